Background: an optimization exercise with open tools, aiming at small area, a short achievable clock period and few clock cycles per item. Do not read the settings as production practice. Only simulation tests tie the RTL to the original design; equivalence was not proved. Runs are listed by start time; runs that overlapped did not see each other's results, and the first one shown may already differ from the original design. Not every run is shown, and edits may drop behaviour that the tests do not exercise. Power and IR drop assume default switching activity.

<file path="design/flow/design.v">
module packed_array_indexer #(
    parameter W        = 64,
    parameter E        = 4,
    parameter CAPACITY = 500,
    parameter IDX_W    = 9
) (
    input  wire             clk,
    input  wire             rst,
    input  wire             req_valid,
    output wire             req_ready,
    input  wire [2:0]       req_op,
    input  wire [IDX_W-1:0] req_index,
    input  wire [W-1:0]     req_value,
    output wire             rsp_valid,
    input  wire             rsp_ready,
    output wire [1:0]       rsp_status,
    output wire             rsp_applied,
    output wire [W-1:0]     rsp_data
);
    localparam EPW       = W / E;
    localparam NUM_WORDS = (CAPACITY + EPW - 1) / EPW;
    localparam [W-1:0] ELEM_MASK = {{(W-E){1'b0}}, {E{1'b1}}};
    localparam [2:0] OP_AT = 3'd0, OP_SET = 3'd1, OP_INC = 3'd2, OP_DEC = 3'd3,
                     OP_SIZE = 3'd4, OP_RDWORD = 3'd5;
    localparam [1:0] ST_OK = 2'b00, ST_INDEX_OUT_OF_RANGE = 2'b01, ST_ILLEGAL_OP = 2'b10;
    wire [NUM_WORDS*W-1:0] words_flat;
    reg                    wr_en;
    reg  [IDX_W-1:0]       wr_word;
    reg  [W-1:0]           wr_data;
    genvar k;
    generate
        for (k = 0; k < NUM_WORDS; k = k + 1) begin : g_word
            reg [W-1:0] word_q;
            always @(posedge clk) begin
                if (rst)
                    word_q <= {W{1'b0}};
                else if (wr_en && wr_word == k)
                    word_q <= wr_data;
            end
            assign words_flat[k*W +: W] = word_q;
        end
    endgenerate
    reg         pending;
    reg [1:0]   rsp_status_q;
    reg         rsp_applied_q;
    reg [W-1:0] rsp_data_q;
    assign req_ready   = !pending && !rst;
    assign rsp_valid   = pending && !rst;
    assign rsp_status  = rsp_status_q;
    assign rsp_applied = rsp_applied_q;
    assign rsp_data    = rsp_data_q;
    wire accept = req_valid && req_ready;
    wire             elem_ok  = req_index < CAPACITY;
    wire             word_ok  = req_index < NUM_WORDS;
    wire [IDX_W-1:0] word_idx = req_index / EPW;
    wire [IDX_W-1:0] slot     = req_index % EPW;
    wire [31:0]      shift    = W - (slot + 1) * E;
    wire [W-1:0] old_word   = elem_ok ? words_flat[word_idx*W +: W] : {W{1'b0}};
    wire [W-1:0] field_mask = ELEM_MASK << shift;
    wire [W-1:0] cur_val    = (old_word >> shift) & ELEM_MASK;
    wire [W-1:0] dump_word  = word_ok ? words_flat[req_index*W +: W] : {W{1'b0}};
    reg [1:0]   x_status;
    reg         x_applied;
    reg [W-1:0] x_data;
    reg [W-1:0] new_val;
    always @(*) begin
        x_status  = ST_OK;
        x_applied = 1'b0;
        x_data    = {W{1'b0}};
        new_val   = cur_val;
        case (req_op)
            OP_AT: begin
                if (!elem_ok) x_status = ST_INDEX_OUT_OF_RANGE;
                else          x_data   = cur_val;
            end
            OP_SET: begin
                if (!elem_ok) begin
                    x_status = ST_INDEX_OUT_OF_RANGE;
                end else if (req_value > ELEM_MASK) begin
                    x_data = cur_val;
                end else begin
                    new_val   = req_value;
                    x_applied = 1'b1;
                    x_data    = req_value;
                end
            end
            OP_INC: begin
                if (!elem_ok) begin
                    x_status = ST_INDEX_OUT_OF_RANGE;
                end else if (cur_val == ELEM_MASK) begin
                    x_data = cur_val;
                end else begin
                    new_val   = cur_val + 1'b1;
                    x_applied = 1'b1;
                    x_data    = cur_val + 1'b1;
                end
            end
            OP_DEC: begin
                if (!elem_ok) begin
                    x_status = ST_INDEX_OUT_OF_RANGE;
                end else if (cur_val == {W{1'b0}}) begin
                    x_data = cur_val;
                end else begin
                    new_val   = cur_val - 1'b1;
                    x_applied = 1'b1;
                    x_data    = cur_val - 1'b1;
                end
            end
            OP_SIZE: begin
                x_data = CAPACITY;
            end
            OP_RDWORD: begin
                if (!word_ok) x_status = ST_INDEX_OUT_OF_RANGE;
                else          x_data   = dump_word;
            end
            default: begin
                x_status = ST_ILLEGAL_OP;
            end
        endcase
    end
    always @(*) begin
        wr_en   = accept && x_applied;
        wr_word = word_idx;
        wr_data = (old_word & ~field_mask) | (new_val << shift);
    end
    always @(posedge clk) begin
        if (rst)
            pending <= 1'b0;
        else if (accept)
            pending <= 1'b1;
        else if (pending && rsp_ready)
            pending <= 1'b0;
    end
    always @(posedge clk) begin
        if (accept) begin
            rsp_status_q  <= x_status;
            rsp_applied_q <= x_applied;
            rsp_data_q    <= x_data;
        end
    end
endmodule
</file>
<file path="design/flow/run.sh">
#!/bin/bash
# synth_recipe.tcl (not shown) runs the flow's synth.tcl, then flattens the netlist and writes it again
# the make line also repeats each setting of config.mk as NAME=value (left out here)
make -C /OpenROAD-flow-scripts/flow DESIGN_CONFIG=/design/flow/config.mk WORK_HOME=/design/flow/orfs CLKGATE_MAP_FILE= SYNTH_SCRIPT=/design/flow/synth_recipe.tcl finish
</file>
<file path="design/flow/config.mk">
export PLATFORM = sky130hd
export DESIGN_NAME = packed_array_indexer
export DESIGN_NICKNAME = packed_array_indexer
export VERILOG_FILES = /design/flow/design.v
export SDC_FILE = /design/flow/constraint.sdc
export NUM_CORES = 4
export LEC_CHECK = 0
export CAP_MARGIN = 20
export CORE_MARGIN = 2
export CORE_UTILIZATION = 35
export PLACE_DENSITY = 0.5
export SLEW_MARGIN = 20
</file>
<file path="design/flow/constraint.sdc">
create_clock -name core_clock -period 7.5 [get_ports {clk}]
set_input_delay 1.5000 -clock core_clock [delete_from_list [all_inputs] [get_ports {clk}]]
set_output_delay 1.5000 -clock core_clock [all_outputs]
set_load 0.01 [all_outputs]
</file>
==> impl_metrics.ini, run 1 <==
[finish]
final_area_sq_um = 122800
fin_cells = 13951
mostFrequentLayoutCells = dfxtp_1, nor2_1, a211oi_1, mux4_2, mux2i_1
final_util = 0.4064
drive_gt1_frac = 0.2140
layout_commonest_cell = dfxtp_1
area_growth_syn_to_layout_pct = 15.76
nets = 9863

[global_route]
antenna_found_initial = 38
grt_overflow_total = 0
grt_use_total = 0.3057
grt_pass1_wl_mm = 680.8
first_global_vias = 87658
grt_max_degree = 212

[floorplanning]
die_y_microns = 554.4
initial_core_util = 0.3511
io_pins = 149
rows = 202
die-width_microns = 554.4
design.core.area_sq_um = 302000
die-area_sq_um = 307400

[yosys]
syn_inst = 10088
yosysWarnings = 1
synth_top_flop_cell = dfxtp_1
synth_area_sq_um = 106000
ys_seq_area_frac = 0.4058
synth_seq_cells = 2116
synth_cell_types = 91
synth_edf_count = 67
async_flop_share = 0
avgSynthCellArea_sq_um = 10.51

[timing]
period_share = 0.9325
rsz0062_at_grt = no
finalHoldViolations = 0
fin_crit_ns = 6.994
max_slew.worst_pin.slew_ns = 1.246
fin_setup_tns_ns = 0
maxSlewHeadroom = 0.1606
maxSlewViolCount = 0
finalSetupViolations = 0
clock_skew_ns = 0.07181
fmax_mhz = 143.0

[place]
dpl.cell_count = 13512
port_buffers = 148
place.detailed.hpwl_mm = 297.7
place_area_sq_um = 114700
place_congestion = 0.9231

[power]
p_switching_mw = 6.997
p_per_area_nw_per_um2 = 212.1
peakVddDrop_uv = 193.0
p_leak_nw = 38.91
clkPwrFrac = 0.467
pwr-share-comb = 0.097
p_sw_frac = 0.2687
internal_power_mw = 19.04
power_frac_seq = 0.436

[setup_path]
setup.worst_path.start_class = input port
path_class = in -> reg
worstPathRequired_ns = 8.33
cp.arrival_ns = 7.82
reg2reg_setup_slack_ns = 1.66
crit_path_end_kind = flip-flop
worstPathMaxFanout = 45

[clock_tree]
clockBufferDepth = 4
cts-resized-gates = 0
postCtsHoldBufs = 0
cts_buffers = 239
htreeDepth = 4
cts_sinks = 2116
cts_tree = done
cts_setup_buffers = 0
clk_latency_ns = 0.97
clock-root-buffer = clkbuf_16
clkSlewWorstSetupHoldPaths_ns = 0.06

[routing]
highest_layer = met5
ant_nets = 0
m1WireLength_mm = 191.8
vias = 90912
firstDrtPassIters = 6
drt_iter0_drc = 11801
met2_length_mm = 212.5
met3_length_mm = 50.26
route.detailed.drc = 0
routed_wl_mm = 484.3
routed_via_density = 6.517
wl_per_cell_microns = 34.71

[outcome]
status = no timing/DRC/antenna violations

[worst_hold_path]
hp-class = reg -> reg

[job]
drv_cap = 0
-- cell families after synthesis --
kind of cell | count (synthesis) | share of synthesized area
and+or+nand+nor | 2504 | 0.1019
adders and majority gates | 8 | 0.0009440
buffers and inverters | 1276 | 0.05661
AOI/OAI and AO/OA | 2666 | 0.1761
muxes | 1514 | 0.2583
DFF | 2116 | 0.4058
xor gates and xnor gates | 4 | 0.0003304
-- cell usage after synthesis (all sizes together) (5+ instances only) --
cell type	number	area (sq um)
nor4	25	181.4
nor3	77	515.5
and2	24	150.1
a21o	6	45.04
o221ai	75	656.9
o2111ai	8	70.07
mux2	30	337.8
o31ai	5	42.54
a211o	30	262.8
a211oi	1522	11440
a221oi	31	289.0
ha	8	100.1
a2111oi	9	80.08
clkbuf	805	3022
nor2b	49	306.5
a41oi	5	43.79
and4	6	52.55
a32oi	13	113.9
dfxtp	2049	41020
and3	11	68.82
inv	16	60.05
nand2	151	569.3
o21ai	469	2347
nor2	1631	6122
a21oi	141	705.7
nand2b	11	68.82
o211ai	11	87.58
or4	6	45.04
mux4	975	21960
a2bb2oi	11	96.34
nand4	13	100.1
a22o	44	385.4
a22oi	76	575.6
nand3	474	2402
mux2i	509	5095
edfxtp	67	2012
or2	5	31.28
a31oi	44	275.3
o22ai	130	813.3
a311oi	5	43.79
buf	453	2914
or3	7	48.80
-- power by group through the flow --
stage	Sequential, mW	Clock (mW)	Combinational [mW]
2_1_floorplan	11.6	0	1.35
3_3_place_gp	11.6	0	2.46
3_5_place_dp	11.6	0	2.46
4_1_cts	11.3	12.3	2.46
5_1_grt	11.3	12.7	2.57
6_report	11.3	12.2	2.53
-- worst max-delay path, stage by stage --
cell and delay (ns):
buf_8 0.26, buf_12 0.32, buf_12 0.34, mux4_2 0.58, a22o_1 0.20, a2111oi_0 0.74, a31oi_1 0.29, buf_4 0.26
a32o_1 0.25, a21oi_1 0.27, o31a_1 0.37, or3_4 0.22, a221oi_4 0.08, buf_12 0.18, buf_12 0.16, nor3_4 0.86
buf_4 0.39, nor2_1 0.07, a211oi_1 0.22
-- through the flow --
| step | hold WS, ns | worst slack, ns | power, mW |
|---|---|---|---|
| 2_1_floorplan | 0.4430 | 0.1038 | 12.95 |
| 3_3_place_gp | 0.4575 | -0.1838 | 14.05 |
| 3_5_place_dp | 0.4653 | -0.2380 | 14.06 |
| 4_1_cts | 0.4720 | 0.6853 | 26.08 |
| 5_1_grt | 0.4903 | 0.5219 | 26.64 |
| 6_report | 0.4761 | 0.5060 | 26.03 |
-- worst paths after layout --
check | to | from | depth (start not counted)
max | g_word[6].word_q[58]$_SDFFE_PP0P_ | req_index[4] | 19
min | g_word[27].word_q[47]$_SDFFE_PP0P_ | g_word[27].word_q[47]$_SDFFE_PP0P_ | 2
min reg2reg | g_word[27].word_q[47]$_SDFFE_PP0P_ | g_word[27].word_q[47]$_SDFFE_PP0P_ | 2
max reg2reg | g_word[6].word_q[58]$_SDFFE_PP0P_ | g_word[23].word_q[49]$_SDFFE_PP0P_ | 17
-- state kept, by name, indices dropped and copies added (netlist names) --
register and flops:
rsp_data_q 64, rsp_status_q 2, rsp_applied_q 1, g_word.word_q 2048, pending 1
-- routing by layer --
layer	up-vias	global-route usage
met3	1316	0.06636
met2	5522	0.4643
met1	45982	0.4052
met5	-	0.003125
met4	28	0.1637
li1	38064	-
-- cell type report --
cell class / instances / area, sq um
multi-input cells: 6696 / 57810
well taps: 3978 / 4977
clock inverters: 91 / 993.5
flip-flops and latches: 2116 / 43030
inverters: 18 / 90.09
repair buffers: 704 / 8810
clock buffers: 339 / 7019
diodes: 9 / 22.52
fillers: 28570 / 179300
Testbench counts, summed over its fixed seeds: cycles 64,000, items 32,000.
==> inputs of run 2 (changes only) <==
==> design/flow/design.v (replaced) <==
module packed_array_indexer #(
    parameter W        = 64,
    parameter E        = 4,
    parameter CAPACITY = 500,
    parameter IDX_W    = 9
) (
    input  wire             clk,
    input  wire             rst,
    input  wire             req_valid,
    output wire             req_ready,
    input  wire [2:0]       req_op,
    input  wire [IDX_W-1:0] req_index,
    input  wire [W-1:0]     req_value,
    output wire             rsp_valid,
    input  wire             rsp_ready,
    output wire [1:0]       rsp_status,
    output wire             rsp_applied,
    output wire [W-1:0]     rsp_data
);
    localparam EPW       = W / E;                          
    localparam NUM_WORDS = (CAPACITY + EPW - 1) / EPW;     
    localparam [2:0] OP_AT = 3'd0, OP_SET = 3'd1, OP_INC = 3'd2, OP_DEC = 3'd3,
                     OP_SIZE = 3'd4, OP_RDWORD = 3'd5;
    localparam [1:0] ST_OK = 2'b00, ST_INDEX_OUT_OF_RANGE = 2'b01, ST_ILLEGAL_OP = 2'b10;
    reg pending;
    assign req_ready = !pending && !rst;
    assign rsp_valid = pending && !rst;
    wire accept = req_valid && !pending && !rst;
    always @(posedge clk) begin
        if (rst)
            pending <= 1'b0;
        else if (accept)
            pending <= 1'b1;
        else if (rsp_ready)
            pending <= 1'b0;
    end
    reg  [E*CAPACITY-1:0]  mem;
    wire [NUM_WORDS*W-1:0] words;     
    genvar k, s;
    generate
        for (k = 0; k < NUM_WORDS; k = k + 1) begin : g_w
            for (s = 0; s < EPW; s = s + 1) begin : g_s
                if (k * EPW + s < CAPACITY)
                    assign words[k*W + W-E*(s+1) +: E] = mem[E*(k*EPW+s) +: E];
                else
                    assign words[k*W + W-E*(s+1) +: E] = {E{1'b0}};
            end
        end
    endgenerate
    wire        is_rdw   = (req_op == OP_RDWORD);
    wire [4:0]  ridx     = is_rdw ? req_index[4:0] : req_index[8:4];
    wire [W-1:0] rword   = words[ridx*W +: W];
    wire elem_ok = req_index < CAPACITY;
    wire word_ok = req_index < NUM_WORDS;
    wire op_elem = !req_op[2];                     
    wire op_wr   = op_elem && (req_op[1:0] != 2'd0);
    reg  [W-1:0] wq;         
    reg  [3:0]   slot_q;
    reg  [4:0]   widx_q;
    reg  [1:0]   op_q;
    reg  [E-1:0] val_q;
    reg          big_q;      
    reg          elem_q;     
    reg          rdw_q;      
    reg          size_q;
    reg  [1:0]   st_q;
    reg          wr_q;       
    always @(posedge clk) begin
        if (accept) begin
            wq     <= rword;
            slot_q <= req_index[3:0];
            widx_q <= req_index[8:4];
            op_q   <= req_op[1:0];
            val_q  <= req_value[E-1:0];
            big_q  <= |req_value[W-1:E];
            elem_q <= op_elem && elem_ok;
            rdw_q  <= is_rdw && word_ok;
            size_q <= (req_op == OP_SIZE);
            st_q   <= req_op[2] & req_op[1]          ? ST_ILLEGAL_OP :
                      (op_elem && !elem_ok) ||
                      (is_rdw && !word_ok)           ? ST_INDEX_OUT_OF_RANGE : ST_OK;
        end
    end
    always @(posedge clk) begin
        if (rst)
            wr_q <= 1'b0;
        else if (accept)
            wr_q <= op_wr && elem_ok;
    end
    wire [E-1:0] cur = wq[W-E*(slot_q+1) +: E];
    reg  [E-1:0] res;
    reg          app;
    always @(*) begin
        res = cur;
        app = 1'b0;
        case (op_q)
            2'd1: if (!big_q)        begin res = val_q;       app = 1'b1; end
            2'd2: if (cur != 4'hF)   begin res = cur + 1'b1;  app = 1'b1; end
            2'd3: if (cur != 4'h0)   begin res = cur - 1'b1;  app = 1'b1; end
            default: ;
        endcase
    end
    assign rsp_status  = st_q;
    assign rsp_applied = elem_q && app;
    assign rsp_data    = rdw_q  ? wq :
                         elem_q ? {{(W-E){1'b0}}, res} :
                         size_q ? CAPACITY : {W{1'b0}};
    reg [W-1:0] mword;
    integer j;
    always @(*) begin
        for (j = 0; j < EPW; j = j + 1)
            mword[W-E*(j+1) +: E] = (slot_q == j) ? res : wq[W-E*(j+1) +: E];
    end
    wire [W-1:0] wdata = rst ? {W{1'b0}} : mword;
    generate
        for (k = 0; k < NUM_WORDS; k = k + 1) begin : g_wr
            wire wen = rst || (wr_q && widx_q == k);
            for (s = 0; s < EPW; s = s + 1) begin : g_ws
                if (k * EPW + s < CAPACITY) begin : g_e
                    always @(posedge clk)
                        if (wen)
                            mem[E*(k*EPW+s) +: E] <= wdata[W-E*(s+1) +: E];
                end
            end
        end
    endgenerate
endmodule
==> impl_metrics.ini, run 2 <==
[global_route]
first_global_vias = 43413
grt_max_degree = 129
grt_pass1_wl_mm = 342.4
grt_overflow_total = 0
antenna_found_initial = 8
grt_use_total = 0.2039

[setup_path]
worstPathRequired_ns = 6.00
cp.arrival_ns = 5.72
slowest_stage = clkdlybuf4s50_1
worstPathMaxFanout = 18
critical-path-max-stage-delay_ns = 0.66
setup.worst_path.start_class = flip-flop
path_class = reg -> out
cp-startpoint = slot_q[1]$_DFFE_PP_
critPathTopFamily = compound AO/OA/AOI/OAI gates
path_buf_inv = 4
reg2reg_setup_slack_ns = 2.03
cp_cell_sequence = inv_1, ha_1, buf_4, and4bb_1, a31oi_1, o211ai_2, and4_1, a31oi_4, and2_1, inv_1, ha_1, nand2b_1, o21ai_0, o311a_1, clkdlybuf4s50_1
crit_path_end_kind = primary output
rr_startpoint = slot_q[1]$_DFFE_PP_

[timing]
max_slew.worst_pin.slew_ns = 1.142
fin_crit_ns = 7.218
period_share = 0.9624
finalHoldViolations = 0
fmax_mhz = 138.5
fin_setup_tns_ns = 0
finalSetupViolations = 0
rsz0062_at_grt = no
maxSlewHeadroom = 0.2388
clock_skew_ns = 0.05019
maxSlewViolCount = 0

[floorplanning]
die_y_microns = 489.8
design.core.area_sq_um = 235000
die-area_sq_um = 239900
initial_core_util = 0.3515
die-width_microns = 489.8
io_pins = 149
rows = 178

[yosys]
synth_edf_count = 2085
async_flop_share = 0
ys_seq_area_frac = 0.7586
netlist_top_cells_area = edfxtp_1, mux4_2, nand2_1
synth_area_sq_um = 82590
synth_cell_types = 75
avgSynthCellArea_sq_um = 19.91
synth_top_flop_cell = edfxtp_1
syn_inst = 4148
synth_seq_cells = 2087
yosysWarnings = 1
synthTopCellsByCount = edfxtp_1, mux4_2, nand2_1, nand3_1, clkbuf_1
synth.most_common_cell = edfxtp_1
synth_top_cell_area_share = 0.7581
yosysTopAreaCell = edfxtp_1

[place]
place_area_sq_um = 89250
place_congestion = 0.8100
place.detailed.hpwl_mm = 128.1
port_buffers = 148

[clock_tree]
htreeDepth = 4
clk_latency_ns = 0.87
clock-root-buffer = clkbuf_16
postCtsHoldBufs = 0
cts_tree = done
cts_sinks = 2087
clockBufferDepth = 3
cts_buffers = 214
cts_setup_buffers = 0
clkSlewWorstSetupHoldPaths_ns = 0.07

[finish]
mostFrequentLayoutCells = edfxtp_1, mux4_2, nand2_1, clkbuf_16, nand3_1
layout_commonest_cell = edfxtp_1
final_util = 0.4087
layout.area.seq_sq_um = 62650
fillCellCount = 20757
reg.largest.list = mem x2000, wq x64, widx_q x5
nets = 4532
drive_gt1_frac = 0.2380
largest_reg_flops = 2000
area_growth_syn_to_layout_pct = 16.27
largest_register = mem
multi_input_area_sq_um = 19620
final_area_sq_um = 96030

[power]
p_leak_nw = 32.49
internal_power_mw = 20.45
p_switching_mw = 6.400
p_per_area_nw_per_um2 = 279.6
p_sw_frac = 0.2384
total_power_mw = 26.85
clkPwrFrac = 0.376
peakVddDrop_uv = 253.1
pwr-share-comb = 0.099
power_frac_seq = 0.524

[outcome]
status = no timing/DRC/antenna violations

[routing]
firstDrtPassIters = 5
vias = 42707
routed_via_density = 5.501
wl_per_cell_microns = 31.61
ant_nets = 0
drt_iter0_drc = 4065
route.detailed.drc = 0
routed_wl_mm = 245.4

[job]
drv_cap = 0

[worst_hold_path]
hold_path.startpoint = pending$_SDFFE_PP0P_
hp-class = reg -> reg
-- run 2: changes by cell type after synthesis, moves of 456 or more --
cell / delta
mux2i_1: -456
a211oi_1: -1494
nor2_1: -1533
clkbuf_1: -688
edfxtp_1: +2018
dfxtp_1: -2047
-- run 2: cell families after synthesis --
group	after synthesis	synth area share
flip-flops	2087	0.7586
multiplexers	586	0.1511
XOR/XNOR	2	0.0005605
AO/OA/AOI/OAI	265	0.02166
buffers and inverters	253	0.01407
AND/OR/NAND/NOR	948	0.05298
adder cells (fa/ha/maj)	7	0.001060
-- run 2: tightest hold or removal path, delay by kind of cell, from the launching register on --
family | cells | cell delay (ns)
AOI/OAI and AO/OA | 1 | 0.07
DFF | 1 | 0.31
and+or+nand+nor | 1 | 0.08
-- run 2: path summary, 6_finish.rpt --
kind | endpoint | cells past startpoint
worst max register to register | mem[995]$_DFFE_PP_ | 18
worst min register to register | pending$_SDFFE_PP0P_ | 2
worst max-delay path | rsp_applied | 15
worst min-delay path | pending$_SDFFE_PP0P_ | 2
-- run 2: repair_timing --
| action | CTS | global route |
|---|---|---|
| gates resized for setup | 0 | 1 |
| endpoints found under the setup margin | 0 | 1 |
| hold endpoints to repair | 0 | 0 |
-- run 2: final cells by class --
cell class,count,share of cell area
sequential,2087,0.6524
antenna,12,0.0003127
clock buffer,263,0.05768
inverter,12,0.0005212
tap,3150,0.04104
multi-input combinational,1808,0.2043
clock inverter,109,0.01054
timing repair buffer,322,0.03321
-- run 2: routing by layer --
layer	share of wire	track usage	vias up
li1	-	-	17509
met1	0.41	0.2650	23511
met4	0.032	0.06629	2
met3	0.048	0.02525	341
met5	0.000061	0	-
met2	0.51	0.3549	1344
-- run 2: power by group through the flow --
stage,clock network (mW),logic (mW),registers [mW]
CTS,10.3,2.69,14.1
floorplan,0,1.62,14.2
global placement,0,2.67,14.3
detailed placement,0,2.69,14.3
global route,10.8,2.84,14.1
finish,10.1,2.67,14.1
-- run 2: stage by stage --
stage	setup slack (ns)	cells	hold slack, ns
floorplan	2.204	4148	0.4732
global placement	1.231	7364	0.4904
detailed placement	1.171	7366	0.5073
CTS	0.2174	7738	0.5175
global route	0.02777	7754	0.5584
finish	0.2823	7763	0.5163
Testbench counts for the RTL of run 2, summed over its fixed seeds: cycles 64,000, items 32,000.
==> inputs of run 3 (changes only) <==
--- a/design/flow/design.v
+++ b/design/flow/design.v
@@ -55,11 +55,26 @@
     wire op_elem = !req_op[2];                     
     wire op_wr   = op_elem && (req_op[1:0] != 2'd0);
+    wire [W-1:0] rslots;
+    for (s = 0; s < EPW; s = s + 1) begin : g_rs
+        assign rslots[E*s +: E] = rword[W-E*(s+1) +: E];
+    end
+    wire [E-1:0] cur = rslots[E*req_index[3:0] +: E];
+    reg  [E-1:0] res;
+    reg          app;
+    always @(*) begin
+        res = cur;
+        app = 1'b0;
+        case (req_op[1:0])
+            2'd1: if (req_value <= 64'd15) begin res = req_value[E-1:0]; app = 1'b1; end
+            2'd2: if (cur != 4'hF)         begin res = cur + 1'b1;       app = 1'b1; end
+            2'd3: if (cur != 4'h0)         begin res = cur - 1'b1;       app = 1'b1; end
+            default: ;
+        endcase
+    end
     reg  [W-1:0] wq;         
+    reg  [E-1:0] lo_q;       
+    reg          ap_q;
     reg  [3:0]   slot_q;
     reg  [4:0]   widx_q;
-    reg  [1:0]   op_q;
-    reg  [E-1:0] val_q;
-    reg          big_q;      
-    reg          elem_q;     
     reg          rdw_q;      
     reg          size_q;
@@ -69,10 +84,10 @@
         if (accept) begin
             wq     <= rword;
+            lo_q   <= (is_rdw && word_ok) ? rword[E-1:0] :
+                      (op_elem && elem_ok) ? res :
+                      (req_op == OP_SIZE)  ? 4'd4 : 4'd0;
+            ap_q   <= op_elem && elem_ok && app;
             slot_q <= req_index[3:0];
             widx_q <= req_index[8:4];
-            op_q   <= req_op[1:0];
-            val_q  <= req_value[E-1:0];
-            big_q  <= |req_value[W-1:E];
-            elem_q <= op_elem && elem_ok;
             rdw_q  <= is_rdw && word_ok;
             size_q <= (req_op == OP_SIZE);
@@ -88,27 +103,14 @@
             wr_q <= op_wr && elem_ok;
     end
-    wire [E-1:0] cur = wq[W-E*(slot_q+1) +: E];
-    reg  [E-1:0] res;
-    reg          app;
-    always @(*) begin
-        res = cur;
-        app = 1'b0;
-        case (op_q)
-            2'd1: if (!big_q)        begin res = val_q;       app = 1'b1; end
-            2'd2: if (cur != 4'hF)   begin res = cur + 1'b1;  app = 1'b1; end
-            2'd3: if (cur != 4'h0)   begin res = cur - 1'b1;  app = 1'b1; end
-            default: ;
-        endcase
-    end
     assign rsp_status  = st_q;
-    assign rsp_applied = elem_q && app;
-    assign rsp_data    = rdw_q  ? wq :
-                         elem_q ? {{(W-E){1'b0}}, res} :
-                         size_q ? CAPACITY : {W{1'b0}};
+    assign rsp_applied = ap_q;
+    assign rsp_data[W-1:9] = rdw_q ? wq[W-1:9] : {(W-9){1'b0}};
+    assign rsp_data[8:4]   = rdw_q ? wq[8:4] : {5{size_q}};
+    assign rsp_data[3:0]   = lo_q;
     reg [W-1:0] mword;
     integer j;
     always @(*) begin
         for (j = 0; j < EPW; j = j + 1)
-            mword[W-E*(j+1) +: E] = (slot_q == j) ? res : wq[W-E*(j+1) +: E];
+            mword[W-E*(j+1) +: E] = (slot_q == j) ? lo_q : wq[W-E*(j+1) +: E];
     end
     wire [W-1:0] wdata = rst ? {W{1'b0}} : mword;
--- a/design/flow/config.mk
+++ b/design/flow/config.mk
@@ -6,7 +6,9 @@
 export NUM_CORES = 4
 export LEC_CHECK = 0
+export ABC_CLOCK_PERIOD_IN_PS = 3000
 export CAP_MARGIN = 20
 export CORE_MARGIN = 2
-export CORE_UTILIZATION = 35
-export PLACE_DENSITY = 0.5
+export CORE_UTILIZATION = 50
+export PLACE_DENSITY = 0.6
+export SETUP_SLACK_MARGIN = 3.5
 export SLEW_MARGIN = 20
==> impl_metrics.ini, run 3 <==
[timing]
period_share = 0.6771
clock_skew_ns = 0.02508
rsz0062_at_grt = yes
maxSlewHeadroom = 0.1941
finalHoldViolations = 0
fin_crit_ns = 5.078
finalSetupViolations = 0
max_slew.worst_pin.slew_ns = 1.209
maxSlewViolCount = 0
fin_setup_tns_ns = 0
fmax_mhz = 196.9

[yosys]
synth_xor_area_frac = 0
synth_comb_area_leader = multiplexers
synth-simple-area-share = 0.08605
async_flop_share = 0
synth_top_flop_cell = edfxtp_1
yosysTopAreaCell = edfxtp_1
synth.most_common_cell = edfxtp_1
muxShareOfSynthArea = 0.08916
yosys.area_share.adder = 0.0002864
yosysWarnings = 1
synth_area_sq_um = 87390
synth_top_cell_area_share = 0.7154
synth_cell_types = 96
syn_inst = 5921
synth_compound_area_frac = 0.07674
synth_seq_cells = 2084
ys_seq_area_frac = 0.7159
avgSynthCellArea_sq_um = 14.76
netlist_top_cells_area = edfxtp_1, mux2i_1, nand2_1
synth_edf_count = 2082
synthTopCellsByCount = edfxtp_1, nand2_1, mux2i_1, nand3_1, a21oi_1

[place]
port_buffers = 148
place.detailed.hpwl_mm = 186.3
place_congestion = 0.9332
dpl.cell_count = 8389

[clock_tree]
cts_sinks = 2084
clkSlewWorstSetupHoldPaths_ns = 0.06
cts_tree = done
postCtsHoldBufs = 0
clockBufferDepth = 3
clk_latency_ns = 0.87
cts_buffers = 208
htreeDepth = 4
clock-root-buffer = clkbuf_16

[power]
p_leak_nw = 37.74
p_per_area_nw_per_um2 = 267.7
peakVddDrop_uv = 280.6
total_power_mw = 27.49

[finish]
fillCellCount = 13467
area_growth_syn_to_layout_pct = 17.49
largest_register = mem
largest_reg_flops = 2000
fin_cells = 8927
layout_commonest_cell = edfxtp_1
mostFrequentLayoutCells = edfxtp_1, nand2_1, mux2i_1, buf_4, nand3_1
drive_gt1_frac = 0.1677
reg.largest.list = mem x2000, wq x64, widx_q x5
nets = 6506

[floorplanning]
io_pins = 149
rows = 153
die-width_microns = 422.1
die_y_microns = 422.1
design.core.area_sq_um = 173800
initial_core_util = 0.5027
die-area_sq_um = 178100

[global_route]
antenna_found_initial = 17
grt_use_total = 0.3629
grt_max_degree = 84
grt_pass1_wl_mm = 448.5
grt_overflow_total = 0
first_global_vias = 55127

[routing]
ant_nets = 0
route.detailed.drc = 0
vias = 58994
wl_per_cell_microns = 36.92
routed_wl_mm = 329.6
firstDrtPassIters = 6
routed_via_density = 6.608
drt_iter0_drc = 9125

[job]
drv_cap = 0

[worst_hold_path]
hp-class = reg -> reg

[setup_path]
cp.arrival_ns = 5.69
worstPathRequired_ns = 8.11
path_class = in -> reg
worstPathMaxFanout = 14
crit_path_end_kind = flip-flop
setup.worst_path.start_class = input port

[outcome]
status = no timing/DRC/antenna violations
[run 3: cells by family after synthesis]
kind of cell / count (synthesis)
multiplexers: 750
buffers and inverters: 438
AND/OR/NAND/NOR: 1673
flip-flops: 2084
adder cells (fa/ha/maj): 2
AO/OA/AOI/OAI: 974
[run 3: final timing paths]
path	slack (ns)	depth (start not counted)	from	to
max	2.42	19	req_index[2]	lo_q[2]$_DFFE_PP_
min	0.50	2	pending$_SDFFE_PP0P_	pending$_SDFFE_PP0P_
max reg2reg	3.74	18	mem[820]$_DFFE_PP_	lo_q[2]$_DFFE_PP_
min reg2reg	0.50	2	pending$_SDFFE_PP0P_	pending$_SDFFE_PP0P_
[run 3: timing repair]
item	in CTS	in global routing
cloned	23	4
setup buffers	102	20
pin swaps	53	38
setup endpoints to repair	112	17
resized for setup	246	65
[run 3: where the power goes]
group          switching, mW  internal [mW]  total (mW)
sequential             0.254           13.8        14.0
combinational           2.43           1.15        3.58
clock                   4.45           5.43        9.88
[run 3: metrics by stage]
step / util / hold slack (ns) / setup slack, ns / area [sq um]
3_5_place_dp: 0.5358 / 0.4896 / 0.2655 / 93140
5_1_grt: 0.5906 / 0.5164 / 2.421 / 102700
3_3_place_gp: 0.5355 / 0.4887 / 0.3130 / 93080
6_report: 0.5907 / 0.5005 / 2.422 / 102700
4_1_cts: 0.5865 / 0.4988 / 2.571 / 101900
2_1_floorplan: - / 0.4582 / 2.356 / 87600
[run 3: critical path: stages]
cell and delay, ns:
buf_6 0.26, buf_6 0.25, nand2_2 0.23, mux2_4 0.42, o221ai_2 0.26, nand4_1 0.24, a2111oi_4 0.51, a2111oi_2 0.09
buf_4 0.17, a211oi_4 0.36, a211oi_4 0.12, buf_12 0.16, buf_6 0.12, ha_4 0.17, o21ai_2 0.13, nand2_1 0.08
o21ai_1 0.13, a21oi_1 0.08, a221o_1 0.35
[run 3: final cells by class]
type,count,area [sq um],share of cell area
Sequential cell,2084,62560,0.6093
Multi-Input combinational cell,3399,23470,0.2286
Timing Repair Buffer,675,7189,0.07002
Clock buffer,261,5489,0.05346
Tap cell,2325,2909,0.02833
Clock inverter,116,800.8,0.007799
Inverter,56,226.5,0.002206
Antenna cell,11,27.53,0.0002681
[run 3: routing by layer]
layer | track usage | wire (microns) | vias to the layer above
li1 | - | - | 23897
met1 | 0.4895 | 121000 | 29893
met4 | 0.2179 | 23670 | 10
met3 | 0.07423 | 38310 | 948
met2 | 0.5458 | 146600 | 4246
met5 | 0 | 65 | -
Testbench counts for the RTL of run 3, summed over its fixed seeds: cycles 64,000, items 32,000.
==> inputs of run 4 (changes only) <==
--- a/design/flow/design.v
+++ b/design/flow/design.v
@@ -48,35 +48,45 @@
         end
     endgenerate
-    wire        is_rdw   = (req_op == OP_RDWORD);
-    wire [4:0]  ridx     = is_rdw ? req_index[4:0] : req_index[8:4];
-    wire [W-1:0] rword   = words[ridx*W +: W];
-    wire elem_ok = req_index < CAPACITY;
-    wire word_ok = req_index < NUM_WORDS;
-    wire op_elem = !req_op[2];                     
-    wire op_wr   = op_elem && (req_op[1:0] != 2'd0);
-    wire [W-1:0] rslots;
-    for (s = 0; s < EPW; s = s + 1) begin : g_rs
-        assign rslots[E*s +: E] = rword[W-E*(s+1) +: E];
+    wire        is_rdw  = (req_op == OP_RDWORD);
+    wire        elem_ok = req_index < CAPACITY;
+    wire        word_ok = req_index < NUM_WORDS;
+    wire        op_elem = !req_op[2];                     
+    wire        op_wr   = op_elem && (req_op[1:0] != 2'd0);
+    wire [NUM_WORDS-1:0] rsel;       
+    wire [EPW-1:0]       ssel;       
+    pai_decode u_dec (
+        .idx(req_index), .is_rdw(is_rdw), .rsel(rsel), .ssel(ssel)
+    );
+    wire [W-1:0] rword;
+    genvar b;
+    for (b = 0; b < W; b = b + 1) begin : g_rd
+        wire [NUM_WORDS-1:0] col;
+        for (k = 0; k < NUM_WORDS; k = k + 1) begin : g_c
+            assign col[k] = words[k*W + b];
+        end
+        pai_andor #(.N(NUM_WORDS)) u_or (.d(col), .sel(rsel), .y(rword[b]));
     end
-    wire [E-1:0] cur = rslots[E*req_index[3:0] +: E];
-    reg  [E-1:0] res;
-    reg          app;
-    always @(*) begin
-        res = cur;
-        app = 1'b0;
-        case (req_op[1:0])
-            2'd1: if (req_value <= 64'd15) begin res = req_value[E-1:0]; app = 1'b1; end
-            2'd2: if (cur != 4'hF)         begin res = cur + 1'b1;       app = 1'b1; end
-            2'd3: if (cur != 4'h0)         begin res = cur - 1'b1;       app = 1'b1; end
-            default: ;
-        endcase
+    wire [E-1:0] cur;
+    for (b = 0; b < E; b = b + 1) begin : g_el
+        wire [EPW-1:0] col;
+        for (k = 0; k < EPW; k = k + 1) begin : g_c
+            assign col[k] = rword[W-E*(k+1) + b];
+        end
+        pai_andor #(.N(EPW)) u_or (.d(col), .sel(ssel), .y(cur[b]));
     end
+    wire big    = |req_value[W-1:E];
+    wire elem   = op_elem && elem_ok;
+    wire m_keep = elem && (req_op[1:0] == 2'd0 || (req_op[1:0] == 2'd1 && big));
+    wire m_set  = elem && req_op[1:0] == 2'd1 && !big;
+    wire m_inc  = elem && req_op[1:0] == 2'd2;
+    wire m_dec  = elem && req_op[1:0] == 2'd3;
+    wire m_size = (req_op == OP_SIZE);
     reg  [W-1:0] wq;         
-    reg  [E-1:0] lo_q;       
-    reg          ap_q;
+    reg  [E-1:0] cur_q;      
+    reg  [E-1:0] val_q;
+    reg          keep_q, set_q, inc_q, dec_q, size_q;    
     reg  [3:0]   slot_q;
     reg  [4:0]   widx_q;
     reg          rdw_q;      
-    reg          size_q;
     reg  [1:0]   st_q;
     reg          wr_q;       
@@ -84,12 +94,14 @@
         if (accept) begin
             wq     <= rword;
-            lo_q   <= (is_rdw && word_ok) ? rword[E-1:0] :
-                      (op_elem && elem_ok) ? res :
-                      (req_op == OP_SIZE)  ? 4'd4 : 4'd0;
-            ap_q   <= op_elem && elem_ok && app;
+            cur_q  <= cur;
+            val_q  <= req_value[E-1:0];
+            keep_q <= m_keep;
+            set_q  <= m_set;
+            inc_q  <= m_inc;
+            dec_q  <= m_dec;
+            size_q <= m_size;
             slot_q <= req_index[3:0];
             widx_q <= req_index[8:4];
             rdw_q  <= is_rdw && word_ok;
-            size_q <= (req_op == OP_SIZE);
             st_q   <= req_op[2] & req_op[1]          ? ST_ILLEGAL_OP :
                       (op_elem && !elem_ok) ||
@@ -103,14 +115,21 @@
             wr_q <= op_wr && elem_ok;
     end
+    wire [E-1:0] lo;         
+    wire         app;
+    pai_exec u_exec (
+        .cur(cur_q), .val(val_q),
+        .m_keep(keep_q), .m_set(set_q), .m_inc(inc_q), .m_dec(dec_q),
+        .m_size(size_q), .res(lo), .app(app)
+    );
     assign rsp_status  = st_q;
-    assign rsp_applied = ap_q;
-    assign rsp_data[W-1:9] = rdw_q ? wq[W-1:9] : {(W-9){1'b0}};
-    assign rsp_data[8:4]   = rdw_q ? wq[8:4] : {5{size_q}};
-    assign rsp_data[3:0]   = lo_q;
+    assign rsp_applied = app;
+    assign rsp_data[W-1:9] = wq[W-1:9] & {(W-9){rdw_q}};
+    assign rsp_data[8:4]   = (wq[8:4] & {5{rdw_q}}) | {5{size_q}};
+    assign rsp_data[3:0]   = (wq[3:0] & {E{rdw_q}}) | lo;
     reg [W-1:0] mword;
     integer j;
     always @(*) begin
         for (j = 0; j < EPW; j = j + 1)
-            mword[W-E*(j+1) +: E] = (slot_q == j) ? lo_q : wq[W-E*(j+1) +: E];
+            mword[W-E*(j+1) +: E] = (slot_q == j) ? lo : wq[W-E*(j+1) +: E];
     end
     wire [W-1:0] wdata = rst ? {W{1'b0}} : mword;
@@ -128,2 +147,42 @@
     endgenerate
 endmodule
+module pai_decode (
+    input  wire [8:0]  idx,
+    input  wire        is_rdw,
+    output wire [31:0] rsel,
+    output wire [15:0] ssel
+);
+    wire [31:0] sel_elem = 32'd1 << idx[8:4];
+    wire [31:0] sel_word = 32'd1 << idx[4:0];
+    assign rsel = is_rdw ? sel_word : sel_elem;
+    assign ssel = 16'd1 << idx[3:0];
+endmodule
+module pai_andor #(
+    parameter N = 32
+) (
+    input  wire [N-1:0] d,
+    input  wire [N-1:0] sel,
+    output wire         y
+);
+    assign y = |(d & sel);
+endmodule
+module pai_exec (
+    input  wire [3:0] cur,
+    input  wire [3:0] val,
+    input  wire       m_keep,
+    input  wire       m_set,
+    input  wire       m_inc,
+    input  wire       m_dec,
+    input  wire       m_size,
+    output wire [3:0] res,
+    output wire       app
+);
+    wire       all1 = &cur;
+    wire       all0 = ~|cur;
+    wire [3:0] inc = all1 ? cur : cur ^ {&cur[2:0], &cur[1:0], cur[0], 1'b1};
+    wire [3:0] dec = all0 ? cur : cur ^ {~|cur[2:0], ~|cur[1:0], ~cur[0], 1'b1};
+    assign res = ({4{m_keep}} & cur) | ({4{m_set}} & val) |
+                 ({4{m_inc}}  & inc) | ({4{m_dec}} & dec) |
+                 {1'b0, m_size, 2'b00};
+    assign app = m_set | (m_inc & ~all1) | (m_dec & ~all0);
+endmodule
==> design/flow/config.mk (replaced) <==
export PLATFORM = sky130hd
export DESIGN_NAME = packed_array_indexer
export DESIGN_NICKNAME = packed_array_indexer
export VERILOG_FILES = /design/flow/design.v
export SDC_FILE = /design/flow/constraint.sdc
export NUM_CORES = 4
export LEC_CHECK = 0
export CAP_MARGIN = 20
export CORE_MARGIN = 2
export CORE_UTILIZATION = 40
export CTS_BUF_LIST = sky130_fd_sc_hd__clkbuf_16
export CTS_CLUSTER_DIAMETER = 60
export CTS_CLUSTER_SIZE = 24
export PLACE_DENSITY = 0.55
export SETUP_SLACK_MARGIN = 4.0
export SLEW_MARGIN = 20
export SYNTH_HIERARCHICAL = 1
==> impl_metrics.ini, run 4 <==
[timing]
fin_crit_ns = 4.589
fin_setup_tns_ns = 0
finalSetupViolations = 0
max_slew.worst_pin.slew_ns = 1.326
period_share = 0.6118
maxSlewViolCount = 0
setup_ws_ns = 2.911
fmax_mhz = 217.9
clock_skew_ns = 0.03663
maxSlewHeadroom = 0.1093
finalHoldViolations = 0
rsz0062_at_grt = yes

[setup_path]
cp_cell_sequence = buf_8, nand3b_1, buf_12, clkinvlp_4, clkbuf_16, and3b_2, o21ai_4, buf_12, nor2_4, buf_12, a22oi_2, nand4_1, or4_4, a22o_1, a221oi_4, nand4_1
path_buf_inv = 6
cp-startpoint = req_op[0]
critical-path-max-stage-delay_ns = 0.60
critPathTopFamily = simple AND/OR/NAND/NOR gates
rr_startpoint = cur_q[0]$_DFFE_PP_
setup.worst_path.start_class = input port
crit_path_end_kind = flip-flop
worstPathRequired_ns = 8.04
worstPathMaxFanout = 7
path_class = in -> reg
cp.arrival_ns = 5.12
slowest_stage = or4_4
path_common_cell = buf_12

[yosys]
yosysTopAreaCell = edfxtp_1
avgSynthCellArea_sq_um = 19.26
ys_seq_area_frac = 0.8230
synth_top_cell_area_share = 0.8225
synth_top_flop_cell = edfxtp_1
synth_seq_cells = 2091
yosysWarnings = 7
synth_area_sq_um = 76270
netlist_top_cells_area = edfxtp_1, a22oi_1, nand4_1
async_flop_share = 0
syn_inst = 3960
synth.most_common_cell = edfxtp_1
synth_edf_count = 2089
synthTopCellsByCount = edfxtp_1, a22oi_1, nand4_1, nor2_1
synth_cell_types = 59

[routing]
ant_nets = 0
routed_wl_mm = 280.1
drt_iter0_drc = 6768
route.detailed.drc = 0
wl_per_cell_microns = 37.91
routed_via_density = 6.386
firstDrtPassIters = 6
vias = 47185

[finish]
largest_register = mem
layout_commonest_cell = edfxtp_1
drive_gt1_frac = 0.2683
mostFrequentLayoutCells = edfxtp_1, a22oi_1, nand4_1, buf_4, a22oi_2
nets = 4847
reg.largest.list = mem x2000, wq x64, widx_q x5
largest_reg_flops = 2000
final_util = 0.4968
area_growth_syn_to_layout_pct = 23.61
fin_cells = 7389

[global_route]
grt_use_total = 0.2823
grt_overflow_total = 0
grt_busiest_layer = met2
met1_usage = 0.3794
grt_max_degree = 52
antenna_found_initial = 6
met3_usage = 0.06188
grt_pass1_wl_mm = 375.8
met2_usage = 0.4348
first_global_vias = 44257

[place]
place_congestion = 0.8552
place.detailed.hpwl_mm = 140.9
port_buffers = 148
dp_slack_ns = 0.3665
dpl.cell_count = 6811

[floorplanning]
design.core.area_sq_um = 189800
io_pins = 149
die-width_microns = 440.7
rows = 160
die-area_sq_um = 194200
initial_core_util = 0.4019
die_y_microns = 440.7

[clock_tree]
cts_sinks = 2091
clock-root-buffer = clkbuf_16
cts_tree = done
htreeDepth = 4
clk_latency_ns = 0.81
clockBufferDepth = 3
cts_buffers = 137
clkSlewWorstSetupHoldPaths_ns = 0.08

[power]
p_per_area_nw_per_um2 = 256.5
total_power_mw = 24.18
peakVddDrop_uv = 249.5
p_leak_nw = 31.65

[outcome]
status = no timing/DRC/antenna violations

[worst_hold_path]
hp-class = reg -> reg
hold_path.startpoint = pending$_SDFFE_PP0P_

[job]
drv_cap = 0
[run 4: cell count changes after synthesis, moves of 132 or more]
cell,delta
a211oi_1,-157
a22oi_1,+908
nand2_1,-892
a21oi_1,-244
buf_2,-132
nand4_1,+229
mux2i_1,-629
nand3_1,-250
[run 4: metal layers]
| metal | up-vias | wire length [microns] |
|---|---|---|
| li1 | 18839 | - |
| met1 | 24824 | 106600 |
| met2 | 2898 | 127600 |
| met3 | 622 | 29440 |
| met4 | 2 | 16490 |
| met5 | - | 13 |
[run 4: final timing paths]
path	depth (start not counted)	to	slack [ns]
setup / recovery	16	cur_q[0]$_DFFE_PP_	2.91
hold / removal	2	pending$_SDFFE_PP0P_	0.50
setup reg to reg	11	mem[1357]$_DFFE_PP_	4.01
hold reg to reg	2	pending$_SDFFE_PP0P_	0.50
[run 4: cell families after synthesis]
family / Yosys count / share of synthesized area
simple gates: 630 / 0.04835
compound gates: 1112 / 0.1154
fa+ha+maj: 4 / 0.0006562
mux: 70 / 0.009564
other cells: 1 / 0.00004917
flops: 2091 / 0.8230
buf+inv: 52 / 0.002986
[run 4: Yosys stat by module (local to each module, per instance), a selection]
| module | cell area [sq um] | cells inside |
|---|---|---|
| packed_array_indexer | 64930 | 2451 |
| pai_exec | 280.3 | 38 |
| pai_decode | 564.3 | 91 |
[run 4: final cells by class]
| type | instances | area (sq um) |
|---|---|---|
| tap | 2511 | 3142 |
| fill | 15469 | 95500 |
| antenna | 2 | 5.005 |
| multi-input combinational | 1886 | 15970 |
| inverter | 10 | 51.30 |
| clock inverter | 111 | 1132 |
| sequential | 2091 | 62770 |
| timing repair buffer | 637 | 7679 |
| clock buffer | 141 | 3528 |
[run 4: tightest hold or removal path, cell delays in order (launching register included)]
cell and delay, ns:
dfxtp_1 0.33, nand2_2 0.06, o21ai_0 0.06
[run 4: per-stage QoR]
| stage | hold slack, ns | cell area (sq um) |
|---|---|---|
| 2_1_floorplan | 0.4582 | 76780 |
| 3_3_place_gp | 0.4837 | 83120 |
| 3_5_place_dp | 0.4913 | 83140 |
| 4_1_cts | 0.4933 | 92620 |
| 5_1_grt | 0.5442 | 94280 |
| 6_report | 0.4969 | 94280 |
[run 4: timing repair]
action                                  CTS  global route
endpoints found under the hold margin     0             0
endpoints found under the setup margin  639           227
gates cloned                             69             7
setup buffers                           182            64
resized for setup                       648           321
pin swaps                               182           128
hold buffers                              0             0
[run 4: power breakdown]
| part | internal, mW | switching (mW) |
|---|---|---|
| Clock | 3.86 | 4.27 |
| Combinational | 0.586 | 1.34 |
| Sequential | 13.8 | 0.287 |
| Total | 18.3 | 5.90 |
Testbench counts for the RTL of run 4, summed over its fixed seeds: cycles 64,000, items 32,000.
==> inputs of run 5 (changes only) <==
--- a/design/flow/design.v
+++ b/design/flow/design.v
@@ -58,20 +58,49 @@
         .idx(req_index), .is_rdw(is_rdw), .rsel(rsel), .ssel(ssel)
     );
-    wire [W-1:0] rword;
-    genvar b;
+    wire [W-1:0] rword_n;
+    genvar b, p;
     for (b = 0; b < W; b = b + 1) begin : g_rd
-        wire [NUM_WORDS-1:0] col;
-        for (k = 0; k < NUM_WORDS; k = k + 1) begin : g_c
-            assign col[k] = words[k*W + b];
-        end
-        pai_andor #(.N(NUM_WORDS)) u_or (.d(col), .sel(rsel), .y(rword[b]));
-    end
-    wire [E-1:0] cur;
+        wire [31:0] t;
+        wire [7:0]  o2;
+        wire [3:0]  n3;
+        wire [1:0]  o4;
+        for (p = 0; p < 32; p = p + 1) begin : g_t
+            if (p < 31 || b >= W - E*(CAPACITY - (NUM_WORDS-1)*EPW)) begin : g_w
+                pai_nand2 u (.a(words[p*W + b]), .b(rsel[p]), .y(t[p]));
+            end else begin : g_pad
+                assign t[p] = 1'b1;
+            end
+        end
+        for (p = 0; p < 8; p = p + 1) begin : g_q
+            if (p < 7 || b >= W - E*(CAPACITY - (NUM_WORDS-1)*EPW)) begin : g_4
+                pai_nand4 u (.a(t[4*p]), .b(t[4*p+1]), .c(t[4*p+2]), .d(t[4*p+3]), .y(o2[p]));
+            end else begin : g_3
+                pai_nand3 u (.a(t[4*p]), .b(t[4*p+1]), .c(t[4*p+2]), .y(o2[p]));
+            end
+        end
+        for (p = 0; p < 4; p = p + 1) begin : g_r
+            pai_nor2 u (.a(o2[2*p]), .b(o2[2*p+1]), .y(n3[p]));
+        end
+        for (p = 0; p < 2; p = p + 1) begin : g_s
+            pai_nand2 u (.a(n3[2*p]), .b(n3[2*p+1]), .y(o4[p]));
+        end
+        pai_nor2 u_y (.a(o4[0]), .b(o4[1]), .y(rword_n[b]));
+    end
+    wire [EPW-1:0] ssel_n = ~ssel;
+    wire [E-1:0]   cur_n;
     for (b = 0; b < E; b = b + 1) begin : g_el
-        wire [EPW-1:0] col;
-        for (k = 0; k < EPW; k = k + 1) begin : g_c
-            assign col[k] = rword[W-E*(k+1) + b];
-        end
-        pai_andor #(.N(EPW)) u_or (.d(col), .sel(ssel), .y(cur[b]));
+        wire [15:0] u1;
+        wire [7:0]  n2;
+        wire [1:0]  o3;
+        for (p = 0; p < 16; p = p + 1) begin : g_t
+            pai_nor2 u (.a(rword_n[W-E*(p+1) + b]), .b(ssel_n[p]), .y(u1[p]));
+        end
+        for (p = 0; p < 8; p = p + 1) begin : g_p
+            pai_nor2 u (.a(u1[2*p]), .b(u1[2*p+1]), .y(n2[p]));
+        end
+        for (p = 0; p < 2; p = p + 1) begin : g_q
+            pai_nand4 u (.a(n2[4*p]), .b(n2[4*p+1]), .c(n2[4*p+2]), .d(n2[4*p+3]), .y(o3[p]));
+        end
+        pai_nor2 u_y (.a(o3[0]), .b(o3[1]), .y(cur_n[b]));
     end
     wire big    = |req_value[W-1:E];
@@ -82,6 +111,6 @@
     wire m_dec  = elem && req_op[1:0] == 2'd3;
     wire m_size = (req_op == OP_SIZE);
-    reg  [W-1:0] wq;         
-    reg  [E-1:0] cur_q;      
+    reg  [W-1:0] wq_n;       
+    reg  [E-1:0] cur_n_q;    
     reg  [E-1:0] val_q;
     reg          keep_q, set_q, inc_q, dec_q, size_q;    
@@ -93,6 +122,6 @@
     always @(posedge clk) begin
         if (accept) begin
-            wq     <= rword;
-            cur_q  <= cur;
+            wq_n   <= rword_n;
+            cur_n_q <= cur_n;
             val_q  <= req_value[E-1:0];
             keep_q <= m_keep;
@@ -118,5 +147,5 @@
     wire         app;
     pai_exec u_exec (
-        .cur(cur_q), .val(val_q),
+        .cur(~cur_n_q), .val(val_q),
         .m_keep(keep_q), .m_set(set_q), .m_inc(inc_q), .m_dec(dec_q),
         .m_size(size_q), .res(lo), .app(app)
@@ -124,4 +153,5 @@
     assign rsp_status  = st_q;
     assign rsp_applied = app;
+    wire [W-1:0] wq = ~wq_n;
     assign rsp_data[W-1:9] = wq[W-1:9] & {(W-9){rdw_q}};
     assign rsp_data[8:4]   = (wq[8:4] & {5{rdw_q}}) | {5{size_q}};
@@ -158,12 +188,15 @@
     assign ssel = 16'd1 << idx[3:0];
 endmodule
-module pai_andor #(
-    parameter N = 32
-) (
-    input  wire [N-1:0] d,
-    input  wire [N-1:0] sel,
-    output wire         y
-);
-    assign y = |(d & sel);
+module pai_nand3 (input wire a, b, c, output wire y);
+    assign y = ~(a & b & c);
+endmodule
+module pai_nand4 (input wire a, b, c, d, output wire y);
+    assign y = ~(a & b & c & d);
+endmodule
+module pai_nor2 (input wire a, b, output wire y);
+    assign y = ~(a | b);
+endmodule
+module pai_nand2 (input wire a, b, output wire y);
+    assign y = ~(a & b);
 endmodule
 module pai_exec (
@@ -178,11 +211,28 @@
     output wire       app
 );
-    wire       all1 = &cur;
-    wire       all0 = ~|cur;
-    wire [3:0] inc = all1 ? cur : cur ^ {&cur[2:0], &cur[1:0], cur[0], 1'b1};
-    wire [3:0] dec = all0 ? cur : cur ^ {~|cur[2:0], ~|cur[1:0], ~cur[0], 1'b1};
+    reg [3:0] inc, dec;      
+    always @(*) begin
+        case (cur)
+            4'd0:  begin inc = 4'd1;  dec = 4'd0;  end
+            4'd1:  begin inc = 4'd2;  dec = 4'd0;  end
+            4'd2:  begin inc = 4'd3;  dec = 4'd1;  end
+            4'd3:  begin inc = 4'd4;  dec = 4'd2;  end
+            4'd4:  begin inc = 4'd5;  dec = 4'd3;  end
+            4'd5:  begin inc = 4'd6;  dec = 4'd4;  end
+            4'd6:  begin inc = 4'd7;  dec = 4'd5;  end
+            4'd7:  begin inc = 4'd8;  dec = 4'd6;  end
+            4'd8:  begin inc = 4'd9;  dec = 4'd7;  end
+            4'd9:  begin inc = 4'd10; dec = 4'd8;  end
+            4'd10: begin inc = 4'd11; dec = 4'd9;  end
+            4'd11: begin inc = 4'd12; dec = 4'd10; end
+            4'd12: begin inc = 4'd13; dec = 4'd11; end
+            4'd13: begin inc = 4'd14; dec = 4'd12; end
+            4'd14: begin inc = 4'd15; dec = 4'd13; end
+            default: begin inc = 4'd15; dec = 4'd14; end
+        endcase
+    end
     assign res = ({4{m_keep}} & cur) | ({4{m_set}} & val) |
                  ({4{m_inc}}  & inc) | ({4{m_dec}} & dec) |
                  {1'b0, m_size, 2'b00};
-    assign app = m_set | (m_inc & ~all1) | (m_dec & ~all0);
-endmodule
+    assign app = m_set | (m_inc & ~&cur) | (m_dec & |cur);
+endmodule
==> impl_metrics.ini, run 5 <==
[timing]
fin_crit_ns = 4.588
fmax_mhz = 218.0
finalSetupViolations = 0
maxSlewHeadroom = 0.1866
fin_setup_tns_ns = 0
period_share = 0.6117
rsz0062_at_grt = yes
clock_skew_ns = 0.04803
maxSlewViolCount = 0
setup_ws_ns = 2.912
finalHoldViolations = 0
hold_slack_ns = 0.5412
max_slew.worst_pin.slew_ns = 1.220

[job]
drv_cap = 0

[floorplanning]
die-width_microns = 446.9
die-area_sq_um = 199700
rows = 162
initial_core_util = 0.4024
io_pins = 149
design.core.area_sq_um = 195000
die_y_microns = 446.9

[power]
p_per_area_nw_per_um2 = 252.4
total_power_mw = 24.25
p_leak_nw = 33.91
peakVddDrop_uv = 193.0

[clock_tree]
clkSlewWorstSetupHoldPaths_ns = 0.10
cts_buffers = 137
cts_sinks = 2091
htreeDepth = 4
clk_latency_ns = 0.83
clockBufferDepth = 3
cts_tree = done
postCtsHoldBufs = 0
clock-root-buffer = clkbuf_16

[place]
port_buffers = 148
dp_slack_ns = 1.015
place_area_sq_um = 85790
place_congestion = 0.8596
dpl.cell_count = 8591
place.detailed.hpwl_mm = 145.2

[setup_path]
rr_startpoint = widx_q[3]$_DFFE_PP_
endpoint = rsp_data[2]
worstReg2RegEnd = mem[402]$_DFFE_PP_
worstPathRequired_ns = 6.00
cp-startpoint = cur_n_q[1]$_DFFE_PP_
reg2reg_setup_slack_ns = 3.88
crit_path_end_kind = primary output
cp.arrival_ns = 3.09
worstPathMaxFanout = 3
setup.worst_path.start_class = flip-flop
rr_worst_depth = 5
path_class = reg -> out

[global_route]
grt_use_total = 0.2742
antenna_found_initial = 4
grt_max_degree = 65
grt_pass1_wl_mm = 379.0
grt_overflow_total = 0
first_global_vias = 47858

[yosys]
synth_top_flop_cell = edfxtp_1
synth_area_sq_um = 78470
syn_inst = 5673
yosysTopAreaCell = edfxtp_1
synth_seq_cells = 2091
synth_top_cell_area_share = 0.7995
ys_seq_area_frac = 0.8000
synth_edf_count = 2089
synth_cell_types = 55
yosysWarnings = 8
synthTopCellsByCount = nand2_1, edfxtp_1, nor2_1, nand4_1, a211oi_1
synth.most_common_cell = nand2_1
avgSynthCellArea_sq_um = 13.83
async_flop_share = 0
netlist_top_cells_area = edfxtp_1, nand2_1, nand4_1

[outcome]
status = no timing/DRC/antenna violations

[routing]
wl_per_cell_microns = 31.53
vias = 52107
ant_nets = 0
route.detailed.drc = 0
routed_wl_mm = 288.2
drt_iter0_drc = 6934
routed_via_density = 5.701
firstDrtPassIters = 8

[finish]
fillCellCount = 16512
largest_reg_flops = 2000
final_area_sq_um = 96080
final_util = 0.4927
fin_cells = 9140
largest_register = mem
mostFrequentLayoutCells = nand2_1, edfxtp_1, nand4_1, nor2_1, buf_4
reg.largest.list = mem x2000, wq_n x64, widx_q x5
multi_input_area_sq_um = 17850
area_growth_syn_to_layout_pct = 22.44
layout_commonest_cell = nand2_1
layout.area.seq_sq_um = 62770
drive_gt1_frac = 0.1811
nets = 6487

[worst_hold_path]
hp-class = reg -> reg
[run 5: where the power goes]
| part | internal (mW) | switching [mW] | leakage, nW |
|---|---|---|---|
| Combinational | 0.501 | 1.37 | 10.4 |
| Clock | 3.97 | 4.36 | 2.34 |
| Sequential | 13.8 | 0.247 | 21.2 |
[run 5: Yosys stat by module, one instance, submodules excluded]
module	flip-flops and latches	cell area (sq um)	copies in the design	cells
packed_array_indexer	2091	64830	1	2474
pai_decode	0	564.3	1	91
pai_exec	0	309.0	1	40
pai_nand2	0	3.754	2128	1
pai_nand3	0	5.005	48	1
pai_nand4	0	6.256	472	1
pai_nor2	0	3.754	420	1
[run 5: cell families (layout without fill, tap and decap cells)]
logic type,count (synthesis),after routing,share of synthesized area
flops,2091,2091,0.8000
buf+inv,76,901,0.004289
fa+ha+maj,6,6,0.0009567
other cells,0,5,0
simple gates,3369,3375,0.1817
mux,9,9,0.001579
compound gates,122,129,0.01153
[run 5: worst min-delay path by stage]
stage	slack, ns	startpoint	to	depth (start not counted)
6_report	0.54	pending$_SDFFE_PP0P_	pending$_SDFFE_PP0P_	2
5_1_grt	0.56	pending$_SDFFE_PP0P_	pending$_SDFFE_PP0P_	2
3_5_place_dp	0.50	pending$_SDFFE_PP0P_	pending$_SDFFE_PP0P_	2
4_1_cts	0.54	pending$_SDFFE_PP0P_	pending$_SDFFE_PP0P_	2
2_1_floorplan	0.46	pending$_SDFFE_PP0P_	pending$_SDFFE_PP0P_	2
3_3_place_gp	0.49	pending$_SDFFE_PP0P_	pending$_SDFFE_PP0P_	2
[run 5: worst max-delay path, cell delays in order, from the launching register on]
cell and delay, ns:
edfxtp_1 0.55, inv_2 0.18, buf_6 0.12, ha_4 0.13, mux2i_1 0.21, a21boi_1 0.09
a2111o_1 0.44, buf_12 0.17, a21o_4 0.22, buf_6 0.13
[run 5: what timing repair did]
action	CTS	global route
cloned	27	20
pin swaps	112	122
resized for setup	638	255
hold endpoints to repair	0	0
setup buffers	177	64
endpoints found under the setup margin	566	387
[run 5: area by class of cell]
cell class                 count  area share
antenna                        5   0.0001302
clock buffer                 142     0.03699
clock inverter               107     0.01284
inverter                      39    0.001784
multi-input combinational   3519      0.1858
sequential                  2091      0.6533
tap                         2624     0.03417
timing repair buffer         613     0.07491
[run 5: routing by layer]
metal	global-route usage	wire [microns]	vias to the layer above
met1	0.3563	108000	26500
li1	-	-	22072
met2	0.4434	133200	2853
met3	0.04300	27030	676
met5	0	35	-
met4	0.1483	19850	6
Testbench counts for the RTL of run 5, summed over its fixed seeds: cycles 64,000, items 32,000.
==> inputs of run 6 (changes only) <==
--- a/design/flow/design.v
+++ b/design/flow/design.v
@@ -144,11 +144,12 @@
             wr_q <= op_wr && elem_ok;
     end
-    wire [E-1:0] lo;         
+    wire [E-1:0] res_n;      
     wire         app;
     pai_exec u_exec (
-        .cur(~cur_n_q), .val(val_q),
-        .m_keep(keep_q), .m_set(set_q), .m_inc(inc_q), .m_dec(dec_q),
-        .m_size(size_q), .res(lo), .app(app)
+        .n(cur_n_q), .keep(keep_q), .set(set_q), .inc(inc_q), .dec(dec_q),
+        .res_n(res_n), .app(app)
     );
+    wire [E-1:0] sv_n = ~(val_q & {E{set_q}});         
+    wire [E-1:0] lo   = ~(res_n & sv_n);               
     assign rsp_status  = st_q;
     assign rsp_applied = app;
@@ -156,5 +157,10 @@
     assign rsp_data[W-1:9] = wq[W-1:9] & {(W-9){rdw_q}};
     assign rsp_data[8:4]   = (wq[8:4] & {5{rdw_q}}) | {5{size_q}};
-    assign rsp_data[3:0]   = (wq[3:0] & {E{rdw_q}}) | lo;
+    wire [E-1:0] rw_n   = ~(wq[3:0] & {E{rdw_q}});
+    wire         size_n = ~size_q;
+    pai_nand3 u_d0 (.a(res_n[0]), .b(sv_n[0]), .c(rw_n[0]), .y(rsp_data[0]));
+    pai_nand3 u_d1 (.a(res_n[1]), .b(sv_n[1]), .c(rw_n[1]), .y(rsp_data[1]));
+    pai_nand4 u_d2 (.a(res_n[2]), .b(sv_n[2]), .c(rw_n[2]), .d(size_n), .y(rsp_data[2]));
+    pai_nand3 u_d3 (.a(res_n[3]), .b(sv_n[3]), .c(rw_n[3]), .y(rsp_data[3]));
     reg [W-1:0] mword;
     integer j;
@@ -191,4 +197,10 @@
     assign y = ~(a & b & c);
 endmodule
+module pai_inv (input wire a, output wire y);
+    assign y = ~a;
+endmodule
+module pai_nor4 (input wire a, b, c, d, output wire y);
+    assign y = ~(a | b | c | d);
+endmodule
 module pai_nand4 (input wire a, b, c, d, output wire y);
     assign y = ~(a & b & c & d);
@@ -201,38 +213,77 @@
 endmodule
 module pai_exec (
-    input  wire [3:0] cur,
-    input  wire [3:0] val,
-    input  wire       m_keep,
-    input  wire       m_set,
-    input  wire       m_inc,
-    input  wire       m_dec,
-    input  wire       m_size,
-    output wire [3:0] res,
+    input  wire [3:0] n,
+    input  wire       keep,
+    input  wire       set,
+    input  wire       inc,
+    input  wire       dec,
+    output wire [3:0] res_n,
     output wire       app
 );
-    reg [3:0] inc, dec;      
-    always @(*) begin
-        case (cur)
-            4'd0:  begin inc = 4'd1;  dec = 4'd0;  end
-            4'd1:  begin inc = 4'd2;  dec = 4'd0;  end
-            4'd2:  begin inc = 4'd3;  dec = 4'd1;  end
-            4'd3:  begin inc = 4'd4;  dec = 4'd2;  end
-            4'd4:  begin inc = 4'd5;  dec = 4'd3;  end
-            4'd5:  begin inc = 4'd6;  dec = 4'd4;  end
-            4'd6:  begin inc = 4'd7;  dec = 4'd5;  end
-            4'd7:  begin inc = 4'd8;  dec = 4'd6;  end
-            4'd8:  begin inc = 4'd9;  dec = 4'd7;  end
-            4'd9:  begin inc = 4'd10; dec = 4'd8;  end
-            4'd10: begin inc = 4'd11; dec = 4'd9;  end
-            4'd11: begin inc = 4'd12; dec = 4'd10; end
-            4'd12: begin inc = 4'd13; dec = 4'd11; end
-            4'd13: begin inc = 4'd14; dec = 4'd12; end
-            4'd14: begin inc = 4'd15; dec = 4'd13; end
-            default: begin inc = 4'd15; dec = 4'd14; end
-        endcase
-    end
-    assign res = ({4{m_keep}} & cur) | ({4{m_set}} & val) |
-                 ({4{m_inc}}  & inc) | ({4{m_dec}} & dec) |
-                 {1'b0, m_size, 2'b00};
-    assign app = m_set | (m_inc & ~&cur) | (m_dec & |cur);
-endmodule
+    wire [3:0] c;
+    wire all1, nall1, nz, z012n, dec_n, d3z, set_n, ai, ad;
+    pai_inv u_c0 (.a(n[0]), .y(c[0]));
+    pai_inv u_c1 (.a(n[1]), .y(c[1]));
+    pai_inv u_c2 (.a(n[2]), .y(c[2]));
+    pai_inv u_c3 (.a(n[3]), .y(c[3]));
+    pai_nor4 u_all1 (.a(n[0]), .b(n[1]), .c(n[2]), .d(n[3]), .y(all1));
+    pai_nand4 u_nall1 (.a(c[0]), .b(c[1]), .c(c[2]), .d(c[3]), .y(nall1));
+    pai_nand4 u_nz (.a(n[0]), .b(n[1]), .c(n[2]), .d(n[3]), .y(nz));
+    pai_inv u_decn (.a(dec), .y(dec_n));
+    pai_nor4 u_d3z (.a(dec_n), .b(c[0]), .c(c[1]), .d(c[2]), .y(d3z));
+    wire [5:0] t0;
+    pai_nand2 u_t0_0 (.a(keep), .b(c[0]), .y(t0[0]));
+    pai_nand2 u_t0_1 (.a(inc), .b(n[0]), .y(t0[1]));
+    pai_nand2 u_t0_2 (.a(inc), .b(all1), .y(t0[2]));
+    pai_nand3 u_t0_3 (.a(dec), .b(n[0]), .c(c[1]), .y(t0[3]));
+    pai_nand3 u_t0_4 (.a(dec), .b(n[0]), .c(c[2]), .y(t0[4]));
+    pai_nand3 u_t0_5 (.a(dec), .b(n[0]), .c(c[3]), .y(t0[5]));
+    wire g0_0;
+    pai_nand4 u_g0_0 (.a(t0[0]), .b(t0[1]), .c(t0[2]), .d(t0[3]), .y(g0_0));
+    wire g0_1;
+    pai_nand2 u_g0_1 (.a(t0[4]), .b(t0[5]), .y(g0_1));
+    pai_nor2 u_o0 (.a(g0_0), .b(g0_1), .y(res_n[0]));
+    wire [6:0] t1;
+    pai_nand2 u_t1_0 (.a(keep), .b(c[1]), .y(t1[0]));
+    pai_nand3 u_t1_1 (.a(inc), .b(c[0]), .c(n[1]), .y(t1[1]));
+    pai_nand3 u_t1_2 (.a(inc), .b(n[0]), .c(c[1]), .y(t1[2]));
+    pai_nand2 u_t1_3 (.a(inc), .b(all1), .y(t1[3]));
+    pai_nand3 u_t1_4 (.a(dec), .b(c[0]), .c(c[1]), .y(t1[4]));
+    pai_nand4 u_t1_5 (.a(dec), .b(n[0]), .c(n[1]), .d(c[2]), .y(t1[5]));
+    pai_nand4 u_t1_6 (.a(dec), .b(n[0]), .c(n[1]), .d(c[3]), .y(t1[6]));
+    wire g1_0;
+    pai_nand4 u_g1_0 (.a(t1[0]), .b(t1[1]), .c(t1[2]), .d(t1[3]), .y(g1_0));
+    wire g1_1;
+    pai_nand3 u_g1_1 (.a(t1[4]), .b(t1[5]), .c(t1[6]), .y(g1_1));
+    pai_nor2 u_o1 (.a(g1_0), .b(g1_1), .y(res_n[1]));
+    wire [7:0] t2;
+    pai_nand2 u_t2_0 (.a(keep), .b(c[2]), .y(t2[0]));
+    pai_nand3 u_t2_1 (.a(inc), .b(n[0]), .c(c[2]), .y(t2[1]));
+    pai_nand3 u_t2_2 (.a(inc), .b(n[1]), .c(c[2]), .y(t2[2]));
+    pai_nand4 u_t2_3 (.a(inc), .b(c[0]), .c(c[1]), .d(n[2]), .y(t2[3]));
+    pai_nand2 u_t2_4 (.a(inc), .b(all1), .y(t2[4]));
+    pai_nand3 u_t2_5 (.a(dec), .b(c[0]), .c(c[2]), .y(t2[5]));
+    pai_nand3 u_t2_6 (.a(dec), .b(c[1]), .c(c[2]), .y(t2[6]));
+    pai_nand2 u_t2_7 (.a(d3z), .b(c[3]), .y(t2[7]));
+    wire g2_0;
+    pai_nand4 u_g2_0 (.a(t2[0]), .b(t2[1]), .c(t2[2]), .d(t2[3]), .y(g2_0));
+    wire g2_1;
+    pai_nand4 u_g2_1 (.a(t2[4]), .b(t2[5]), .c(t2[6]), .d(t2[7]), .y(g2_1));
+    pai_nor2 u_o2 (.a(g2_0), .b(g2_1), .y(res_n[2]));
+    wire [5:0] t3;
+    pai_nand2 u_t3_0 (.a(keep), .b(c[3]), .y(t3[0]));
+    pai_nand2 u_t3_1 (.a(inc), .b(c[3]), .y(t3[1]));
+    pai_nand4 u_t3_2 (.a(inc), .b(c[0]), .c(c[1]), .d(c[2]), .y(t3[2]));
+    pai_nand3 u_t3_3 (.a(dec), .b(c[0]), .c(c[3]), .y(t3[3]));
+    pai_nand3 u_t3_4 (.a(dec), .b(c[1]), .c(c[3]), .y(t3[4]));
+    pai_nand3 u_t3_5 (.a(dec), .b(c[2]), .c(c[3]), .y(t3[5]));
+    wire g3_0;
+    pai_nand4 u_g3_0 (.a(t3[0]), .b(t3[1]), .c(t3[2]), .d(t3[3]), .y(g3_0));
+    wire g3_1;
+    pai_nand2 u_g3_1 (.a(t3[4]), .b(t3[5]), .y(g3_1));
+    pai_nor2 u_o3 (.a(g3_0), .b(g3_1), .y(res_n[3]));
+    pai_inv u_setn (.a(set), .y(set_n));
+    pai_nand2 u_ai (.a(inc), .b(nall1), .y(ai));
+    pai_nand2 u_ad (.a(dec), .b(nz), .y(ad));
+    pai_nand3 u_app (.a(set_n), .b(ai), .c(ad), .y(app));
+endmodule
--- a/design/flow/config.mk
+++ b/design/flow/config.mk
@@ -9,9 +9,9 @@
 export CORE_MARGIN = 2
 export CORE_UTILIZATION = 40
-export CTS_BUF_LIST = sky130_fd_sc_hd__clkbuf_16
-export CTS_CLUSTER_DIAMETER = 60
-export CTS_CLUSTER_SIZE = 24
+export CTS_BUF_LIST = sky130_fd_sc_hd__clkbuf_8
+export CTS_CLUSTER_DIAMETER = 40
+export CTS_CLUSTER_SIZE = 16
 export PLACE_DENSITY = 0.55
-export SETUP_SLACK_MARGIN = 4.0
+export SETUP_SLACK_MARGIN = 4.1
 export SLEW_MARGIN = 20
 export SYNTH_HIERARCHICAL = 1
==> impl_metrics.ini, run 6 <==
[finish]
area_growth_syn_to_layout_pct = 24.64
reg.largest.list = mem x2000, wq_n x64, widx_q x5
nets = 6655
largest_reg_flops = 2000
largest_register = mem
layout_commonest_cell = nand2_1
drive_gt1_frac = 0.2104
mostFrequentLayoutCells = nand2_1, edfxtp_1, nand4_1, nor2_1, clkbuf_8

[routing]
wl_per_cell_microns = 30.75
routed_wl_mm = 287.5
ant_nets = 0
drt_iter0_drc = 6609
routed_via_density = 5.711
route.detailed.drc = 0
firstDrtPassIters = 5
vias = 53382

[setup_path]
reg2reg_setup_slack_ns = 4.13
cp_cell_sequence = inv_2, nand3_1, nand4_1, nor2_2, nand3_4, clkdlybuf4s15_2
path_buf_inv = 2
setup.worst_path.start_class = flip-flop
cp.arrival_ns = 2.61
path_class = reg -> out
worstPathMaxFanout = 8
slowest_stage = edfxtp_1
crit_path_end_kind = primary output
worstPathRequired_ns = 6.00
critPathTopFamily = simple AND/OR/NAND/NOR gates
critical-path-max-stage-delay_ns = 0.55

[timing]
maxSlewViolCount = 0
max_slew.worst_pin.slew_ns = 1.076
fin_setup_tns_ns = 0
rsz0062_at_grt = yes
finalHoldViolations = 0
setup_ws_ns = 3.386
hold_slack_ns = 0.5020
clock_skew_ns = 0.09602
period_share = 0.5485
maxSlewHeadroom = 0.2827
fmax_mhz = 243.1
finalSetupViolations = 0
fin_crit_ns = 4.114

[floorplanning]
io_pins = 149
initial_core_util = 0.4021
die-width_microns = 446.3
rows = 162
design.core.area_sq_um = 194600
die_y_microns = 446.3
die-area_sq_um = 199200

[yosys]
synth_seq_cells = 2091
netlist_top_cells_area = edfxtp_1, nand2_1, nand4_1
synth_cell_types = 46
async_flop_share = 0
syn_inst = 5681
synthTopCellsByCount = nand2_1, edfxtp_1, nor2_1, nand4_1, nand3_1
synth_top_cell_area_share = 0.8017
avgSynthCellArea_sq_um = 13.77
ys_seq_area_frac = 0.8022
synth.most_common_cell = nand2_1
synth_edf_count = 2089
synth_area_sq_um = 78250
yosysTopAreaCell = edfxtp_1
synth_top_flop_cell = edfxtp_1
yosysWarnings = 7

[power]
internal_power_mw = 19.31
p_switching_mw = 6.484
p_sw_frac = 0.2514
pwr-share-comb = 0.073
clkPwrFrac = 0.382
peakVddDrop_uv = 213.6
power_frac_seq = 0.545
p_per_area_nw_per_um2 = 264.5
p_leak_nw = 34.68

[global_route]
grt_use_total = 0.2830
grt_pass1_wl_mm = 390.8
grt_max_degree = 65
antenna_found_initial = 12
grt_overflow_total = 0
first_global_vias = 50094

[clock_tree]
cts_sinks = 2091
cts_tree = done
clockBufferDepth = 4
htreeDepth = 5
cts_buffers = 302
clk_latency_ns = 1.09
clkSlewWorstSetupHoldPaths_ns = 0.07
clock-root-buffer = clkbuf_8

[place]
dp_slack_ns = 0.6902
port_buffers = 148
place.detailed.hpwl_mm = 152.7
place_congestion = 0.8769

[worst_hold_path]
hp-class = reg -> reg

[outcome]
status = no timing/DRC/antenna violations

[job]
drv_cap = 0
-- run 6: repair_timing --
item                       4_1_cts  5_1_grt
setup buffers                  178       33
resized for setup              779      166
pin swaps                      163      117
hold buffers                     0        0
hold endpoints to repair         0        0
setup endpoints to repair      411      209
cloned                          34        5
-- run 6: worst register-to-register path, cell delays in order (launching register included) --
cell and delay (ns):
edfxtp_1 0.40, buf_6 0.16, nor4_4 0.34, nand2_1 0.10, nand4_1 0.13, nor2_4 0.06, nand2_1 0.54, buf_4 0.43
nor2_1 0.19, a211oi_4 0.67
-- run 6: metrics by stage --
step	instances	area (sq um)	utilization	total power [mW]
after floorplan	5681	78610	-	14.91
after global placement	8556	85730	0.4406	15.81
after detailed placement	8559	85780	0.4409	15.84
after CTS	9301	96390	0.4953	25.79
after global routing	9345	97520	0.5012	26.50
final	9348	97530	0.5012	25.79
-- run 6: Yosys stat by module, one instance, submodules excluded, a selection --
module	cells	flip-flops and latches	copies in the design	cell area, sq um
pai_decode	91	0	1	564.3
pai_nand3	1	0	66	5.005
pai_nand2	1	0	2142	3.754
pai_nand4	1	0	484	6.256
pai_nor4	1	0	2	12.51
pai_inv	1	0	6	3.754
packed_array_indexer	2466	2091	1	64640
pai_nor2	1	0	424	3.754
-- run 6: cells by family after synthesis --
logic type,Yosys count,synth area share
muxes,6,0.001135
AOI/OAI and AO/OA,102,0.009547
and+or+nand+nor,3422,0.1838
DFF,2091,0.8022
buffers and inverters,60,0.003342
-- run 6: metal layers --
metal / wire [microns] / global-route usage / vias up
li1: - / - / 22540
met1: 108200 / 0.3684 / 26826
met2: 132200 / 0.4471 / 3242
met3: 29390 / 0.06233 / 768
met4: 17660 / 0.1446 / 6
met5: 45 / 0 / -
-- run 6: power by group through the flow --
| stage | logic (mW) | registers [mW] | clock network, mW |
|---|---|---|---|
| after global placement | 1.51 | 14.3 | 0 |
| after detailed placement | 1.53 | 14.3 | 0 |
| after floorplan | 0.654 | 14.3 | 0 |
| final | 1.87 | 14.1 | 9.87 |
| after global routing | 1.92 | 14.1 | 10.5 |
| after CTS | 1.76 | 14.1 | 9.97 |
-- run 6: path summary, 6_finish.rpt --
check,depth (start not counted),to,startpoint
max,6,rsp_data[3],cur_n_q[3]$_DFFE_PP_
min,2,pending$_SDFFE_PP0P_,pending$_SDFFE_PP0P_
max reg2reg,9,mem[860]$_DFFE_PP_,cur_n_q[1]$_DFFE_PP_
min reg2reg,2,pending$_SDFFE_PP0P_,pending$_SDFFE_PP0P_
-- run 6: area by class of cell --
class | count | area, sq um
Antenna cell | 5 | 12.51
Clock buffer | 309 | 4253
Clock inverter | 221 | 2178
Fill cell | 16497 | 97060
Inverter | 30 | 141.4
Multi-Input combinational cell | 3534 | 17590
Sequential cell | 2091 | 62770
Tap cell | 2542 | 3181
Timing Repair Buffer | 614 | 7375
Timing Repair inverter | 2 | 23.77
Testbench counts for the RTL of run 6, summed over its fixed seeds: cycles 64,000, items 32,000.
==> inputs of run 7 (changes only) <==
--- a/design/flow/design.v
+++ b/design/flow/design.v
@@ -104,4 +104,12 @@
         pai_nor2 u_y (.a(o3[0]), .b(o3[1]), .y(cur_n[b]));
     end
+    wire [E-1:0] cur;
+    wire         all1, z012, nz;
+    for (b = 0; b < E; b = b + 1) begin : g_ci
+        pai_inv u (.a(cur_n[b]), .y(cur[b]));
+    end
+    pai_nor4  u_all1 (.a(cur_n[0]), .b(cur_n[1]), .c(cur_n[2]), .d(cur_n[3]), .y(all1));
+    pai_nor3  u_z012 (.a(cur[0]), .b(cur[1]), .c(cur[2]), .y(z012));
+    pai_nand4 u_nz   (.a(cur_n[0]), .b(cur_n[1]), .c(cur_n[2]), .d(cur_n[3]), .y(nz));
     wire big    = |req_value[W-1:E];
     wire elem   = op_elem && elem_ok;
@@ -113,4 +121,6 @@
     reg  [W-1:0] wq_n;       
     reg  [E-1:0] cur_n_q;    
+    reg  [E-1:0] cur_q;      
+    reg          all1_q, z012_q, nz_q;    
     reg  [E-1:0] val_q;
     reg          keep_q, set_q, inc_q, dec_q, size_q;    
@@ -124,4 +134,8 @@
             wq_n   <= rword_n;
             cur_n_q <= cur_n;
+            cur_q  <= cur;
+            all1_q <= all1;
+            z012_q <= z012;
+            nz_q   <= nz;
             val_q  <= req_value[E-1:0];
             keep_q <= m_keep;
@@ -147,5 +161,6 @@
     wire         app;
     pai_exec u_exec (
-        .n(cur_n_q), .keep(keep_q), .set(set_q), .inc(inc_q), .dec(dec_q),
+        .c(cur_q), .n(cur_n_q), .all1(all1_q), .z012(z012_q), .nz(nz_q),
+        .keep(keep_q), .set(set_q), .inc(inc_q), .dec(dec_q),
         .res_n(res_n), .app(app)
     );
@@ -200,4 +215,7 @@
     assign y = ~a;
 endmodule
+module pai_nor3 (input wire a, b, c, output wire y);
+    assign y = ~(a | b | c);
+endmodule
 module pai_nor4 (input wire a, b, c, d, output wire y);
     assign y = ~(a | b | c | d);
@@ -213,5 +231,9 @@
 endmodule
 module pai_exec (
+    input  wire [3:0] c,
     input  wire [3:0] n,
+    input  wire       all1,
+    input  wire       z012,
+    input  wire       nz,
     input  wire       keep,
     input  wire       set,
@@ -221,15 +243,6 @@
     output wire       app
 );
-    wire [3:0] c;
-    wire all1, nall1, nz, z012n, dec_n, d3z, set_n, ai, ad;
-    pai_inv u_c0 (.a(n[0]), .y(c[0]));
-    pai_inv u_c1 (.a(n[1]), .y(c[1]));
-    pai_inv u_c2 (.a(n[2]), .y(c[2]));
-    pai_inv u_c3 (.a(n[3]), .y(c[3]));
-    pai_nor4 u_all1 (.a(n[0]), .b(n[1]), .c(n[2]), .d(n[3]), .y(all1));
-    pai_nand4 u_nall1 (.a(c[0]), .b(c[1]), .c(c[2]), .d(c[3]), .y(nall1));
-    pai_nand4 u_nz (.a(n[0]), .b(n[1]), .c(n[2]), .d(n[3]), .y(nz));
-    pai_inv u_decn (.a(dec), .y(dec_n));
-    pai_nor4 u_d3z (.a(dec_n), .b(c[0]), .c(c[1]), .d(c[2]), .y(d3z));
+    wire nall1, set_n, ai, ad;
+    pai_inv u_nall1 (.a(all1), .y(nall1));
     wire [5:0] t0;
     pai_nand2 u_t0_0 (.a(keep), .b(c[0]), .y(t0[0]));
@@ -265,5 +278,5 @@
     pai_nand3 u_t2_5 (.a(dec), .b(c[0]), .c(c[2]), .y(t2[5]));
     pai_nand3 u_t2_6 (.a(dec), .b(c[1]), .c(c[2]), .y(t2[6]));
-    pai_nand2 u_t2_7 (.a(d3z), .b(c[3]), .y(t2[7]));
+    pai_nand3 u_t2_7 (.a(dec), .b(z012), .c(c[3]), .y(t2[7]));
     wire g2_0;
     pai_nand4 u_g2_0 (.a(t2[0]), .b(t2[1]), .c(t2[2]), .d(t2[3]), .y(g2_0));
==> impl_metrics.ini, run 7 <==
[clock_tree]
htreeDepth = 5
clk_latency_ns = 1.07
postCtsHoldBufs = 0
clockBufferDepth = 4
clkSlewWorstSetupHoldPaths_ns = 0.09
clock-root-buffer = clkbuf_8
cts_tree = done
cts_sinks = 2097
cts_buffers = 304

[floorplanning]
initial_core_util = 0.4026
die-area_sq_um = 199600
rows = 162
io_pins = 149
die_y_microns = 446.8
die-width_microns = 446.8
design.core.area_sq_um = 194800

[yosys]
avgSynthCellArea_sq_um = 13.79
syn_inst = 5686
synth_area_sq_um = 78420
yosysWarnings = 7

[finish]
largest_reg_flops = 2000
nets = 6638
final_area_sq_um = 97170
fillCellCount = 16670
drive_gt1_frac = 0.2112
largest_register = mem
mostFrequentLayoutCells = nand2_1, edfxtp_1, nand4_1, nor2_1, clkbuf_8
reg.largest.list = mem x2000, wq_n x64, widx_q x5
layout_commonest_cell = nand2_1
area_growth_syn_to_layout_pct = 23.92

[routing]
routed_wl_mm = 276.1
ant_nets = 0
routed_via_density = 5.587
vias = 52553
route.detailed.drc = 0
wl_per_cell_microns = 29.36
drt_iter0_drc = 6521
firstDrtPassIters = 6

[worst_hold_path]
hold_path.startpoint = pending$_SDFFE_PP0P_
hp-class = reg -> reg

[place]
place_area_sq_um = 86010
place.detailed.hpwl_mm = 150.8
dp_slack_ns = 0.5851
port_buffers = 148
place_congestion = 0.8966

[setup_path]
reg2reg_setup_slack_ns = 4.18
worstPathRequired_ns = 8.32
worstPathMaxFanout = 5
cp.arrival_ns = 4.93
setup.worst_path.start_class = input port
cp-startpoint = req_op[2]
crit_path_end_kind = flip-flop
path_class = in -> reg
rr_startpoint = widx_q[2]$_DFFE_PP_
rr_worst_depth = 4
endpoint = nz_q$_DFFE_PP_
worstReg2RegEnd = mem[815]$_DFFE_PP_

[global_route]
grt_max_degree = 53
antenna_found_initial = 11
grt_pass1_wl_mm = 382.1
grt_use_total = 0.2735
grt_overflow_total = 0
first_global_vias = 49822

[timing]
rsz0062_at_grt = yes
period_share = 0.5480
fin_crit_ns = 4.110
maxSlewHeadroom = 0.2561
fin_setup_tns_ns = 0
clock_skew_ns = 0.1028
hold_slack_ns = 0.5212
fmax_mhz = 243.3
setup_ws_ns = 3.390
maxSlewViolCount = 0
finalHoldViolations = 0
max_slew.worst_pin.slew_ns = 1.116
finalSetupViolations = 0

[power]
p_per_area_nw_per_um2 = 266.5
pwr-share-comb = 0.071
total_power_mw = 25.89
internal_power_mw = 19.40
power_frac_seq = 0.544
p_switching_mw = 6.496
peakVddDrop_uv = 204.2
p_sw_frac = 0.2509
p_leak_nw = 34.51
clkPwrFrac = 0.384

[job]
drv_cap = 0

[outcome]
status = no timing/DRC/antenna violations
-- run 7: changes by cell type in the layout (fill, tap and decap cells not counted), sizes merged, moves of 3 or more --
cell | before | now
diode | 5 | 1
buf | 526 | 499
clkdlybuf4s15 | 8 | 5
clkbuf | 316 | 312
bufbuf | 3 | 9
nor2 | 597 | 601
inv | 109 | 106
edfxtp | 2089 | 2095
-- run 7: what timing repair did --
item                       in CTS  in global routing
setup buffers                 162                 34
pin swaps                     189                117
setup endpoints to repair     357                229
gates cloned                   32                  4
resized for setup             754                170
-- run 7: area by class of cell --
| class | instances | area [sq um] | area share |
|---|---|---|---|
| Sequential cell | 2097 | 62950 | 0.6478 |
| Clock buffer | 309 | 4253 | 0.04376 |
| Tap cell | 2624 | 3283 | 0.03379 |
| Inverter | 30 | 135.1 | 0.001391 |
| Multi-Input combinational cell | 3536 | 17590 | 0.1810 |
| Timing Repair Buffer | 588 | 6725 | 0.06921 |
| Timing Repair inverter | 1 | 16.27 | 0.0001674 |
| Clock inverter | 220 | 2223 | 0.02288 |
| Antenna cell | 1 | 2.502 | 0.00002575 |
-- run 7: how the worst min path moves through the flow --
| stage | cells past startpoint | to |
|---|---|---|
| detailed placement | 2 | pending$_SDFFE_PP0P_ |
| floorplan | 2 | pending$_SDFFE_PP0P_ |
| global placement | 2 | pending$_SDFFE_PP0P_ |
| CTS | 2 | pending$_SDFFE_PP0P_ |
| global route | 2 | pending$_SDFFE_PP0P_ |
| finish | 2 | pending$_SDFFE_PP0P_ |
-- run 7: stage by stage --
| step | cells | utilization |
|---|---|---|
| 5_1_grt | 9406 | 0.4989 |
| 3_3_place_gp | 8640 | 0.4412 |
| 6_report | 9406 | 0.4989 |
| 4_1_cts | 9366 | 0.4933 |
| 3_5_place_dp | 8643 | 0.4415 |
| 2_1_floorplan | 5686 | - |
-- run 7: power groups by stage --
stage               logic (mW)  clock network, mW  registers [mW]
finish                    1.85               9.95            14.1
global route              1.91               10.6            14.2
CTS                       1.75               10.1            14.1
detailed placement        1.53                  0            14.3
global placement          1.52                  0            14.3
floorplan                0.661                  0            14.3
-- run 7: layer usage --
metal  vias to the layer above  routed length (microns)  global-route usage
met5                         -                       72                   0
met4                        10                    15650              0.1391
met3                       705                    24470             0.05021
met2                      2752                   128600              0.4340
met1                     26582                   107300              0.3611
li1                      22504                        -                   -
-- run 7: worst max-delay path, stage by stage --
cell and delay [ns]:
buf_6 0.09, nand3b_1 0.09, buf_6 0.18, clkinv_8 0.09
buf_6 0.12, buf_12 0.12, buf_6 0.11, mux2i_4 0.20
o21ai_4 0.11, buf_6 0.16, nor2_4 0.09, buf_6 0.13
buf_12 0.14, buf_12 0.14, buf_12 0.13, nand2_4 0.04
nand4_1 0.10, nor2_1 0.11, nand2_1 0.10, nor2_4 0.18
nor2_4 0.06, nor2_4 0.23, nand4_1 0.31, nor2_2 0.26
nand4_1 0.10
Testbench counts for the RTL of run 7, summed over its fixed seeds: cycles 64,000, items 32,000.
==> inputs of run 8 (changes only) <==
--- a/design/flow/config.mk
+++ b/design/flow/config.mk
@@ -8,9 +8,9 @@
 export CAP_MARGIN = 20
 export CORE_MARGIN = 2
-export CORE_UTILIZATION = 40
-export CTS_BUF_LIST = sky130_fd_sc_hd__clkbuf_8
-export CTS_CLUSTER_DIAMETER = 40
-export CTS_CLUSTER_SIZE = 16
-export PLACE_DENSITY = 0.55
+export CORE_UTILIZATION = 44
+export CTS_BUF_LIST = sky130_fd_sc_hd__clkbuf_16
+export CTS_CLUSTER_DIAMETER = 60
+export CTS_CLUSTER_SIZE = 24
+export PLACE_DENSITY = 0.58
 export SETUP_SLACK_MARGIN = 4.1
 export SLEW_MARGIN = 20
==> impl_metrics.ini, run 8 <==
[finish]
final_util = 0.5524
largest_reg_flops = 2000
reg.largest.list = mem x2000, wq_n x64, widx_q x5
area_growth_syn_to_layout_pct = 24.47
largest_register = mem
mostFrequentLayoutCells = edfxtp_1, nand2_1, nand4_1, nor2_1, buf_4
fin_cells = 8933
drive_gt1_frac = 0.2055
nets = 6553
layout_commonest_cell = edfxtp_1

[timing]
maxSlewHeadroom = 0.1960
finalSetupViolations = 0
rsz0062_at_grt = yes
fmax_mhz = 227.7
finalHoldViolations = 0
fin_setup_tns_ns = 0
max_slew.worst_pin.slew_ns = 1.201
maxSlewViolCount = 0
fin_crit_ns = 4.393
setup_ws_ns = 3.107
clock_skew_ns = 0.04628
period_share = 0.5857

[routing]
highest_layer = met5
route.detailed.drc = 0
firstDrtPassIters = 8
routed_via_density = 5.971
routed_wl_mm = 288.6
wl_per_cell_microns = 32.31
met3_length_mm = 31.42
ant_nets = 0
drt_iter0_drc = 7598
vias = 53342
m1WireLength_mm = 106.1
met2_length_mm = 130.9

[outcome]
status = no timing/DRC/antenna violations

[floorplanning]
design.core.area_sq_um = 176700
die_y_microns = 426.2
io_pins = 149
die-area_sq_um = 181600
rows = 154
initial_core_util = 0.4438
die-width_microns = 426.2

[power]
p_per_area_nw_per_um2 = 249.3
p_leak_nw = 34.70
peakVddDrop_uv = 266.7

[place]
dpl.cell_count = 8336
dp_slack_ns = 0.7182
place_congestion = 0.8962
port_buffers = 148
place.detailed.hpwl_mm = 148.7

[clock_tree]
clock-root-buffer = clkbuf_16
cts_tree = done
cts_buffers = 137
cts_sinks = 2097
clk_latency_ns = 0.82
htreeDepth = 4
clkSlewWorstSetupHoldPaths_ns = 0.08
clockBufferDepth = 3

[global_route]
grt_use_total = 0.3034
antenna_found_initial = 7
grt_pass1_wl_mm = 381.5
first_global_vias = 48469
grt_overflow_total = 0
grt_max_degree = 65

[yosys]
yosysWarnings = 7
avgSynthCellArea_sq_um = 13.79
syn_inst = 5686
synth_area_sq_um = 78420

[setup_path]
worstPathRequired_ns = 8.05
crit_path_end_kind = flip-flop
cp.arrival_ns = 4.95
setup.worst_path.start_class = input port
worstPathMaxFanout = 46
path_class = in -> reg

[worst_hold_path]
hp-class = reg -> reg

[job]
drv_cap = 0
==> run 8: cell count changes in the layout (fill, tap and decap cells not counted), moves of 16 or more <==
cell        delta
bufinv_16     -20
clkbuf_16    +161
buf_4         -28
nand2_1       -72
clkinv_2      -25
buf_12        +36
clkinvlp_4    -16
nand2_2       +50
buf_8         +19
clkinv_4      -17
buf_16        +28
clkbuf_8     -309
nand2_4       +19
==> run 8: final timing paths <==
path / from / end / slack, ns / depth (start not counted)
min reg2reg: pending$_SDFFE_PP0P_ / pending$_SDFFE_PP0P_ / 0.52 / 2
max: req_op[1] / nz_q$_DFFE_PP_ / 3.11 / 20
min: pending$_SDFFE_PP0P_ / pending$_SDFFE_PP0P_ / 0.52 / 2
max reg2reg: widx_q[1]$_DFFE_PP_ / mem[1451]$_DFFE_PP_ / 4.12 / 4
==> run 8: routing by layer <==
layer / up-vias / track usage
met5: - / 0
met4: 2 / 0.1743
met3: 720 / 0.06131
met2: 3430 / 0.4680
met1: 26898 / 0.4020
li1: 22292 / -
==> run 8: report_power, final <==
part,switching [mW],total [mW],internal (mW)
Sequential,0.263,14.1,13.8
Combinational,1.42,1.96,0.534
Clock,4.29,8.27,3.98
Total,5.98,24.3,18.4
==> run 8: through the flow <==
stage | hold slack (ns) | total power [mW] | instance area [sq um]
5_1_grt | 0.5552 | 24.91 | 97600
4_1_cts | 0.5270 | 24.18 | 94820
3_5_place_dp | 0.5031 | 15.86 | 85440
3_3_place_gp | 0.4821 | 15.83 | 85300
2_1_floorplan | 0.4582 | 14.96 | 78820
6_report | 0.5221 | 24.33 | 97600
==> run 8: repair_timing <==
item | 4_1_cts | 5_1_grt
setup buffers | 186 | 71
hold buffers | 0 | 0
endpoints found under the setup margin | 254 | 361
pin swaps | 198 | 211
cloned | 49 | 27
gates resized for setup | 819 | 362
==> run 8: worst max-delay path, stage by stage <==
cell,delay [ns]
buf_6,0.09
buf_6,0.10
nand3b_1,0.23
clkinvlp_4,0.23
buf_6,0.14
mux2_4,0.33
o21ai_4,0.16
buf_12,0.15
nor2_4,0.04
buf_12,0.20
nand2_1,0.13
nand4_1,0.10
nor2_1,0.26
nand2_2,0.16
nor2_4,0.15
nor2_2,0.04
nor2_2,0.17
nand4_1,0.29
nor2_4,0.25
nand4_1,0.11
==> run 8: layout make-up <==
cell class	instances	area, sq um
Clock inverter	108	1202
Antenna cell	8	20.02
Tap cell	2340	2928
Clock buffer	143	3578
Inverter	30	131.4
Timing Repair Buffer	668	8778
Fill cell	13902	79090
Multi-Input combinational cell	3538	18010
Timing Repair inverter	1	7.507
Sequential cell	2097	62950
==> inputs of run 9 (changes only) <==
==> design/flow/design.v: back to that of run 6 <==
==> impl_metrics.ini, run 9 <==
[outcome]
status = no timing/DRC/antenna violations

[setup_path]
reg2reg_setup_slack_ns = 3.59
setup.worst_path.start_class = input port
rr_worst_depth = 10
cp_cell_sequence = buf_6, buf_12, nand3b_1, buf_6, clkinvlp_4, buf_6, buf_16, mux2_4, o21ai_4, buf_6, nor2_1, buf_6, nand2_1, nand4_1, nor2_1, nand2_1, nor2_4, nor2_1, nor2_2, nand4_1, nor2_1
worstPathRequired_ns = 8.17
cp.arrival_ns = 4.89
slowest_stage = mux2_4
rr_startpoint = cur_n_q[0]$_DFFE_PP_
crit_path_end_kind = flip-flop
path_common_cell = buf_6
worstReg2RegEnd = mem[990]$_DFFE_PP_
critical-path-max-stage-delay_ns = 0.34
worstPathMaxFanout = 16
path_class = in -> reg

[worst_hold_path]
hold_path.startpoint = pending$_SDFFE_PP0P_
hp-class = reg -> reg
min_to = pending$_SDFFE_PP0P_
hold_depth = 2

[routing]
route.detailed.drc = 0
routed_via_density = 5.945
routed_wl_mm = 285.0
wl_per_cell_microns = 31.79
ant_nets = 0
firstDrtPassIters = 8
drt_iter0_drc = 7657
vias = 53287

[power]
total_power_mw = 24.10
p_per_area_nw_per_um2 = 246.1
p_leak_nw = 34.84
peakVddDrop_uv = 244.2

[finish]
largest_reg_flops = 2000
area_growth_syn_to_layout_pct = 25.12
drive_gt1_frac = 0.2223
mostFrequentLayoutCells = edfxtp_1, nand2_1, nand4_1, nor2_1, buf_4
layout_commonest_cell = edfxtp_1
largest_register = mem
nets = 6591
reg.largest.list = mem x2000, wq_n x64, widx_q x5

[place]
port_buffers = 148
place.detailed.hpwl_mm = 150.6
place_congestion = 0.9208

[timing]
rsz0062_at_grt = yes
fin_setup_tns_ns = 0
max_slew.worst_pin.slew_ns = 1.209
clock_skew_ns = 0.03325
finalSetupViolations = 0
maxSlewViolCount = 0
finalHoldViolations = 0
fmax_mhz = 236.6
hold_slack_ns = 0.5027
period_share = 0.5636
maxSlewHeadroom = 0.1921
fin_crit_ns = 4.227

[floorplanning]
die_y_microns = 425.7
design.core.area_sq_um = 176500
die-width_microns = 425.7
rows = 154
io_pins = 149
initial_core_util = 0.4433
die-area_sq_um = 181200

[global_route]
grt_max_degree = 52
grt_overflow_total = 0
antenna_found_initial = 15
first_global_vias = 48603
grt_use_total = 0.3051
grt_pass1_wl_mm = 382.9

[clock_tree]
clkSlewWorstSetupHoldPaths_ns = 0.08
clockBufferDepth = 3
cts_tree = done
clk_latency_ns = 0.83
postCtsHoldBufs = 0
cts_sinks = 2091
cts_buffers = 136
clock-root-buffer = clkbuf_16
htreeDepth = 4

[yosys]
netlist_top_cells_area = edfxtp_1, nand2_1, nand4_1
avgSynthCellArea_sq_um = 13.77
syn_inst = 5681
synth_top_cell_area_share = 0.8017
synth_cell_types = 46
synth.most_common_cell = nand2_1
ys_seq_area_frac = 0.8022
synth_seq_cells = 2091
yosysTopAreaCell = edfxtp_1
yosysWarnings = 7
async_flop_share = 0
synth_area_sq_um = 78250
synth_edf_count = 2089
synth_top_flop_cell = edfxtp_1
synthTopCellsByCount = nand2_1, edfxtp_1, nor2_1, nand4_1, nand3_1

[job]
drv_cap = 0
==> run 9: what timing repair did <==
item	CTS	global route
setup endpoints to repair	922	627
endpoints found under the hold margin	0	0
setup buffers	203	65
gates resized for setup	955	330
pin swaps	255	278
cloned	57	15
==> run 9: worst max path at each step <==
stage,startpoint,endpoint,slack (ns),cells past startpoint
final,req_op[0],cur_n_q[1]$_DFFE_PP_,3.27,21
after global routing,req_op[0],cur_n_q[3]$_DFFE_PP_,3.30,23
after CTS,cur_n_q[0]$_DFFE_PP_,rsp_data[2],3.37,7
after detailed placement,req_op[0],cur_n_q[3]$_DFFE_PP_,0.80,19
after global placement,req_op[0],cur_n_q[2]$_DFFE_PP_,0.77,19
after floorplan,widx_q[1]$_DFFE_PP_,mem[1408]$_DFFE_PP_,3.16,4
==> run 9: critical path, delay by kind of cell <==
family                 cells  cell delay (ns)
AO/OA/AOI/OAI              1             0.14
buffers and inverters      8             1.23
multiplexers               1             0.34
AND/OR/NAND/NOR           11             1.67
==> run 9: per-module statistics from Yosys, one instance, submodules excluded, a selection <==
module	cells inside	copies in the design	flops+latches	area, sq um
packed_array_indexer	2466	1	2091	64640
pai_decode	91	1	0	564.3
pai_nor4	1	2	0	12.51
pai_nand4	1	484	0	6.256
pai_nand3	1	66	0	5.005
pai_inv	1	6	0	3.754
pai_nand2	1	2142	0	3.754
pai_nor2	1	424	0	3.754
==> run 9: kinds of logic after synthesis <==
group,after synthesis,synth area share
AO/OA/AOI/OAI,102,0.009547
multiplexers,6,0.001135
buffers and inverters,60,0.003342
flip-flops,2091,0.8022
AND/OR/NAND/NOR,3422,0.1838
==> run 9: cell type report <==
cell class	count	area, sq um
Clock buffer	140	3503
Tap cell	2340	2928
Clock inverter	105	1150
Fill cell	14112	78600
Timing Repair inverter	2	32.53
Antenna cell	5	12.51
Timing Repair Buffer	715	9059
Sequential cell	2091	62770
Multi-Input combinational cell	3535	18290
Inverter	30	155.1
==> run 9: stage by stage <==
| step | cells | util | worst slack [ns] | area (sq um) |
|---|---|---|---|---|
| global placement | 8368 | 0.4844 | 0.7689 | 85490 |
| global route | 8961 | 0.5547 | 3.304 | 97900 |
| finish | 8963 | 0.5547 | 3.273 | 97900 |
| floorplan | 5681 | - | 3.163 | 78610 |
| CTS | 8877 | 0.5420 | 3.366 | 95670 |
| detailed placement | 8372 | 0.4847 | 0.8050 | 85550 |
==> run 9: metal layers <==
metal  vias to the layer above  track usage  share of wire
li1                      22334            -              -
met2                      3454       0.4648           0.45
met3                       714      0.06863           0.12
met1                     26773       0.4048           0.37
met5                         -            0        0.00027
met4                        12       0.1754          0.066
==> run 9: report_power, final <==
group	internal, mW	total [mW]	switching [mW]
clock	3.84	8.11	4.26
combinational	0.522	1.93	1.41
sequential	13.8	14.1	0.255
total	18.2	24.1	5.93
Testbench counts for the RTL of run 9, summed over its fixed seeds: cycles 64,000, items 32,000.

## static timing again, ports no longer ideal
How much do the figures lean on ideal ports? The routed layouts below were timed once more, with nothing changed but the port constraints. Step 1: set_driving_cell puts a clkbuf_16 on clk and a buf_2 on each other input, an assumption about the parent block. Step 2 also shifts input and output timing later by t, the mid clock arrival at the registers, as if the neighbouring blocks saw the same clock. Slacks: no drivers / after step 1 / after step 2; pairs: no drivers / after step 1.
| run | t (ns) | setup WS [ns] | worst hold slack (ns) | slew at the worst register clock pin (ns) | worst data-port slew with drivers (ns) |
|---|---|---|---|---|---|
| run 1 | 1.056 | 0.506 / 0.532 / -0.524 | 0.476 / 0.476 / 0.476 | 0.07 / 0.07 | 0.24 |
| run 2 | 0.932 | 0.282 / 0.200 / 1.132 | 0.516 / 0.516 / 0.516 | 0.07 / 0.07 | 0.04 |
| run 3 | 0.935 | 2.422 / 2.441 / 1.506 | 0.500 / 0.500 / 0.500 | 0.07 / 0.07 | 0.16 |
| run 4 | 0.875 | 2.911 / 2.940 / 2.065 | 0.497 / 0.497 / 0.497 | 0.10 / 0.10 | 0.32 |
| run 5 | 0.895 | 2.912 / 2.827 / 2.717 | 0.541 / 0.541 / 0.541 | 0.10 / 0.10 | 0.07 |
| run 6 | 1.118 | 3.386 / 3.306 / 2.549 | 0.502 / 0.502 / 0.502 | 0.09 / 0.09 | 0.27 |
| run 7 | 1.105 | 3.390 / 3.390 / 2.329 | 0.521 / 0.521 / 0.521 | 0.09 / 0.09 | 0.27 |
| run 8 | 0.881 | 3.107 / 3.157 / 2.277 | 0.522 / 0.522 / 0.522 | 0.10 / 0.10 | 0.08 |
| run 9 | 0.893 | 3.273 / 3.193 / 2.318 | 0.503 / 0.503 / 0.503 | 0.09 / 0.09 | 0.17 |
With both steps, setup timing fails in run 1, where it was met with ideal ports. For run 7, which loses most, drivers alone change the setup slack by 0.000 ns; drivers and shift together by -1.061 ns.
